Context: an optimization exercise on an open-source flow, tuned for small area, a short achievable clock period and few clock cycles per item. The choices shown serve that exercise and are no tape-out recipe.
Only simulation tests tie the RTL to the original design; equivalence was not proved.
Order is by start time. A run may have started before the one above it ended, and the first run may already hold edits.
Not every run is shown, and edits may drop behaviour that the tests do not exercise.
Power is estimated from default activity; no workload was simulated.

===== design/flow/config.mk =====
export PLATFORM = sky130hd
export DESIGN_NAME = epdc
export DESIGN_NICKNAME = epdc
export VERILOG_FILES = /design/flow/design.v
export SDC_FILE = /design/flow/constraint.sdc
export NUM_CORES = 4
export LEC_CHECK = 0
export CAP_MARGIN = 20
export CORE_MARGIN = 2
export CORE_UTILIZATION = 40
export PLACE_DENSITY = 0.6
export SLEW_MARGIN = 20

===== design/flow/constraint.sdc =====
create_clock -name core_clock -period 22.0 [get_ports {clk}]
set_input_delay 4.4000 -clock core_clock [delete_from_list [all_inputs] [get_ports {clk}]]
set_output_delay 4.4000 -clock core_clock [all_outputs]
set_load 0.01 [all_outputs]

===== design/flow/design.v =====
module epdc (
    input  wire        clk,
    input  wire        rst,           
    input  wire        wr_en,
    input  wire [7:0]  wr_addr,       
    input  wire [15:0] wr_data,
    input  wire        start,
    input  wire [7:0]  len,           
    output reg         busy,
    output reg         done,
    output reg  [8:0]  edge_pos,      
    output reg  [8:0]  liq_pos,       
    output reg  [16:0] thr_near,
    output reg  [7:0]  bnd_near,      
    output reg  [16:0] thr_far,
    output reg  [7:0]  bnd_far,       
    output reg         edge_ext,
    output reg  [5:0]  n_peaks,
    input  wire [4:0]  pk_idx,
    output wire [7:0]  pk_pos,        
    output wire [15:0] pk_amp,
    output wire [7:0]  pk_left,       
    output wire [7:0]  pk_right,      
    output wire [15:0] pk_prom,
    output wire [1:0]  pk_role        
);
    localparam WIN_OFF   = 40;
    localparam WIN_LAST  = 130;
    localparam DET_THR   = 225;
    localparam BND_THR   = 90;
    localparam MIN_PROM  = 60;
    localparam QUIET_THR = 250;
    localparam ROLE_EDGE  = 2'd1;
    localparam ROLE_LIQ   = 2'd2;
    localparam ROLE_INTF  = 2'd3;
    localparam S_IDLE   = 5'd0;
    localparam S_SMOOTH = 5'd1;
    localparam S_DINIT0 = 5'd2;
    localparam S_DINIT1 = 5'd3;
    localparam S_SCAN   = 5'd4;
    localparam S_WALKL  = 5'd5;
    localparam S_WALKR  = 5'd6;
    localparam S_PROML  = 5'd7;
    localparam S_PROMR  = 5'd8;
    localparam S_MERGE  = 5'd9;
    localparam S_FLUSH  = 5'd10;
    localparam S_CLASS  = 5'd11;
    localparam S_LIQ    = 5'd12;
    localparam S_BETW   = 5'd13;
    localparam S_EXT    = 5'd14;
    localparam S_FAR    = 5'd15;
    localparam S_FARCHK = 5'd16;
    localparam S_SRCH   = 5'd17;
    localparam S_FINAL  = 5'd18;
    localparam S_SENT   = 5'd19;
    reg [4:0] state;
    reg  [15:0] mem [0:WIN_LAST];
    reg  [7:0]  ra;                   
    wire [15:0] rd = mem[ra];
    reg         eng_we;
    reg  [7:0]  eng_wa;
    reg  [15:0] eng_wd;
    wire [7:0]  host_wa = wr_addr - WIN_OFF;
    wire        host_we = wr_en && !busy && wr_addr >= WIN_OFF && wr_addr <= WIN_OFF + WIN_LAST;
    always @(posedge clk) begin
        if (eng_we)
            mem[eng_wa] <= eng_wd;
        else if (host_we)
            mem[host_wa] <= wr_data;
    end
    reg [7:0]  p_pos  [0:31];
    reg [15:0] p_amp  [0:31];
    reg [7:0]  p_lb   [0:31];
    reg [7:0]  p_rb   [0:31];
    reg [15:0] p_prom [0:31];
    reg [5:0]  np;                    
    reg [4:0]  li;                    
    assign pk_pos   = p_pos[pk_idx] + WIN_OFF;
    assign pk_amp   = p_amp[pk_idx];
    assign pk_left  = p_lb[pk_idx] + WIN_OFF;
    assign pk_right = p_rb[pk_idx] + WIN_OFF;
    assign pk_prom  = p_prom[pk_idx];
    assign pk_role  = (pk_idx == 5'd0) ? ROLE_EDGE :
                      (pk_idx == li)   ? ROLE_LIQ  : ROLE_INTF;
    reg [7:0]  j;                     
    reg [15:0] sh1, sh2, sh3, sh4;
    reg [7:0]  i;
    reg [15:0] s_m1, s_0, s_p1;
    reg [5:0]  ncand;
    reg [7:0]  c_pos, c_lb, c_rb;
    reg [15:0] c_amp, c_prom;
    reg [15:0] cur;                   
    reg [15:0] vmin_l, vmin_r;
    reg [1:0]  vcnt;
    reg        clv;
    reg [7:0]  cl_pos, cl_lb, cl_rb;
    reg [15:0] cl_amp, cl_prom;
    reg [4:0]  k;
    reg [7:0]  lim;
    reg        lfound;
    reg        stv;
    reg [4:0]  st;
    reg        ext;
    reg [7:0]  cr;
    reg [15:0] ca;
    reg        fne;                   
    reg [7:0]  f_rb;
    reg [15:0] f_amp;
    reg [7:0]  p;
    reg [7:0]  bfl;
    wire [15:0] sm_in  = (j <= WIN_LAST) ? rd : 16'd0;
    wire [18:0] sm_sum = sh1 + sh2 + sh3 + sh4 + sm_in;
    wire [7:0]  sm_idx = j - 8'd2;
    wire [18:0] sm_q   = (sm_idx == 8'd0 || sm_idx == WIN_LAST)     ? sm_sum / 3 :
                         (sm_idx == 8'd1 || sm_idx == WIN_LAST - 1) ? sm_sum / 4 :
                                                                      sm_sum / 5;
    wire [15:0] mg_min = (c_amp < cl_amp) ? c_amp : cl_amp;
    wire [15:0] mg_max = (c_amp < cl_amp) ? cl_amp : c_amp;
    wire        mg_ok  = (c_pos - cl_pos <= 8'd3) && (mg_min * 10 > mg_max * 7);
    wire [7:0]  e_pos  = p_pos[0];
    wire [7:0]  l_pos  = p_pos[li];
    wire [7:0]  k_pos  = p_pos[k];
    wire [15:0] k_amp  = p_amp[k];
    wire [16:0] tn_w   = ca + (ca * 3) / 20;
    wire [15:0] fa_w   = fne ? f_amp : 16'd250;
    wire [16:0] tf_w   = fa_w + (fa_w * 2 + 5) / 10;
    wire [7:0]  bn_l1  = cr + 8'd3;
    wire [7:0]  bn_l2  = l_pos - 8'd3;
    wire [7:0]  bn_raw = ((bn_l1 < bn_l2) ? bn_l1 : bn_l2) + WIN_OFF;
    wire [7:0]  bf_cap = l_pos - 8'd2;
    wire [7:0]  bf_raw = ((bfl < bf_cap) ? bfl : bf_cap) + WIN_OFF;
    always @(*) begin
        ra     = j;
        eng_we = 1'b0;
        eng_wa = sm_idx;
        eng_wd = sm_q[15:0];
        case (state)
            S_SMOOTH: begin
                ra     = j;
                eng_we = (j >= 8'd2);
            end
            S_DINIT0, S_DINIT1: ra = j;
            S_SCAN:   ra = i + 8'd1;
            S_WALKL:  ra = c_lb - 8'd1;
            S_WALKR:  ra = c_rb + 8'd1;
            S_PROML:  ra = c_lb - vcnt;
            S_PROMR:  ra = c_rb + vcnt;
            S_SRCH:   ra = p + vcnt;
            default:  ra = j;
        endcase
    end
    always @(posedge clk) begin
        if (rst) begin
            state <= S_IDLE;
            busy  <= 1'b0;
            done  <= 1'b0;
        end else begin
            case (state)
                S_IDLE: begin
                    if (start) begin
                        busy <= 1'b1;
                        done <= 1'b0;
                        if (len < 8'd171) begin
                            state <= S_SENT;
                        end else begin
                            j     <= 8'd0;
                            sh1   <= 16'd0;
                            sh2   <= 16'd0;
                            sh3   <= 16'd0;
                            sh4   <= 16'd0;
                            state <= S_SMOOTH;
                        end
                    end
                end
                S_SMOOTH: begin
                    sh1 <= sh2;
                    sh2 <= sh3;
                    sh3 <= sh4;
                    sh4 <= sm_in;
                    if (j == WIN_LAST + 2) begin
                        j     <= 8'd0;
                        state <= S_DINIT0;
                    end else begin
                        j <= j + 8'd1;
                    end
                end
                S_DINIT0: begin
                    s_m1  <= rd;
                    j     <= 8'd1;
                    state <= S_DINIT1;
                end
                S_DINIT1: begin
                    s_0   <= rd;
                    i     <= 8'd1;
                    ncand <= 6'd0;
                    np    <= 6'd0;
                    clv   <= 1'b0;
                    state <= S_SCAN;
                end
                S_SCAN: begin
                    s_p1 <= rd;
                    if (s_0 > s_m1 && s_0 >= rd && s_0 >= DET_THR) begin
                        c_pos <= i;
                        c_amp <= s_0;
                        c_lb  <= i;
                        c_rb  <= i;
                        cur   <= s_0;
                        state <= S_WALKL;
                    end else if (i == WIN_LAST - 1) begin
                        state <= S_FLUSH;
                    end else begin
                        s_m1 <= s_0;
                        s_0  <= rd;
                        i    <= i + 8'd1;
                    end
                end
                S_WALKL: begin
                    if (c_lb != 8'd0 && rd <= cur && rd > BND_THR) begin
                        c_lb <= c_lb - 8'd1;
                        cur  <= rd;
                    end else begin
                        cur   <= c_amp;
                        state <= S_WALKR;
                    end
                end
                S_WALKR: begin
                    if (c_rb != WIN_LAST && rd <= cur && rd > BND_THR) begin
                        c_rb <= c_rb + 8'd1;
                        cur  <= rd;
                    end else begin
                        vcnt   <= 2'd0;
                        vmin_l <= 16'hffff;
                        state  <= S_PROML;
                    end
                end
                S_PROML: begin
                    if (rd < vmin_l)
                        vmin_l <= rd;
                    if (vcnt == 2'd2 || c_lb == {6'd0, vcnt}) begin
                        vcnt   <= 2'd0;
                        vmin_r <= 16'hffff;
                        state  <= S_PROMR;
                    end else begin
                        vcnt <= vcnt + 2'd1;
                    end
                end
                S_PROMR: begin
                    if (vcnt == 2'd2 || c_rb + vcnt == WIN_LAST) begin
                        if (rd < vmin_r && rd < vmin_l)
                            c_prom <= c_amp - rd;
                        else if (vmin_r < vmin_l)
                            c_prom <= c_amp - vmin_r;
                        else
                            c_prom <= c_amp - vmin_l;
                        state <= S_MERGE;
                    end else begin
                        if (rd < vmin_r)
                            vmin_r <= rd;
                        vcnt <= vcnt + 2'd1;
                    end
                end
                S_MERGE: begin
                    if (!clv) begin
                        clv     <= 1'b1;
                        cl_pos  <= c_pos;
                        cl_amp  <= c_amp;
                        cl_lb   <= c_lb;
                        cl_rb   <= c_rb;
                        cl_prom <= c_prom;
                    end else if (mg_ok) begin
                        if (c_amp > cl_amp) begin
                            cl_pos <= c_pos;
                            cl_amp <= c_amp;
                        end
                        if (c_lb < cl_lb)     cl_lb   <= c_lb;
                        if (c_rb > cl_rb)     cl_rb   <= c_rb;
                        if (c_prom > cl_prom) cl_prom <= c_prom;
                    end else begin
                        if (cl_prom >= MIN_PROM) begin
                            p_pos[np[4:0]]  <= cl_pos;
                            p_amp[np[4:0]]  <= cl_amp;
                            p_lb[np[4:0]]   <= cl_lb;
                            p_rb[np[4:0]]   <= cl_rb;
                            p_prom[np[4:0]] <= cl_prom;
                            np <= np + 6'd1;
                        end
                        cl_pos  <= c_pos;
                        cl_amp  <= c_amp;
                        cl_lb   <= c_lb;
                        cl_rb   <= c_rb;
                        cl_prom <= c_prom;
                    end
                    ncand <= ncand + 6'd1;
                    if (ncand == 6'd31 || i == WIN_LAST - 1) begin
                        state <= S_FLUSH;
                    end else begin
                        s_m1  <= s_0;
                        s_0   <= s_p1;
                        i     <= i + 8'd1;
                        state <= S_SCAN;
                    end
                end
                S_FLUSH: begin
                    if (clv && cl_prom >= MIN_PROM) begin
                        p_pos[np[4:0]]  <= cl_pos;
                        p_amp[np[4:0]]  <= cl_amp;
                        p_lb[np[4:0]]   <= cl_lb;
                        p_rb[np[4:0]]   <= cl_rb;
                        p_prom[np[4:0]] <= cl_prom;
                        np <= np + 6'd1;
                    end
                    state <= S_CLASS;
                end
                S_CLASS: begin
                    if (np < 6'd2) begin
                        state <= S_SENT;
                    end else begin
                        lim    <= e_pos + ((8'd131 - e_pos) * 40) / 100;
                        k      <= 5'd1;
                        li     <= 5'd0;
                        lfound <= 1'b0;
                        state  <= S_LIQ;
                    end
                end
                S_LIQ: begin
                    if (k_pos > lim && (!lfound || k_amp > p_amp[li])) begin
                        li     <= k;
                        lfound <= 1'b1;
                    end
                    if ({1'b0, k} == np - 6'd1) begin
                        if (!(k_pos > lim && (!lfound || k_amp > p_amp[li])) && !lfound)
                            li <= k;
                        k     <= 5'd1;
                        stv   <= 1'b0;
                        st    <= 5'd0;
                        state <= S_BETW;
                    end else begin
                        k <= k + 5'd1;
                    end
                end
                S_BETW: begin
                    if (k != li && k_pos < l_pos && (!stv || k_amp > p_amp[st])) begin
                        st  <= k;
                        stv <= 1'b1;
                    end
                    if ({1'b0, k} == np - 6'd1) begin
                        state <= S_EXT;
                    end else begin
                        k <= k + 5'd1;
                    end
                end
                S_EXT: begin
                    if (stv && p_amp[st] >= p_amp[0]) begin
                        ext <= 1'b1;
                        cr  <= p_rb[st];
                        ca  <= p_amp[st];
                    end else begin
                        ext <= 1'b0;
                        cr  <= p_rb[0];
                        ca  <= p_amp[0];
                    end
                    k     <= 5'd1;
                    fne   <= 1'b0;
                    f_rb  <= 8'd0;
                    f_amp <= 16'd0;
                    state <= S_FAR;
                end
                S_FAR: begin
                    if (k != li && (!ext || k_pos > p_pos[st])) begin
                        fne <= 1'b1;
                        if (p_rb[k] > f_rb) f_rb  <= p_rb[k];
                        if (k_amp > f_amp)  f_amp <= k_amp;
                    end
                    if ({1'b0, k} == np - 6'd1) begin
                        state <= S_FARCHK;
                    end else begin
                        k <= k + 5'd1;
                    end
                end
                S_FARCHK: begin
                    bfl  <= 8'd152;
                    p    <= f_rb;
                    vcnt <= 2'd0;
                    if (fne && f_rb + 8'd2 < l_pos)
                        state <= S_SRCH;
                    else
                        state <= S_FINAL;
                end
                S_SRCH: begin
                    if (rd >= QUIET_THR) begin
                        vcnt <= 2'd0;
                        if (p + 8'd3 < l_pos)
                            p <= p + 8'd1;
                        else
                            state <= S_FINAL;
                    end else if (vcnt == 2'd2) begin
                        bfl   <= p;
                        state <= S_FINAL;
                    end else begin
                        vcnt <= vcnt + 2'd1;
                    end
                end
                S_FINAL: begin
                    edge_pos <= {1'b0, e_pos} + WIN_OFF;
                    liq_pos  <= {1'b0, l_pos} + WIN_OFF;
                    thr_near <= tn_w;
                    thr_far  <= tf_w;
                    edge_ext <= ext;
                    n_peaks  <= np;
                    if (bf_raw < bn_raw) begin
                        bnd_near <= bf_raw;
                        bnd_far  <= bn_raw;
                    end else if (bf_raw == bn_raw) begin
                        bnd_near <= bn_raw;
                        bnd_far  <= bf_raw + 8'd1;
                    end else begin
                        bnd_near <= bn_raw;
                        bnd_far  <= bf_raw;
                    end
                    busy  <= 1'b0;
                    done  <= 1'b1;
                    state <= S_IDLE;
                end
                S_SENT: begin
                    edge_pos <= 9'h1ff;
                    liq_pos  <= 9'h1ff;
                    thr_near <= 17'd400;
                    bnd_near <= 8'd60;
                    thr_far  <= 17'd250;
                    bnd_far  <= 8'd152;
                    edge_ext <= 1'b0;
                    n_peaks  <= 6'd0;
                    busy     <= 1'b0;
                    done     <= 1'b1;
                    state    <= S_IDLE;
                end
                default: state <= S_IDLE;
            endcase
        end
    end
endmodule

===== design/flow/run.sh =====
#!/bin/bash
# synth_recipe.tcl (not shown) runs the flow's synth.tcl, then flattens the netlist and writes it again
# the make line also repeats each setting of config.mk as NAME=value (left out here)
make -C /OpenROAD-flow-scripts/flow DESIGN_CONFIG=/design/flow/config.mk WORK_HOME=/design/flow/orfs CLKGATE_MAP_FILE= SYNTH_SCRIPT=/design/flow/synth_recipe.tcl finish

==> results of run 1 <==
-- sequential cells by signal, summed over array words and instances (netlist names), 17 cells and up, named ones only --
register,cells
p_prom,512
p_pos,256
mem,2096
p_rb,256
p_amp,512
thr_far,17
thr_near,17
p_lb,256
-- logic make-up after synthesis --
family	Yosys count	share of synthesized area, %
AOI/OAI and AO/OA	2973	9.22
adders and majority gates	595	3.62
xor gates and xnor gates	361	1.47
and+or+nand+nor	3352	7.18
DFF	4379	59.8
muxes	1735	16.2
buffers and inverters	1414	2.45
-- cell usage after synthesis (all sizes together) (22+ instances only) --
master and count:
ha 500, nor2b 93, mux2i 144, nand3 115
nor3 104, o22ai 29, inv 407, nand2b 96
xnor2 262, nand4 60, a311oi 283, a31oi 298
a21o 73, a211o 22, clkbuf 783, a211oi 817
o21bai 56, nor2 560, fa 74, xor2 98
nor4 35, or3 32, and3 43, a22oi 31
or2 35, and2 641, o21a 38, dfxtp 22
a21oi 680, edfxtp 4357, mux2 150, mux4 1441
o21ai 366, nand2 1480, o211ai 57, buf 219
-- what timing repair did --
action | CTS | global route
endpoints found under the setup margin | 0 | 235
resized for setup | 0 | 6
hold endpoints to repair | 0 | 0
hold buffers | 0 | 0
setup buffers | 0 | 0
-- critical path: cells and delay by family, from the launching register on --
family	cells	cell delay, ns
fa+ha+maj	7	2.56
compound gates	39	11.32
mux	1	0.27
flops	1	0.54
simple gates	11	3.24
buf+inv	7	2.10
-- layer usage --
layer / routed length [µm] / vias up / global-route usage [%]
met3: 52700 / 1204 / 3.39
met4: 27500 / 10 / 8.59
met5: 66 / - / 0
met1: 260000 / 71600 / 31.1
met2: 320000 / 6341 / 38.7
li1: - / 59400 / -
-- stage by stage --
stage / hold slack (ns) / worst slack, ns / area, µm²
3_3_place_gp: 0.432 / 1.20 / 231000
5_1_grt: 0.458 / 0.104 / 247000
4_1_cts: 0.450 / 0.935 / 246000
2_1_floorplan: 0.424 / 1.60 / 219000
6_report: 0.448 / 1.47 / 247000
3_5_place_dp: 0.435 / 1.03 / 231000
-- worst min-delay path by stage --
stage | end | startpoint | cells past startpoint | slack [ns]
floorplan | c_pos[2] | i[2] | 0 | 0.42
global placement | cl_pos[0] | c_pos[0] | 0 | 0.43
detailed placement | cl_pos[0] | c_pos[0] | 0 | 0.44
CTS | cl_pos[0] | c_pos[0] | 0 | 0.45
global route | cl_pos[0] | c_pos[0] | 0 | 0.46
finish | cl_pos[0] | c_pos[0] | 0 | 0.45
-- final cells by class --
class	count	area (µm²)	area share, %
Inverter	412	1550	0.627
Timing Repair Buffer	688	6230	2.52
Antenna cell	9	22.5	0.00913
Clock inverter	281	2900	1.18
Tap cell	7261	9080	3.68
Multi-Input combinational cell	9016	83500	33.8
Sequential cell	4379	131000	53.2
Clock buffer	568	12100	4.89
==> results.yml, run 1 <==
synthesis:
  syn_nets: 15400
  ys_types: 124
  syn-cell-area_um2: 219000
  dominantRegCellSynth: "sky130_fd_sc_hd__edfxtp_1"
  yosysWarningCount: 1
  syn-mean-instance-area_um2: 14.8
  synth_cells: 14800
  yosysSeqAreaShare_pct: 59.8
  flop_and_latch_count_out_of_synthesis: 4379
  post-synth-top-area-fraction_pct: 59.6
  synth_edf_count: 4357
  synthTopCellsByArea: "sky130_fd_sc_hd__edfxtp_1, sky130_fd_sc_hd__mux4_2, sky130_fd_sc_hd__ha_1"
  postSynth.asyncResetShare_pct: 0
  area_leader_netlist: "sky130_fd_sc_hd__edfxtp_1"
global_routing:
  initial_antenna_violation_count: 25
  first_pass_grt_wire_length_um: 950000
  grt_use_total_pct: 23.3
  grt_pass1_vias: 134000
  overall_overflow_remaining_after_global_route: 0
  largest_net_degree_at_the_start_of_global_routing: 132
worst_setup_path:
  critical_path.endpoint_type: "register"
  critical_path_arrival_ns: 21.24
  timing.critical_path.required_ns: 22.71
  critical_path_source_type: "register"
  critical_path.slowest_cell: "sky130_fd_sc_hd__o211a_4"
  rrSetupSlack_ns: 1.47
  critical-path-top-cell-by-count: "sky130_fd_sc_hd__a21oi_1"
  regToRegEndpoint: "mem[20][0]"
  crit_path_start: "state[1]"
  r2r-start: "state[1]"
  cpPeakStageDelay_ns: 0.76
  worst-r2r-cell-count: 65
  crit_fanout: 104
  criticalPathCategory: "register to register"
  crit_end: "mem[20][0]"
finish:
  final_common_cell: "sky130_fd_sc_hd__edfxtp_1"
  layout-area-overhead-vs-synth_pct: 12.4
  mostFrequentLayoutCells: "sky130_fd_sc_hd__edfxtp_1, sky130_fd_sc_hd__nand2_1, sky130_fd_sc_hd__mux4_2, sky130_fd_sc_hd__a211oi_1, sky130_fd_sc_hd__a21oi_1"
  final_cells: 22600
  post-route-util_pct: 45.0
  fillCellCount: 47700
  nNetsFinal: 15600
  share_of_post_route_cells_with_drive_strength_above_1_pct: 19.6
place:
  hpwl_um: 399000
  port_buffers: 175
  dp_cell_count: 21700
  globalplace.congestion: 0.852
floorplanning:
  die-width_um: 745
  die_area_um2: 554000
  ioPinCount: 176
  core_um2: 548000
  core.rowCount: 272
  floorplan.initialDensity_pct: 40.1
  chipHeight_um: 745
sta:
  final-hold-violation-count: 0
  period_needed_ns: 20.53
  fin_worst_skew_ns: 0.0762
  setup_violations_final: 0
  slew-limit-headroom_pct: 18.9
  timing_worst_slew_pin_value_ns: 1.22
  timing.setup.tns_ns: 0
  report.final.slew_viol_count: 0
  timing.fmax_mhz: 48.7
  setup_repair_after_global_routing_missed_its_margin: "no"
  layout_worst_path_cycle_share_pct: 93.3
detailed_routing:
  antenna_left: 0
  via_count: 139000
  first_pass_iters: 6
  remaining_drc_errors: 0
  first_iter_violations: 16200
  via_per_inst: 6.13
  detail_route.wirelength_um: 660000
  routedWlPerCell_um: 29.2
cts:
  tritoncts_num_sinks: 4379
  cts_max_level: 5
  cts-buffers-inserted: 458
  clock_latency_ns: 1.06
  clk_pin_slew_ns: 0.06
  tritoncts: "done"
  clock_tree.buffer_depth: 4
  ctsRootBufferMaster: "sky130_fd_sc_hd__clkbuf_16"
status:
  outcome: "no timing/DRC/antenna violations"
worst_hold_path:
  worstHoldPathType: "register to register"
job:
  max_cap_violations: 0
Testbench counts, summed over its fixed seeds: cycles 177,932, items 384.
Power of run 1 is left out: the tool's default activity adds up to more than one toggle a clock period on the data nets, which glitch-free logic cannot reach.
==> run 2: changes to the inputs <==
==> design/flow/design.v (replaced) <==
module epdc (
    input  wire        clk,
    input  wire        rst,           
    input  wire        wr_en,
    input  wire [7:0]  wr_addr,       
    input  wire [15:0] wr_data,
    input  wire        start,
    input  wire [7:0]  len,           
    output reg         busy,
    output reg         done,
    output reg  [8:0]  edge_pos,      
    output reg  [8:0]  liq_pos,       
    output reg  [16:0] thr_near,
    output reg  [7:0]  bnd_near,      
    output reg  [16:0] thr_far,
    output reg  [7:0]  bnd_far,       
    output reg         edge_ext,
    output reg  [5:0]  n_peaks,
    input  wire [4:0]  pk_idx,
    output wire [7:0]  pk_pos,        
    output wire [15:0] pk_amp,
    output wire [7:0]  pk_left,       
    output wire [7:0]  pk_right,      
    output wire [15:0] pk_prom,
    output wire [1:0]  pk_role        
);
    localparam WIN_OFF   = 40;
    localparam DET_THR   = 225;
    localparam BND_THR   = 90;
    localparam MIN_PROM  = 60;
    localparam QUIET_THR = 250;
    function [15:0] div5;
        input [18:0] x;
        reg   [39:0] pr;
        begin
            pr   = x * 21'd419431;
            div5 = pr[36:21];
        end
    endfunction
    function [15:0] div3;
        input [17:0] x;
        reg   [35:0] pr;
        begin
            pr   = x * 18'd174763;
            div3 = pr[34:19];
        end
    endfunction
    reg        run;                   
    reg        sent;                  
    reg [5:0]  t;                     
    wire       adv;                   
    reg [15:0] mem0 [0:32];
    reg [15:0] mem1 [0:32];
    reg [15:0] mem2 [0:32];
    reg [15:0] mem3 [0:31];
    wire host_we = wr_en && !busy && wr_addr >= WIN_OFF && wr_addr <= 8'd170;
    wire [5:0] host_row = wr_addr[7:2] - 6'd10;
    always @(posedge clk) begin
        if (host_we) begin
            case (wr_addr[1:0])
                2'd0: mem0[host_row] <= wr_data;
                2'd1: mem1[host_row] <= wr_data;
                2'd2: mem2[host_row] <= wr_data;
                default: mem3[host_row[4:0]] <= wr_data;
            endcase
        end
    end
    reg [15:0] rb0, rb1, rb2, rb3;
    always @(*) begin
        rb0 = 16'd0; rb1 = 16'd0; rb2 = 16'd0; rb3 = 16'd0;
        if (t <= 6'd32) begin
            rb0 = mem0[t];
            rb1 = mem1[t];
            rb2 = mem2[t];
        end
        if (t <= 6'd31)
            rb3 = mem3[t[4:0]];
    end
    reg [15:0] wr_0, wr_1, wr_2, wr_3;    
    reg [15:0] wp_0, wp_1, wp_2, wp_3;    
    wire [5:0] sc = t - 6'd1;             
    wire [18:0] sum0 = wp_0 + wp_1 + wp_2 + wp_3 + wr_0;
    wire [18:0] sum1 = wp_1 + wp_2 + wp_3 + wr_0 + wr_1;
    wire [18:0] sum2 = wp_2 + wp_3 + wr_0 + wr_1 + wr_2;
    wire [18:0] sum3 = wp_3 + wr_0 + wr_1 + wr_2 + wr_3;
    wire c_first = (sc == 6'd0);          
    wire c_last  = (sc == 6'd33);         
    wire [15:0] q3 = div3(c_first ? sum2[17:0] : sum0[17:0]);
    wire [15:0] sn0 = c_last  ? q3 : div5(sum0);
    wire [15:0] sn1 = c_last  ? 16'hffff : div5(sum1);
    wire [15:0] sn2 = c_first ? q3 : c_last ? 16'hffff : div5(sum2);
    wire [15:0] sn3 = (c_first || sc == 6'd32) ? sum3[17:2] :
                      c_last ? 16'hffff : div5(sum3);
    reg [15:0] sr_0, sr_1, sr_2, sr_3;    
    reg [15:0] sp_0, sp_1, sp_2, sp_3;    
    always @(posedge clk) begin
        if (adv) begin
            wp_0 <= run && t != 6'd0 ? wr_0 : 16'd0;
            wp_1 <= run && t != 6'd0 ? wr_1 : 16'd0;
            wp_2 <= run && t != 6'd0 ? wr_2 : 16'd0;
            wp_3 <= run && t != 6'd0 ? wr_3 : 16'd0;
            wr_0 <= rb0; wr_1 <= rb1; wr_2 <= rb2; wr_3 <= rb3;
            sp_0 <= sr_0; sp_1 <= sr_1; sp_2 <= sr_2; sp_3 <= sr_3;
            sr_0 <= c_first ? 16'hffff : sn0;
            sr_1 <= c_first ? 16'hffff : sn1;
            sr_2 <= sn2;
            sr_3 <= sn3;
        end
    end
    wire        e_val = run && t >= 6'd3 && t <= 6'd35;
    wire [7:0]  e_base = {t - 6'd3, 2'b00};
    wire [15:0] sv [0:7];
    assign sv[0] = sp_0; assign sv[1] = sp_1; assign sv[2] = sp_2; assign sv[3] = sp_3;
    assign sv[4] = sr_0; assign sv[5] = sr_1; assign sv[6] = sr_2; assign sv[7] = sr_3;
    reg  [15:0] m3 [0:5];
    integer k;
    always @(*) begin
        for (k = 0; k < 6; k = k + 1) begin
            if (sv[k] <= sv[k+1] && sv[k] <= sv[k+2])
                m3[k] = sv[k];
            else if (sv[k+1] <= sv[k+2])
                m3[k] = sv[k+1];
            else
                m3[k] = sv[k+2];
        end
    end
    reg [1:0]  off;                   
    reg [7:0]  lr_pos;                
    reg [15:0] lr_min;                
    reg        pd_v;                  
    reg [7:0]  pd_pos, pd_lb;
    reg [15:0] pd_amp, pd_lmin;
    reg [5:0]  ncand;
    reg        e_comp;
    reg [1:0]  e_jc;
    reg        e_more;                
    reg [7:0]  n_lr_pos;
    reg [15:0] n_lr_min;
    reg        n_pd_v;
    reg [7:0]  n_pd_pos, n_pd_lb;
    reg [15:0] n_pd_amp, n_pd_lmin;
    reg [5:0]  n_ncand;
    reg [7:0]  c_pos, c_lb, c_rb;
    reg [15:0] c_amp, c_lmin, c_rmin;
    reg        c_q;
    reg        qb_v;                  
    reg [7:0]  qb_pos;
    reg [7:0]  p;
    reg        stop, act;
    reg        f_a, f_dn, f_cand, f_q;
    integer    j;
    always @(*) begin
        n_lr_pos  = lr_pos;
        n_lr_min  = lr_min;
        n_pd_v    = pd_v;
        n_pd_pos  = pd_pos;
        n_pd_lb   = pd_lb;
        n_pd_amp  = pd_amp;
        n_pd_lmin = pd_lmin;
        n_ncand   = ncand;
        e_comp    = 1'b0;
        e_jc      = 2'd3;
        e_more    = 1'b0;
        c_pos = pd_pos; c_lb = pd_lb; c_rb = 8'd0;
        c_amp = pd_amp; c_lmin = pd_lmin; c_rmin = 16'd0; c_q = 1'b0;
        qb_v   = 1'b0;
        qb_pos = 8'd0;
        stop   = 1'b0;
        for (j = 0; j < 4; j = j + 1) begin
            p      = e_base + j;
            f_a    = (p != 8'd0) && sv[j+1] <= sv[j+2] && sv[j+1] > BND_THR;
            f_dn   = (p != 8'd130) && sv[j+3] <= sv[j+2] && sv[j+3] > BND_THR;
            f_cand = (p != 8'd0) && (p <= 8'd129) && sv[j+2] > sv[j+1] &&
                     sv[j+2] >= sv[j+3] && sv[j+2] >= DET_THR;
            f_q    = (p <= 8'd128) && sv[j+2] < QUIET_THR && sv[j+3] < QUIET_THR &&
                     sv[j+4] < QUIET_THR;
            act    = e_val && (j >= off) && (p <= 8'd130);
            if (act && stop)
                e_more = 1'b1;
            if (act && !stop) begin
                if (!f_a) begin
                    n_lr_pos = p;
                    n_lr_min = m3[j];
                end
                if (f_cand && !n_pd_v && n_ncand != 6'd32) begin
                    n_pd_v    = 1'b1;
                    n_pd_pos  = p;
                    n_pd_amp  = sv[j+2];
                    n_pd_lb   = n_lr_pos;
                    n_pd_lmin = n_lr_min;
                    n_ncand   = n_ncand + 6'd1;
                end
                if (f_q && !qb_v) begin
                    qb_v   = 1'b1;
                    qb_pos = p;
                end
                if (n_pd_v && !f_dn) begin
                    e_comp = 1'b1;
                    e_jc   = j;
                    c_pos  = n_pd_pos;
                    c_lb   = n_pd_lb;
                    c_amp  = n_pd_amp;
                    c_lmin = n_pd_lmin;
                    c_rb   = p;
                    c_rmin = m3[j+2];
                    c_q    = f_q;
                    n_pd_v = 1'b0;
                    stop   = 1'b1;
                end
            end
        end
    end
    assign adv = !(e_comp && e_more);
    reg        rc_v;
    reg [7:0]  rc_pos, rc_lb, rc_rb;
    reg [15:0] rc_amp, rc_lmin, rc_rmin;
    reg        rc_nqv;
    reg [7:0]  rc_nq;
    reg        cl_v;
    reg [7:0]  cl_pos, cl_lb, cl_rb;
    reg [15:0] cl_amp, cl_prom;
    reg        cl_nqv;
    reg [7:0]  cl_nq;
    wire        m_flush = run && t == 6'd37;
    wire [15:0] rc_vmin = (rc_lmin < rc_rmin) ? rc_lmin : rc_rmin;
    wire [15:0] rc_prom = rc_amp - rc_vmin;
    wire        rc_nqv_r = rc_nqv || qb_v;
    wire [7:0]  rc_nq_r  = rc_nqv ? rc_nq : qb_pos;
    wire        cl_nqv_r = cl_nqv || qb_v;
    wire [7:0]  cl_nq_r  = cl_nqv ? cl_nq : qb_pos;
    wire        mg_gt    = rc_amp > cl_amp;
    wire [15:0] mg_min   = mg_gt ? cl_amp : rc_amp;
    wire [15:0] mg_max   = mg_gt ? rc_amp : cl_amp;
    wire [19:0] mg_min10 = {1'b0, mg_min, 3'b0} + {3'b0, mg_min, 1'b0};
    wire [19:0] mg_max7  = {1'b0, mg_max, 3'b0} - {4'b0, mg_max};
    wire        mg_ok    = (rc_pos - cl_pos <= 8'd3) && (mg_min10 > mg_max7);
    wire        cl_keep  = cl_prom >= MIN_PROM;
    reg        em_v;
    reg [7:0]  em_pos, em_lb, em_rb;
    reg [15:0] em_amp, em_prom;
    reg        em_nqv;
    reg [7:0]  em_nq;
    wire       em_nqv_r = em_nqv || qb_v;
    wire [7:0] em_nq_r  = em_nqv ? em_nq : qb_pos;
    reg [7:0]  tb_pos  [0:31];        
    reg [15:0] tb_amp  [0:31];
    reg [7:0]  tb_lb   [0:31];        
    reg [7:0]  tb_rb   [0:31];        
    reg [15:0] tb_prom [0:31];
    reg [5:0]  np;
    reg [4:0]  li;                    
    reg        lfound;                
    reg [7:0]  e_pos;                 
    reg [7:0]  e_rb;
    reg [15:0] e_amp;
    reg [7:0]  lim;
    reg [7:0]  lq_pos;                
    reg [15:0] lq_amp;
    reg        pf_v;
    reg [15:0] pf_amp;
    reg [7:0]  pf_rb;
    reg        pa_v;
    reg [15:0] pa_amp;
    reg        st_v;
    reg [15:0] st_amp;
    reg [7:0]  st_rb;
    reg        sa_v;                  
    reg [15:0] sa_amp;
    reg        sf_v;                  
    reg [15:0] sf_amp;
    reg        lp_nqv;
    reg [7:0]  lp_nq;
    reg        bl_nqv;
    reg [7:0]  bl_nq;
    wire       lp_nqv_r = lp_nqv || qb_v;
    wire [7:0] lp_nq_r  = lp_nqv ? lp_nq : qb_pos;
    wire       bl_nqv_r = bl_nqv || qb_v;
    wire [7:0] bl_nq_r  = bl_nqv ? bl_nq : qb_pos;
    wire [7:0] lim_w  = em_pos + ((8'd131 - em_pos) * 40) / 100;
    wire       em_first = (np == 6'd0);
    wire       upd_li = !em_first && (!lfound || (em_pos > lim && em_amp > lq_amp));
    assign pk_pos   = tb_pos[pk_idx];
    assign pk_amp   = tb_amp[pk_idx];
    assign pk_left  = tb_lb[pk_idx];
    assign pk_right = tb_rb[pk_idx];
    assign pk_prom  = tb_prom[pk_idx];
    assign pk_role  = (pk_idx == 5'd0) ? 2'd1 : (pk_idx == li) ? 2'd2 : 2'd3;
    reg        f_ok, f_ext, f_fne;
    reg [7:0]  f_bnl, f_bfl;
    reg [15:0] f_ca, f_fa;
    wire       w_ext  = st_v && st_amp >= e_amp;
    wire [7:0] w_cr   = w_ext ? st_rb : e_rb;
    wire       w_lv   = w_ext ? sa_v : st_v;
    wire [15:0] w_la  = w_ext ? sa_amp : st_amp;
    wire       w_fne  = w_lv || sf_v;
    wire [15:0] w_fa  = !w_lv ? sf_amp : !sf_v ? w_la : (w_la > sf_amp ? w_la : sf_amp);
    wire       w_nqv  = sf_v ? lp_nqv : bl_nqv;
    wire [7:0] w_nq   = sf_v ? lp_nq : bl_nq;
    wire [7:0] w_bfs  = (w_fne && w_nqv && w_nq + 8'd2 < lq_pos) ? w_nq : 8'd152;
    wire [7:0] w_bfc  = lq_pos - 8'd2;
    wire [7:0] w_bn1  = w_cr + 8'd3;
    wire [7:0] w_bn2  = lq_pos - 8'd3;
    wire [16:0] tn_w  = f_ca + div5({3'b0, f_ca, 1'b0} + {4'b0, f_ca} >> 2);
    wire [15:0] fa_w  = f_fne ? f_fa : 16'd250;
    wire [16:0] tf_w  = fa_w + div5(({2'b0, fa_w, 1'b0} + 19'd5) >> 1);
    wire [7:0]  bn_raw = f_bnl + WIN_OFF;
    wire [7:0]  bf_raw = f_bfl + WIN_OFF;
    always @(posedge clk) begin
        if (e_val) begin
            off     <= adv ? 2'd0 : e_jc + 2'd1;
            lr_pos  <= n_lr_pos;
            lr_min  <= n_lr_min;
            pd_v    <= n_pd_v;
            pd_pos  <= n_pd_pos;
            pd_lb   <= n_pd_lb;
            pd_amp  <= n_pd_amp;
            pd_lmin <= n_pd_lmin;
            ncand   <= n_ncand;
        end
        rc_v    <= e_comp;
        rc_pos  <= c_pos;
        rc_lb   <= c_lb;
        rc_rb   <= c_rb;
        rc_amp  <= c_amp;
        rc_lmin <= c_lmin;
        rc_rmin <= c_rmin;
        rc_nqv  <= c_q;
        rc_nq   <= c_rb;
        em_v   <= 1'b0;
        em_nqv <= em_nqv_r;
        em_nq  <= em_nq_r;
        cl_nqv <= cl_nqv_r;
        cl_nq  <= cl_nq_r;
        if (rc_v) begin
            if (!cl_v || !mg_ok) begin
                if (cl_v && cl_keep) begin
                    em_v    <= 1'b1;
                    em_pos  <= cl_pos;
                    em_amp  <= cl_amp;
                    em_lb   <= cl_lb;
                    em_rb   <= cl_rb;
                    em_prom <= cl_prom;
                    em_nqv  <= cl_nqv_r;
                    em_nq   <= cl_nq_r;
                end
                cl_v    <= 1'b1;
                cl_pos  <= rc_pos;
                cl_amp  <= rc_amp;
                cl_lb   <= rc_lb;
                cl_rb   <= rc_rb;
                cl_prom <= rc_prom;
                cl_nqv  <= rc_nqv_r;
                cl_nq   <= rc_nq_r;
            end else begin
                if (mg_gt) begin
                    cl_pos <= rc_pos;
                    cl_amp <= rc_amp;
                end
                if (rc_lb < cl_lb) cl_lb <= rc_lb;
                if (rc_rb > cl_rb) begin
                    cl_rb  <= rc_rb;
                    cl_nqv <= rc_nqv_r;
                    cl_nq  <= rc_nq_r;
                end
                if (rc_prom > cl_prom) cl_prom <= rc_prom;
            end
        end else if (m_flush) begin
            if (cl_v && cl_keep) begin
                em_v    <= 1'b1;
                em_pos  <= cl_pos;
                em_amp  <= cl_amp;
                em_lb   <= cl_lb;
                em_rb   <= cl_rb;
                em_prom <= cl_prom;
                em_nqv  <= cl_nqv_r;
                em_nq   <= cl_nq_r;
            end
            cl_v <= 1'b0;
        end
        lp_nqv <= lp_nqv_r;
        lp_nq  <= lp_nq_r;
        bl_nqv <= bl_nqv_r;
        bl_nq  <= bl_nq_r;
        if (em_v) begin
            tb_pos[np[4:0]]  <= em_pos + WIN_OFF;
            tb_amp[np[4:0]]  <= em_amp;
            tb_lb[np[4:0]]   <= em_lb + WIN_OFF;
            tb_rb[np[4:0]]   <= em_rb + WIN_OFF;
            tb_prom[np[4:0]] <= em_prom;
            np <= np + 6'd1;
            lp_nqv <= em_nqv_r;
            lp_nq  <= em_nq_r;
            if (em_first) begin
                e_pos <= em_pos;
                e_rb  <= em_rb;
                e_amp <= em_amp;
                lim   <= lim_w;
            end else begin
                if (upd_li) begin
                    li     <= np[4:0];
                    lfound <= lfound || em_pos > lim;
                    lq_pos <= em_pos;
                    lq_amp <= em_amp;
                    st_v   <= pf_v;
                    st_amp <= pf_amp;
                    st_rb  <= pf_rb;
                    sa_v   <= pa_v;
                    sa_amp <= pa_amp;
                    sf_v   <= 1'b0;
                    bl_nqv <= lp_nqv_r;
                    bl_nq  <= lp_nq_r;
                end else begin
                    sf_v   <= 1'b1;
                    if (!sf_v || em_amp > sf_amp) sf_amp <= em_amp;
                end
                if (!pf_v || em_amp > pf_amp) begin
                    pf_v   <= 1'b1;
                    pf_amp <= em_amp;
                    pf_rb  <= em_rb;
                    pa_v   <= 1'b0;
                end else begin
                    pa_v   <= 1'b1;
                    if (!pa_v || em_amp > pa_amp) pa_amp <= em_amp;
                end
            end
        end
        f_ok  <= np >= 6'd2;
        f_ext <= w_ext;
        f_ca  <= w_ext ? st_amp : e_amp;
        f_fne <= w_fne;
        f_fa  <= w_fa;
        f_bnl <= (w_bn1 < w_bn2) ? w_bn1 : w_bn2;
        f_bfl <= (w_bfs < w_bfc) ? w_bfs : w_bfc;
        if (rst) begin
            run  <= 1'b0;
            sent <= 1'b0;
            busy <= 1'b0;
            done <= 1'b0;
            t    <= 6'd0;
            rc_v <= 1'b0;
            em_v <= 1'b0;
        end else if (!run && !sent) begin
            if (start) begin
                busy <= 1'b1;
                done <= 1'b0;
                if (len < 8'd171) begin
                    sent <= 1'b1;
                end else begin
                    run    <= 1'b1;
                    t      <= 6'd0;
                    off    <= 2'd0;
                    lr_pos <= 8'd0;
                    lr_min <= 16'hffff;
                    pd_v   <= 1'b0;
                    ncand  <= 6'd0;
                    cl_v   <= 1'b0;
                    np     <= 6'd0;
                    li     <= 5'd0;
                    lfound <= 1'b0;
                    pf_v   <= 1'b0;
                    pa_v   <= 1'b0;
                    st_v   <= 1'b0;
                    sa_v   <= 1'b0;
                    sf_v   <= 1'b0;
                    lp_nqv <= 1'b0;
                    bl_nqv <= 1'b0;
                end
            end
        end else if (sent) begin
            sent     <= 1'b0;
            edge_pos <= 9'h1ff;
            liq_pos  <= 9'h1ff;
            thr_near <= 17'd400;
            bnd_near <= 8'd60;
            thr_far  <= 17'd250;
            bnd_far  <= 8'd152;
            edge_ext <= 1'b0;
            n_peaks  <= 6'd0;
            busy     <= 1'b0;
            done     <= 1'b1;
        end else begin
            if (adv)
                t <= t + 6'd1;
            if (t == 6'd40) begin
                run  <= 1'b0;
                busy <= 1'b0;
                done <= 1'b1;
                if (f_ok) begin
                    edge_pos <= {1'b0, e_pos} + WIN_OFF;
                    liq_pos  <= {1'b0, lq_pos} + WIN_OFF;
                    thr_near <= tn_w;
                    thr_far  <= tf_w;
                    edge_ext <= f_ext;
                    n_peaks  <= np;
                    if (bf_raw < bn_raw) begin
                        bnd_near <= bf_raw;
                        bnd_far  <= bn_raw;
                    end else if (bf_raw == bn_raw) begin
                        bnd_near <= bn_raw;
                        bnd_far  <= bf_raw + 8'd1;
                    end else begin
                        bnd_near <= bn_raw;
                        bnd_far  <= bf_raw;
                    end
                end else begin
                    edge_pos <= 9'h1ff;
                    liq_pos  <= 9'h1ff;
                    thr_near <= 17'd400;
                    bnd_near <= 8'd60;
                    thr_far  <= 17'd250;
                    bnd_far  <= 8'd152;
                    edge_ext <= 1'b0;
                    n_peaks  <= 6'd0;
                end
            end
        end
    end
endmodule
==> results.yml, run 2 <==
worst_hold_path:
  worstHoldPathType: "register to register"
detailed_routing:
  first_pass_iters: 6
  first_iter_violations: 13200
  routedWlPerCell_um: 25.5
  detail_route.wirelength_um: 675000
  via_per_inst: 5.52
  remaining_drc_errors: 0
  antenna_left: 0
  via_count: 146000
sta:
  final-hold-violation-count: 0
  timing.setup.tns_ns: 0
  layout_worst_path_cycle_share_pct: 80.4
  fin_worst_skew_ns: 0.103
  timing_worst_slew_pin_value_ns: 1.23
  slew-limit-headroom_pct: 17.7
  setup_violations_final: 0
  report.final.slew_viol_count: 0
  period_needed_ns: 17.68
  timing.fmax_mhz: 56.6
  setup_repair_after_global_routing_missed_its_margin: "no"
finish:
  layout-area-overhead-vs-synth_pct: 11.8
  share_of_post_route_cells_with_drive_strength_above_1_pct: 13.9
  nNetsFinal: 20400
  final_cell_area_um2: 281000
  final_cells: 26400
  post-route-util_pct: 44.8
  final_common_cell: "sky130_fd_sc_hd__edfxtp_1"
  fillCellCount: 55200
  mostFrequentLayoutCells: "sky130_fd_sc_hd__edfxtp_1, sky130_fd_sc_hd__inv_1, sky130_fd_sc_hd__ha_1, sky130_fd_sc_hd__fa_1, sky130_fd_sc_hd__a21oi_1"
worst_setup_path:
  critical_path.endpoint_type: "register"
  critical_path_source_type: "register"
  critical_path.slowest_cell: "sky130_fd_sc_hd__a311oi_2"
  critical_path_arrival_ns: 18.45
  cpPeakStageDelay_ns: 0.55
  crit_fanout: 23
  timing.critical_path.required_ns: 22.77
  criticalPathCategory: "register to register"
  critical-path-top-cell-by-count: "sky130_fd_sc_hd__ha_1"
synthesis:
  ys_types: 123
  syn-mean-instance-area_um2: 14.5
  flop_and_latch_count_out_of_synthesis: 4762
  area_leader_netlist: "sky130_fd_sc_hd__edfxtp_1"
  syn-cell-area_um2: 251000
  yosysWarningCount: 2
  post-synth-top-area-fraction_pct: 54.3
  synth_edf_count: 4539
  yosysSeqAreaShare_pct: 56.1
  syn_nets: 20000
  synth_cells: 17300
  netlist_top_cells_count: "sky130_fd_sc_hd__edfxtp_1, sky130_fd_sc_hd__inv_1, sky130_fd_sc_hd__ha_1"
  post-synth-top-count-cell: "sky130_fd_sc_hd__edfxtp_1"
  dominantRegCellSynth: "sky130_fd_sc_hd__edfxtp_1"
  synthTopCellsByArea: "sky130_fd_sc_hd__edfxtp_1, sky130_fd_sc_hd__ha_1, sky130_fd_sc_hd__fa_1"
  postSynth.asyncResetShare_pct: 0
cts:
  clock_latency_ns: 1.10
  ctsResizeCount: 0
  cts_max_level: 5
  cts-buffers-inserted: 485
  clock_tree.buffer_depth: 4
  clk_pin_slew_ns: 0.06
  tritoncts_num_sinks: 4762
  ctsHoldBuffers: 0
  ctsRootBufferMaster: "sky130_fd_sc_hd__clkbuf_16"
  cts_post_setup_buffers_inserted: 0
  tritoncts: "done"
place:
  globalplace.congestion: 0.904
  port_buffers: 175
  dp_cell_count: 25500
  placed_cell_area_um2: 265000
  hpwl_um: 447000
floorplanning:
  core.rowCount: 291
  die_area_um2: 634000
  chipHeight_um: 796
  ioPinCount: 176
  core_um2: 627000
  floorplan.initialDensity_pct: 40.1
  die-width_um: 796
job:
  max_cap_violations: 0
global_routing:
  grt_pass1_vias: 148000
  overall_overflow_remaining_after_global_route: 0
  first_pass_grt_wire_length_um: 999000
  grt_use_total_pct: 20.9
  largest_net_degree_at_the_start_of_global_routing: 145
  initial_antenna_violation_count: 22
status:
  outcome: "no timing/DRC/antenna violations"
==> run 2: cell count changes after synthesis, sizes merged, moves of 277 or more <==
| cell | change |
|---|---|
| nand2 | -882 |
| clkbuf | -292 |
| and2 | -536 |
| inv | +1400 |
| ha | +1177 |
| a21oi | +282 |
| a211oi | -738 |
| mux2i | +486 |
| fa | +927 |
| a311oi | -277 |
| mux4 | -625 |
==> run 2: cell families after synthesis <==
family | share of synthesized area [%]
xor gates and xnor gates | 1.16
muxes | 11.1
adders and majority gates | 16.4
and+or+nand+nor | 4.72
DFF | 56.1
AOI/OAI and AO/OA | 6.88
buffers and inverters | 3.76
==> run 2: layout make-up <==
class | count | area (µm²) | area share (%)
diodes | 9 | 22.5 | 0.00803
flip-flops and latches | 4762 | 141000 | 50.2
well taps | 8350 | 10400 | 3.72
repair buffers | 618 | 5150 | 1.84
clock inverters | 282 | 2740 | 0.978
clock buffers | 601 | 12800 | 4.56
inverters | 1809 | 6790 | 2.42
multi-input cells | 9999 | 102000 | 36.3
==> run 2: final timing paths <==
check                                 to  slack (ns)  cells after the start       from
worst max-delay path              lim[7]        4.32                     60  em_pos[3]
worst min-delay path            st_rb[1]        0.42                      0   pf_rb[1]
worst max register to register    lim[7]        4.32                     60  em_pos[3]
worst min register to register  st_rb[1]        0.42                      0   pf_rb[1]
==> run 2: layer usage <==
metal / part of all wire [%] / GRT usage [%]
met1: 42 / 28.2
met2: 50 / 36.1
met3: 5.2 / 1.98
met5: 0.0090 / 0
met4: 3.3 / 6.10
==> run 2: critical path: cells and delay by family (launching register included) <==
kind | cells | cell delay [ns]
AO/OA/AOI/OAI | 29 | 8.63
XOR/XNOR | 4 | 0.63
adder cells (fa/ha/maj) | 7 | 2.38
buffers and inverters | 5 | 1.19
flip-flops | 1 | 0.51
multiplexers | 5 | 1.77
AND/OR/NAND/NOR | 10 | 2.29
==> run 2: through the flow <==
stage | hold WS (ns) | setup slack [ns]
floorplan | 0.400 | 3.31
global placement | 0.401 | 4.07
detailed placement | 0.405 | 4.39
CTS | 0.420 | 4.35
global route | 0.429 | 2.87
finish | 0.417 | 4.32
Testbench counts for the RTL of run 2, summed over its fixed seeds: cycles 67,545, items 384.
Power of run 2 is left out for the same reason.
==> run 3: changes to the inputs <==
==> design/flow/design.v (replaced) <==
module epdc (
    input  wire        clk,
    input  wire        rst,           
    input  wire        wr_en,
    input  wire [7:0]  wr_addr,       
    input  wire [15:0] wr_data,
    input  wire        start,
    input  wire [7:0]  len,           
    output reg         busy,
    output reg         done,
    output wire [8:0]  edge_pos,      
    output wire [8:0]  liq_pos,       
    output wire [16:0] thr_near,
    output wire [7:0]  bnd_near,      
    output wire [16:0] thr_far,
    output wire [7:0]  bnd_far,       
    output wire        edge_ext,
    output wire [5:0]  n_peaks,
    input  wire [4:0]  pk_idx,
    output wire [7:0]  pk_pos,        
    output wire [15:0] pk_amp,
    output wire [7:0]  pk_left,       
    output wire [7:0]  pk_right,      
    output wire [15:0] pk_prom,
    output wire [1:0]  pk_role        
);
    localparam WIN_OFF   = 40;
    localparam DET_THR   = 225;
    localparam BND_THR   = 90;
    localparam MIN_PROM  = 60;
    localparam QUIET_THR = 250;
    function lt16;
        input [15:0] a, b;
        reg   [15:0] g, e;
        reg   [7:0]  g1, e1;
        reg   [3:0]  g2, e2;
        reg   [1:0]  g3, e3;
        integer      n;
        begin
            g = ~a & b;
            e = ~(a ^ b);
            for (n = 0; n < 8; n = n + 1) begin
                g1[n] = g[2*n+1] | (e[2*n+1] & g[2*n]);
                e1[n] = e[2*n+1] & e[2*n];
            end
            for (n = 0; n < 4; n = n + 1) begin
                g2[n] = g1[2*n+1] | (e1[2*n+1] & g1[2*n]);
                e2[n] = e1[2*n+1] & e1[2*n];
            end
            for (n = 0; n < 2; n = n + 1) begin
                g3[n] = g2[2*n+1] | (e2[2*n+1] & g2[2*n]);
                e3[n] = e2[2*n+1] & e2[2*n];
            end
            lt16 = g3[1] | (e3[1] & g3[0]);
        end
    endfunction
    function eq16;
        input [15:0] a, b;
        begin
            eq16 = &(~(a ^ b));
        end
    endfunction
    function lt8;
        input [7:0] a, b;
        begin
            lt8 = lt16({8'd0, a}, {8'd0, b});
        end
    endfunction
    function [4:0] nib_fold;
        input [18:0] x;
        reg   [6:0]  s1;
        begin
            s1 = x[3:0] + x[7:4] + x[11:8] + x[15:12] + x[18:16];
            nib_fold = s1[6:4] + s1[3:0];
        end
    endfunction
    function [2:0] mod5_small;        
        input [4:0] x;
        begin
            case (x)
                5'd0, 5'd5, 5'd10, 5'd15, 5'd20: mod5_small = 3'd0;
                5'd1, 5'd6, 5'd11, 5'd16:        mod5_small = 3'd1;
                5'd2, 5'd7, 5'd12, 5'd17:        mod5_small = 3'd2;
                5'd3, 5'd8, 5'd13, 5'd18:        mod5_small = 3'd3;
                default:                         mod5_small = 3'd4;
            endcase
        end
    endfunction
    function [1:0] mod3_small;        
        input [4:0] x;
        begin
            case (x)
                5'd0, 5'd3, 5'd6, 5'd9, 5'd12, 5'd15, 5'd18: mod3_small = 2'd0;
                5'd1, 5'd4, 5'd7, 5'd10, 5'd13, 5'd16, 5'd19: mod3_small = 2'd1;
                default:                                      mod3_small = 2'd2;
            endcase
        end
    endfunction
    function [15:0] mul3333;
        input [15:0] x;
        reg   [15:0] a, b;
        begin
            a       = x + {x[14:0], 1'b0};
            b       = a + {a[11:0], 4'b0};
            mul3333 = b + {b[7:0], 8'b0};
        end
    endfunction
    function [15:0] div5;
        input [18:0] x;
        begin
            div5 = mul3333({13'd0, mod5_small(nib_fold(x))} - x[15:0]);
        end
    endfunction
    function [15:0] div3;
        input [17:0] x;
        reg   [15:0] y, a, b;
        begin
            y    = {14'd0, mod3_small(nib_fold({1'b0, x}))} - x[15:0];
            a    = y + {y[13:0], 2'b0};           
            b    = a + {a[11:0], 4'b0};           
            div3 = b + {b[7:0], 8'b0};            
        end
    endfunction
    function [15:0] qfix;
        input [2:0] r;
        begin
            case (r)
                3'd0:    qfix = 16'h0005;
                3'd1:    qfix = 16'h3338;
                3'd2:    qfix = 16'h666b;
                3'd3:    qfix = 16'h999e;
                default: qfix = 16'hccd1;
            endcase
        end
    endfunction
    reg        run;                   
    reg        sent;                  
    reg [5:0]  t;                     
    wire       adv;                   
    reg [15:0] mem0 [0:32];
    reg [15:0] mem1 [0:32];
    reg [15:0] mem2 [0:32];
    reg [15:0] mem3 [0:31];
    wire host_we = wr_en && !busy && wr_addr >= WIN_OFF && wr_addr <= 8'd170;
    wire [5:0] host_row = wr_addr[7:2] - 6'd10;
    always @(posedge clk) begin
        if (host_we) begin
            case (wr_addr[1:0])
                2'd0: mem0[host_row] <= wr_data;
                2'd1: mem1[host_row] <= wr_data;
                2'd2: mem2[host_row] <= wr_data;
                default: mem3[host_row[4:0]] <= wr_data;
            endcase
        end
    end
    reg [15:0] rb0, rb1, rb2, rb3;
    reg [15:0] rsel;
    integer r;
    always @(*) begin
        rb0 = 16'd0; rb1 = 16'd0; rb2 = 16'd0; rb3 = 16'd0;
        for (r = 0; r < 33; r = r + 1) begin
            rsel = {16{t == r}};
            rb0  = rb0 | (mem0[r] & rsel);
            rb1  = rb1 | (mem1[r] & rsel);
            rb2  = rb2 | (mem2[r] & rsel);
            if (r < 32)
                rb3 = rb3 | (mem3[r] & rsel);
        end
    end
    reg  [15:0] wu0, wu1, wu2, wu3, pu0, pu1, pu2, pu3;
    reg  [2:0]  wm0, wm1, wm2, wm3, pm0, pm1, pm2, pm3;
    wire [5:0] sc = t - 6'd1;
    function [15:0] lane;
        input [15:0] u0, u1, u2, u3, u4;
        input [2:0]  m0, m1, m2, m3, m4;
        begin
            lane = ~u0 + ~u1 + ~u2 + ~u3 + ~u4 +
                   qfix(mod5_small({2'b0, m0} + {2'b0, m1} + {2'b0, m2} + {2'b0, m3} + {2'b0, m4}));
        end
    endfunction
    wire [15:0] ln0 = lane(pu0, pu1, pu2, pu3, wu0, pm0, pm1, pm2, pm3, wm0);
    wire [15:0] ln1 = lane(pu1, pu2, pu3, wu0, wu1, pm1, pm2, pm3, wm0, wm1);
    wire [15:0] ln2 = lane(pu2, pu3, wu0, wu1, wu2, pm2, pm3, wm0, wm1, wm2);
    wire [15:0] ln3 = lane(pu3, wu0, wu1, wu2, wu3, pm3, wm0, wm1, wm2, wm3);
    reg         ed_back;
    reg  [17:0] ed_s3;
    reg  [15:0] ed_s4, ed_q3, ed_q4;
    wire [15:0] ed_a = ed_back ? mem2[32] : mem0[0];
    wire [15:0] ed_b = ed_back ? mem1[32] : mem1[0];
    wire [15:0] ed_c = ed_back ? mem0[32] : mem2[0];
    wire [15:0] ed_d = ed_back ? mem3[31] : mem3[0];
    wire [17:0] ed_3 = ed_a + ed_b + ed_c;
    wire [17:0] ed_4 = ed_3 + ed_d;
    always @(posedge clk) begin
        ed_back <= run && t >= 6'd7;
        ed_s3   <= ed_3;
        ed_s4   <= ed_4[17:2];
        ed_q3   <= div3(ed_s3);
        ed_q4   <= ed_s4;
    end
    wire c_first = (sc == 6'd0);          
    wire c_sp01  = (sc == 6'd1);          
    wire c_32    = (sc == 6'd32);         
    wire c_last  = (sc == 6'd33);         
    reg [15:0] sr_0, sr_1, sr_2, sr_3;    
    reg [15:0] sp_0, sp_1, sp_2, sp_3;    
    always @(posedge clk) begin
        if (adv) begin
            pu0 <= wu0; pu1 <= wu1; pu2 <= wu2; pu3 <= wu3;
            pm0 <= wm0; pm1 <= wm1; pm2 <= wm2; pm3 <= wm3;
            if (!run) begin
                wu0 <= 16'd0; wu1 <= 16'd0; wu2 <= 16'd0; wu3 <= 16'd0;
                wm0 <= 3'd0;  wm1 <= 3'd0;  wm2 <= 3'd0;  wm3 <= 3'd0;
            end else begin
                wu0 <= mul3333(rb0); wu1 <= mul3333(rb1);
                wu2 <= mul3333(rb2); wu3 <= mul3333(rb3);
                wm0 <= mod5_small(nib_fold({3'd0, rb0}));
                wm1 <= mod5_small(nib_fold({3'd0, rb1}));
                wm2 <= mod5_small(nib_fold({3'd0, rb2}));
                wm3 <= mod5_small(nib_fold({3'd0, rb3}));
            end
            sp_0 <= sr_0; sp_1 <= sr_1;
            sp_2 <= c_sp01 ? ed_q3 : sr_2;
            sp_3 <= c_sp01 ? ed_q4 : sr_3;
            sr_0 <= c_first ? 16'hffff : c_last ? ed_q3 : ln0;
            sr_1 <= (c_first || c_last) ? 16'hffff : ln1;
            sr_2 <= c_last ? 16'hffff : ln2;
            sr_3 <= c_32 ? ed_q4 : c_last ? 16'hffff : ln3;
        end
    end
    wire        e_val = run && t >= 6'd3 && t <= 6'd35;
    wire [7:0]  e_base = {t - 6'd3, 2'b00};
    wire [15:0] sv [0:7];
    assign sv[0] = sp_0; assign sv[1] = sp_1; assign sv[2] = sp_2; assign sv[3] = sp_3;
    assign sv[4] = sr_0; assign sv[5] = sr_1; assign sv[6] = sr_2; assign sv[7] = sr_3;
    reg  [6:0]  lt1, lt1r;
    reg  [5:0]  lt2r;                 
    reg  [7:0]  gt90, ge225, lt250;
    reg  [15:0] m3 [0:5];             
    integer k;
    always @(*) begin
        for (k = 0; k < 7; k = k + 1) begin
            lt1[k]  = lt16(sv[k], sv[k+1]);
            lt1r[k] = !lt1[k] && !eq16(sv[k], sv[k+1]);
        end
        for (k = 0; k < 6; k = k + 1)
            lt2r[k] = lt16(sv[k+2], sv[k]);
        for (k = 0; k < 8; k = k + 1) begin
            gt90[k]  = lt16(BND_THR, sv[k]);
            ge225[k] = !lt16(sv[k], DET_THR);
            lt250[k] = lt16(sv[k], QUIET_THR);
        end
        for (k = 0; k < 6; k = k + 1) begin
            if (!lt1r[k] && !lt2r[k])
                m3[k] = sv[k];
            else if (!lt1r[k+1])
                m3[k] = sv[k+1];
            else
                m3[k] = sv[k+2];
        end
    end
    reg [1:0]  off;                   
    reg [7:0]  lr_pos;                
    reg [15:0] lr_min;                
    reg        pd_v;                  
    reg [7:0]  pd_pos, pd_lb;
    reg [15:0] pd_amp, pd_lmin;
    reg [5:0]  ncand;
    reg [3:0]  f_a, f_dn, f_cand, f_q, f_act;
    reg [7:0]  lp [0:3];
    integer    j;
    always @(*) begin
        for (j = 0; j < 4; j = j + 1) begin
            lp[j]     = e_base + j;
            f_a[j]    = (lp[j] != 8'd0) && !lt1r[j+1] && gt90[j+1];
            f_dn[j]   = (lp[j] != 8'd130) && !lt1[j+2] && gt90[j+3];
            f_cand[j] = (lp[j] != 8'd0) && (lp[j] != 8'd130) && lt1[j+1] &&
                        !lt1[j+2] && ge225[j+2];
            f_q[j]    = (lp[j] <= 8'd128) && lt250[j+2] && lt250[j+3] && lt250[j+4];
            f_act[j]  = e_val && (j >= off) && (lp[j] <= 8'd130);
        end
    end
    wire        nc_ok = (ncand != 6'd32);
    wire [3:0]  f_st  = f_act & f_cand;
    wire [3:0]  pend_at;
    assign pend_at[0] = pd_v || (nc_ok && f_st[0]);
    assign pend_at[1] = pd_v || (nc_ok && |f_st[1:0]);
    assign pend_at[2] = pd_v || (nc_ok && |f_st[2:0]);
    assign pend_at[3] = pd_v || (nc_ok && |f_st[3:0]);
    wire [3:0]  cmp_at = f_act & pend_at & ~f_dn;
    wire        stall = (cmp_at[0] & f_act[1]) | (cmp_at[1] & f_act[2]) |
                        (cmp_at[2] & f_act[3]);
    assign adv = !stall;
    reg        e_comp;
    reg [1:0]  e_jc;
    reg [7:0]  n_lr_pos;
    reg [15:0] n_lr_min;
    reg        n_pd_v;
    reg [7:0]  n_pd_pos, n_pd_lb;
    reg [15:0] n_pd_amp, n_pd_lmin;
    reg [5:0]  n_ncand;
    reg [7:0]  c_pos, c_lb, c_rb;
    reg [15:0] c_amp, c_lmin, c_rmin;
    reg        c_q;
    reg        qb_v;                  
    reg [7:0]  qb_pos;
    reg        stop;
    always @(*) begin
        n_lr_pos  = lr_pos;
        n_lr_min  = lr_min;
        n_pd_v    = pd_v;
        n_pd_pos  = pd_pos;
        n_pd_lb   = pd_lb;
        n_pd_amp  = pd_amp;
        n_pd_lmin = pd_lmin;
        n_ncand   = ncand;
        e_comp    = 1'b0;
        e_jc      = 2'd3;
        c_pos = pd_pos; c_lb = pd_lb; c_rb = 8'd0;
        c_amp = pd_amp; c_lmin = pd_lmin; c_rmin = 16'd0; c_q = 1'b0;
        qb_v   = 1'b0;
        qb_pos = 8'd0;
        stop   = 1'b0;
        for (j = 0; j < 4; j = j + 1) begin
            if (f_act[j] && !stop) begin
                if (!f_a[j]) begin
                    n_lr_pos = lp[j];
                    n_lr_min = m3[j];
                end
                if (f_cand[j] && !n_pd_v && nc_ok) begin
                    n_pd_v    = 1'b1;
                    n_pd_pos  = lp[j];
                    n_pd_amp  = sv[j+2];
                    n_pd_lb   = n_lr_pos;
                    n_pd_lmin = n_lr_min;
                    n_ncand   = ncand + 6'd1;
                end
                if (f_q[j] && !qb_v) begin
                    qb_v   = 1'b1;
                    qb_pos = lp[j];
                end
                if (cmp_at[j]) begin
                    e_comp = 1'b1;
                    e_jc   = j;
                    c_pos  = n_pd_pos;
                    c_lb   = n_pd_lb;
                    c_amp  = n_pd_amp;
                    c_lmin = n_pd_lmin;
                    c_rb   = lp[j];
                    c_rmin = m3[j+2];
                    c_q    = f_q[j];
                    n_pd_v = 1'b0;
                    stop   = 1'b1;
                end
            end
        end
    end
    reg        rc_v;
    reg [7:0]  rc_rb;
    reg [15:0] rc_rmin;
    wire [7:0]  rc_pos  = pd_pos;
    wire [7:0]  rc_lb   = pd_lb;
    wire [15:0] rc_amp  = pd_amp;
    wire [15:0] rc_lmin = pd_lmin;
    reg        rc_nqv;
    reg [7:0]  rc_nq;
    reg        cl_v;
    reg [7:0]  cl_pos, cl_lb, cl_rb;
    reg [15:0] cl_amp, cl_prom;
    reg        cl_nqv;
    reg [7:0]  cl_nq;
    wire        m_flush = run && t == 6'd37;
    wire [15:0] rc_vmin = lt16(rc_lmin, rc_rmin) ? rc_lmin : rc_rmin;
    wire [15:0] rc_prom = rc_amp - rc_vmin;
    wire        rc_nqv_r = rc_nqv || qb_v;
    wire [7:0]  rc_nq_r  = rc_nqv ? rc_nq : qb_pos;
    wire        cl_nqv_r = cl_nqv || qb_v;
    wire [7:0]  cl_nq_r  = cl_nqv ? cl_nq : qb_pos;
    wire        mg_gt    = lt16(cl_amp, rc_amp);
    wire [15:0] mg_min   = mg_gt ? cl_amp : rc_amp;
    wire [15:0] mg_max   = mg_gt ? rc_amp : cl_amp;
    wire [19:0] mg_min10 = {1'b0, mg_min, 3'b0} + {3'b0, mg_min, 1'b0};
    wire [19:0] mg_max7  = {1'b0, mg_max, 3'b0} - {4'b0, mg_max};
    wire [7:0]  mg_dpos  = rc_pos - cl_pos;
    wire        mg_ok    = (mg_dpos <= 8'd3) && (mg_max7 < mg_min10);
    wire        cl_keep  = !lt16(cl_prom, MIN_PROM);
    wire       em_v     = cl_v && cl_keep && ((rc_v && !mg_ok) || m_flush);
    wire [7:0] em_pos   = cl_pos;
    wire [7:0] em_lb    = cl_lb;
    wire [7:0] em_rb    = cl_rb;
    wire [15:0] em_amp  = cl_amp;
    wire [15:0] em_prom = cl_prom;
    wire       em_nqv_r = cl_nqv_r;
    wire [7:0] em_nq_r  = cl_nq_r;
    reg [7:0]  tb_pos  [0:31];        
    reg [15:0] tb_amp  [0:31];
    reg [7:0]  tb_lb   [0:31];        
    reg [7:0]  tb_rb   [0:31];        
    reg [15:0] tb_prom [0:31];
    reg [5:0]  np;
    reg [4:0]  li;                    
    reg        lfound;                
    reg [7:0]  e_pos;                 
    reg [7:0]  e_rb;
    reg [15:0] e_amp;
    reg [7:0]  lim;
    reg [7:0]  lq_pos;                
    reg [15:0] lq_amp;
    reg        pf_v;
    reg [15:0] pf_amp;
    reg [7:0]  pf_rb;
    reg        pa_v;
    reg [15:0] pa_amp;
    reg        st_v;
    reg [15:0] st_amp;
    reg [7:0]  st_rb;
    reg        sa_v;                  
    reg [15:0] sa_amp;
    reg        sf_v;                  
    reg [15:0] sf_amp;
    reg        lp_nqv;
    reg [7:0]  lp_nq;
    reg        bl_nqv;
    reg [7:0]  bl_nq;
    wire       lp_nqv_r = lp_nqv || qb_v;
    wire [7:0] lp_nq_r  = lp_nqv ? lp_nq : qb_pos;
    wire       bl_nqv_r = bl_nqv || qb_v;
    wire [7:0] bl_nq_r  = bl_nqv ? bl_nq : qb_pos;
    wire [7:0]  lim_v  = 8'd131 - em_pos;
    wire [17:0] lim_p  = lim_v * 10'd410;
    wire [7:0]  lim_w  = em_pos + lim_p[17:10];
    wire        em_first = (np == 6'd0);
    wire        em_far   = lt8(lim, em_pos);
    wire        upd_li = !em_first && (!lfound || (em_far && lt16(lq_amp, em_amp)));
    reg [7:0]  o_pos, o_lb, o_rb;
    reg [15:0] o_amp, o_prom;
    reg        psel;
    integer    e;
    always @(*) begin
        o_pos = 8'd0; o_lb = 8'd0; o_rb = 8'd0; o_amp = 16'd0; o_prom = 16'd0;
        for (e = 0; e < 32; e = e + 1) begin
            psel   = (pk_idx == e);
            o_pos  = o_pos  | (tb_pos[e]  & {8{psel}});
            o_lb   = o_lb   | (tb_lb[e]   & {8{psel}});
            o_rb   = o_rb   | (tb_rb[e]   & {8{psel}});
            o_amp  = o_amp  | (tb_amp[e]  & {16{psel}});
            o_prom = o_prom | (tb_prom[e] & {16{psel}});
        end
    end
    assign pk_pos   = o_pos;
    assign pk_amp   = o_amp;
    assign pk_left  = o_lb;
    assign pk_right = o_rb;
    assign pk_prom  = o_prom;
    assign pk_role  = (pk_idx == 5'd0) ? 2'd1 : (pk_idx == li) ? 2'd2 : 2'd3;
    reg        f_ok, f_ext;
    reg [7:0]  f_bnl, f_bfl;
    reg [15:0] f_ca, f_fa;
    wire       w_ext  = st_v && !lt16(st_amp, e_amp);
    wire [7:0] w_cr   = w_ext ? st_rb : e_rb;
    wire       w_lv   = w_ext ? sa_v : st_v;
    wire [15:0] w_la  = w_ext ? sa_amp : st_amp;
    wire       w_fne  = w_lv || sf_v;
    wire [15:0] w_fa  = !w_lv ? sf_amp : !sf_v ? w_la : (lt16(sf_amp, w_la) ? w_la : sf_amp);
    wire       w_nqv  = sf_v ? lp_nqv : bl_nqv;
    wire [7:0] w_nq   = sf_v ? lp_nq : bl_nq;
    wire [7:0] w_bfs  = (w_fne && w_nqv && lt8(w_nq + 8'd2, lq_pos)) ? w_nq : 8'd152;
    wire [7:0] w_bfc  = lq_pos - 8'd2;
    wire [7:0] w_bn1  = w_cr + 8'd3;
    wire [7:0] w_bn2  = lq_pos - 8'd3;
    wire [17:0] tn_3  = {1'b0, f_ca, 1'b0} + {2'b0, f_ca};
    reg  [15:0] g_qn, g_qf;
    wire [16:0] tn_w  = f_ca + g_qn;
    wire [16:0] tf_w  = f_fa + g_qf;
    wire [7:0]  bn_raw = f_bnl + WIN_OFF;
    wire [7:0]  bf_raw = f_bfl + WIN_OFF;
    wire        bf_lt  = lt8(bf_raw, bn_raw);
    wire        bf_eq  = (bf_raw == bn_raw);
    assign edge_pos = f_ok ? {1'b0, e_pos} + WIN_OFF : 9'h1ff;
    assign liq_pos  = f_ok ? {1'b0, lq_pos} + WIN_OFF : 9'h1ff;
    assign thr_near = f_ok ? tn_w : 17'd400;
    assign thr_far  = f_ok ? tf_w : 17'd250;
    assign bnd_near = !f_ok ? 8'd60 : bf_lt ? bf_raw : bn_raw;
    assign bnd_far  = !f_ok ? 8'd152 : bf_lt ? bn_raw : bf_eq ? bf_raw + 8'd1 : bf_raw;
    assign edge_ext = f_ok && f_ext;
    assign n_peaks  = f_ok ? np : 6'd0;
    always @(posedge clk) begin
        if (e_val) begin
            off     <= adv ? 2'd0 : e_jc + 2'd1;
            lr_pos  <= n_lr_pos;
            lr_min  <= n_lr_min;
            pd_v    <= n_pd_v;
            pd_pos  <= n_pd_pos;
            pd_lb   <= n_pd_lb;
            pd_amp  <= n_pd_amp;
            pd_lmin <= n_pd_lmin;
            ncand   <= n_ncand;
        end
        rc_v    <= e_comp;
        rc_rb   <= c_rb;
        rc_rmin <= c_rmin;
        rc_nqv  <= c_q;
        rc_nq   <= c_rb;
        cl_nqv <= cl_nqv_r;
        cl_nq  <= cl_nq_r;
        if (rc_v) begin
            if (!cl_v || !mg_ok) begin
                cl_v    <= 1'b1;
                cl_pos  <= rc_pos;
                cl_amp  <= rc_amp;
                cl_lb   <= rc_lb;
                cl_rb   <= rc_rb;
                cl_prom <= rc_prom;
                cl_nqv  <= rc_nqv_r;
                cl_nq   <= rc_nq_r;
            end else begin
                if (mg_gt) begin
                    cl_pos <= rc_pos;
                    cl_amp <= rc_amp;
                end
                if (lt8(rc_lb, cl_lb)) cl_lb <= rc_lb;
                if (lt8(cl_rb, rc_rb)) begin
                    cl_rb  <= rc_rb;
                    cl_nqv <= rc_nqv_r;
                    cl_nq  <= rc_nq_r;
                end
                if (lt16(cl_prom, rc_prom)) cl_prom <= rc_prom;
            end
        end else if (m_flush) begin
            cl_v <= 1'b0;
        end
        lp_nqv <= lp_nqv_r;
        lp_nq  <= lp_nq_r;
        bl_nqv <= bl_nqv_r;
        bl_nq  <= bl_nq_r;
        if (rc_v || m_flush) begin
            tb_pos[np[4:0]]  <= em_pos + WIN_OFF;
            tb_amp[np[4:0]]  <= em_amp;
            tb_lb[np[4:0]]   <= em_lb + WIN_OFF;
            tb_rb[np[4:0]]   <= em_rb + WIN_OFF;
            tb_prom[np[4:0]] <= em_prom;
        end
        if (em_v) begin
            np <= np + 6'd1;
            lp_nqv <= em_nqv_r;
            lp_nq  <= em_nq_r;
            if (em_first) begin
                e_pos <= em_pos;
                e_rb  <= em_rb;
                e_amp <= em_amp;
                lim   <= lim_w;
            end else begin
                if (upd_li) begin
                    li     <= np[4:0];
                    lfound <= lfound || em_far;
                    lq_pos <= em_pos;
                    lq_amp <= em_amp;
                    st_v   <= pf_v;
                    st_amp <= pf_amp;
                    st_rb  <= pf_rb;
                    sa_v   <= pa_v;
                    sa_amp <= pa_amp;
                    sf_v   <= 1'b0;
                    bl_nqv <= lp_nqv_r;
                    bl_nq  <= lp_nq_r;
                end else begin
                    sf_v   <= 1'b1;
                    if (!sf_v || lt16(sf_amp, em_amp)) sf_amp <= em_amp;
                end
                if (!pf_v || lt16(pf_amp, em_amp)) begin
                    pf_v   <= 1'b1;
                    pf_amp <= em_amp;
                    pf_rb  <= em_rb;
                    pa_v   <= 1'b0;
                end else begin
                    pa_v   <= 1'b1;
                    if (!pa_v || lt16(pa_amp, em_amp)) pa_amp <= em_amp;
                end
            end
        end
        g_qn <= div5({3'b0, tn_3[17:2]});
        g_qf <= div5({3'b0, f_fa} + 19'd2);
        f_ok  <= np >= 6'd2;
        f_ext <= w_ext;
        f_ca  <= w_ext ? st_amp : e_amp;
        f_fa  <= w_fne ? w_fa : 16'd250;
        f_bnl <= lt8(w_bn1, w_bn2) ? w_bn1 : w_bn2;
        f_bfl <= lt8(w_bfs, w_bfc) ? w_bfs : w_bfc;
        if (rst) begin
            run  <= 1'b0;
            sent <= 1'b0;
            busy <= 1'b0;
            done <= 1'b0;
            t    <= 6'd0;
            rc_v <= 1'b0;
        end else if (!run && !sent) begin
            if (start) begin
                busy <= 1'b1;
                done <= 1'b0;
                np   <= 6'd0;
                if (len < 8'd171) begin
                    sent <= 1'b1;
                end else begin
                    run    <= 1'b1;
                    t      <= 6'd0;
                    off    <= 2'd0;
                    lr_pos <= 8'd0;
                    lr_min <= 16'hffff;
                    pd_v   <= 1'b0;
                    ncand  <= 6'd0;
                    cl_v   <= 1'b0;
                    li     <= 5'd0;
                    lfound <= 1'b0;
                    pf_v   <= 1'b0;
                    pa_v   <= 1'b0;
                    st_v   <= 1'b0;
                    sa_v   <= 1'b0;
                    sf_v   <= 1'b0;
                    lp_nqv <= 1'b0;
                    bl_nqv <= 1'b0;
                end
            end
        end else if (sent) begin
            sent     <= 1'b0;
            busy     <= 1'b0;
            done     <= 1'b1;
        end else begin
            if (adv)
                t <= t + 6'd1;
            if (t == 6'd39) begin
                run  <= 1'b0;
                busy <= 1'b0;
                done <= 1'b1;
            end
        end
    end
endmodule
==> design/flow/flow/run.sh (new file) <==
#!/bin/bash
set -euo pipefail
sed 's/"\${@:-finish}"/SETUP_SLACK_MARGIN=11 "${@:-finish}"/' standard.sh > strong.sh
grep -q 'SETUP_SLACK_MARGIN=11' strong.sh
bash strong.sh > make.log 2>&1
==> design/flow/standard.sh (new file) <==
#!/bin/bash
# synth_recipe.tcl (not shown) runs the flow's synth.tcl, then flattens the netlist and writes it again
# the make line also repeats each setting of config.mk as NAME=value (left out here)
make -C /OpenROAD-flow-scripts/flow DESIGN_CONFIG=/design/flow/config.mk WORK_HOME=/design/flow/orfs CLKGATE_MAP_FILE= SYNTH_SCRIPT=/design/flow/synth_recipe.tcl "${@:-finish}"
removed: design/flow/run.sh
==> results.yml, run 3 <==
status:
  outcome: "no timing/DRC/antenna violations"
floorplanning:
  core.rowCount: 268
  die-width_um: 736
  die_area_um2: 542000
  ioPinCount: 176
  floorplan.initialDensity_pct: 40.2
  core_um2: 533000
  chipHeight_um: 736
sta:
  period_needed_ns: 11.10
  hold-worst-slack_ns: 0.330
  fin_worst_skew_ns: 0.125
  slew-limit-headroom_pct: 16.6
  layout_worst_path_cycle_share_pct: 50.5
  setup_repair_after_global_routing_missed_its_margin: "yes"
  timing.setup.tns_ns: 0
  timing.fmax_mhz: 90.1
  timing_worst_slew_pin_value_ns: 1.25
  report.final.slew_viol_count: 0
  final-hold-violation-count: 0
  setup_violations_final: 0
worst_setup_path:
  timing.critical_path.required_ns: 17.60
  critical_path_source_type: "primary input"
  critical_path.endpoint_type: "output pin"
  criticalPathCategory: "primary input to output pin"
  critical_path_arrival_ns: 6.70
  crit_fanout: 13
synthesis:
  yosys-mux-area-fraction_pct: 1.38
  synth_edf_count: 4432
  netlist_top_cells_count: "sky130_fd_sc_hd__edfxtp_1, sky130_fd_sc_hd__a22oi_1, sky130_fd_sc_hd__ha_1"
  post-synth-top-count-cell: "sky130_fd_sc_hd__edfxtp_1"
  synth_cells: 15400
  yosysSeqAreaShare_pct: 64.6
  synthTopCellsByArea: "sky130_fd_sc_hd__edfxtp_1, sky130_fd_sc_hd__ha_1, sky130_fd_sc_hd__a22oi_1"
  syn-cell-area_um2: 214000
  postSynth.asyncResetShare_pct: 0
  dominantRegCellSynth: "sky130_fd_sc_hd__edfxtp_1"
  syn-mean-instance-area_um2: 13.9
  largest_family_of_logic_cells_by_synthesized_area: "compound AO/OA/AOI/OAI gates"
  synthXorXnorAreaFrac_pct: 2.29
  flop_and_latch_count_out_of_synthesis: 4695
  yosysWarningCount: 3
  synthSimpleGateAreaFrac_pct: 6.62
  ys_types: 95
  area_leader_netlist: "sky130_fd_sc_hd__edfxtp_1"
  post-synth-top-area-fraction_pct: 62.1
  synth_compound_gate_area_share_pct: 12.8
  adder_cell_share_of_the_synthesized_area_pct: 9.41
  syn_nets: 16800
detailed_routing:
  met3WireLength_um: 95600
  remaining_drc_errors: 0
  first_iter_violations: 22700
  dr_wl_met2_um: 349000
  detail_route.wirelength_um: 782000
  wl_met1_um: 289000
  antenna_left: 0
  topRoutingLayerUsed: "met5"
  via_count: 146000
  routedWlPerCell_um: 33.4
  first_pass_iters: 9
  via_per_inst: 6.23
worst_hold_path:
  worstHoldPathType: "register to register"
finish:
  fillCellCount: 46200
  final_cells: 23400
  nNetsFinal: 17400
  final_common_cell: "sky130_fd_sc_hd__edfxtp_1"
  layout-area-overhead-vs-synth_pct: 15.4
  layout.area.seq_um2: 138000
  mostFrequentLayoutCells: "sky130_fd_sc_hd__edfxtp_1, sky130_fd_sc_hd__a22oi_1, sky130_fd_sc_hd__ha_1, sky130_fd_sc_hd__inv_1, sky130_fd_sc_hd__nand2_1"
  multi_input_area_um2: 72900
  share_of_post_route_cells_with_drive_strength_above_1_pct: 12.3
job:
  max_cap_violations: 0
cts:
  tritoncts: "done"
  clock_tree.buffer_depth: 4
  clock_latency_ns: 1.10
  tritoncts_num_sinks: 4695
  cts-buffers-inserted: 476
  clk_pin_slew_ns: 0.06
  ctsRootBufferMaster: "sky130_fd_sc_hd__clkbuf_16"
  cts_max_level: 5
  ctsHoldBuffers: 0
power_and_ir_drop:
  cellPowerDensity_nw_per_um2: 170
  power.static_leakage_nw: 88.0
  vdd_drop_max_mv: 1.71
global_routing:
  largest_net_degree_at_the_start_of_global_routing: 158
  grt_use_total_pct: 27.7
  initial_antenna_violation_count: 43
  grt_pass1_vias: 137000
  overall_overflow_remaining_after_global_route: 0
  first_pass_grt_wire_length_um: 1070000
place:
  globalplace.congestion: 0.959
  hpwl_um: 460000
  dp_cell_count: 22300
  port_buffers: 175
## run 3: final timing paths
kind	from	endpoint	slack, ns	cells after the start
setup / recovery	pk_idx[3]	pk_amp[13]	10.90	10
hold / removal	ed_s4[14]	ed_q4[14]	0.33	0
setup reg to reg	f_ca[1]	g_qn[15]	11.36	51
hold reg to reg	ed_s4[14]	ed_q4[14]	0.33	0
## run 3: what timing repair did
action / CTS / global route
gates cloned: 42 / 13
resized for setup: 400 / 223
setup endpoints to repair: 64 / 64
pin swaps: 92 / 102
setup buffers: 87 / 58
## run 3: area by class of cell
cell class	instances	share of cell area, %
multi-input combinational	9047	29.5
sequential	4695	55.9
inverter	1012	1.54
timing repair buffer	751	3.23
antenna	24	0.0243
tap	7020	3.55
clock inverter	298	1.22
clock buffer	593	5.05
## run 3: power by group
group / switching, mW / total [mW] / leakage, nW / internal, mW
combinational: 12.9 / 22.7 / 37.8 / 9.81
clock: 3.62 / 8.17 / 7.51 / 4.55
sequential: 0.472 / 11.3 / 42.7 / 10.8
total: 17.0 / 42.1 / 88.0 / 25.2
## run 3: critical path, cell delays in order
cell,delay (ns)
sky130_fd_sc_hd__buf_8,0.13
sky130_fd_sc_hd__or3b_4,0.32
sky130_fd_sc_hd__buf_4,0.16
sky130_fd_sc_hd__nor2_4,0.09
sky130_fd_sc_hd__buf_12,0.18
sky130_fd_sc_hd__a22o_1,0.25
sky130_fd_sc_hd__a221oi_2,0.21
sky130_fd_sc_hd__nand4_1,0.29
sky130_fd_sc_hd__or3_4,0.50
sky130_fd_sc_hd__buf_2,0.16
## run 3: metal layers
metal / vias up / global-route usage, %
met4: 12 / 13.4
met1: 72600 / 36.7
met3: 2155 / 5.67
li1: 60500 / -
met2: 10700 / 43.5
met5: - / 0
## run 3: per-stage QoR
stage / setup slack [ns] / utilization, % / cell area [µm²] / power (mW)
after detailed placement: 8.66 / 42.6 / 227000 / 32.7
final: 10.90 / 46.4 / 247000 / 42.1
after global routing: 10.76 / 46.4 / 247000 / 45.2
after floorplan: 11.11 / - / 214000 / 27.1
after CTS: 10.90 / 46.1 / 246000 / 41.1
after global placement: 8.70 / 42.6 / 227000 / 32.3
## run 3: cells by family after synthesis
logic type               Yosys count
flip-flops                      4695
multiplexers                     275
XOR/XNOR                         553
adder cells (fa/ha/maj)         1390
buffers and inverters           1644
AO/OA/AOI/OAI                   3897
AND/OR/NAND/NOR                 2927
Testbench counts for the RTL of run 3, summed over its fixed seeds: cycles 67,161, items 384.
==> run 4: changes to the inputs <==
--- a/design/flow/design.v
+++ b/design/flow/design.v
@@ -206,19 +206,19 @@
     reg [15:0] sp_0, sp_1, sp_2, sp_3;    
     always @(posedge clk) begin
         if (adv) begin
-            pu0 <= wu0; pu1 <= wu1; pu2 <= wu2; pu3 <= wu3;
-            pm0 <= wm0; pm1 <= wm1; pm2 <= wm2; pm3 <= wm3;
             if (!run) begin
-                wu0 <= 16'd0; wu1 <= 16'd0; wu2 <= 16'd0; wu3 <= 16'd0;
-                wm0 <= 3'd0;  wm1 <= 3'd0;  wm2 <= 3'd0;  wm3 <= 3'd0;
+                pu0 <= 16'd0; pu1 <= 16'd0; pu2 <= 16'd0; pu3 <= 16'd0;
+                pm0 <= 3'd0;  pm1 <= 3'd0;  pm2 <= 3'd0;  pm3 <= 3'd0;
             end else begin
-                wu0 <= mul3333(rb0); wu1 <= mul3333(rb1);
-                wu2 <= mul3333(rb2); wu3 <= mul3333(rb3);
-                wm0 <= mod5_small(nib_fold({3'd0, rb0}));
-                wm1 <= mod5_small(nib_fold({3'd0, rb1}));
-                wm2 <= mod5_small(nib_fold({3'd0, rb2}));
-                wm3 <= mod5_small(nib_fold({3'd0, rb3}));
+                pu0 <= wu0; pu1 <= wu1; pu2 <= wu2; pu3 <= wu3;
+                pm0 <= wm0; pm1 <= wm1; pm2 <= wm2; pm3 <= wm3;
             end
+            wu0 <= mul3333(rb0); wu1 <= mul3333(rb1);
+            wu2 <= mul3333(rb2); wu3 <= mul3333(rb3);
+            wm0 <= mod5_small(nib_fold({3'd0, rb0}));
+            wm1 <= mod5_small(nib_fold({3'd0, rb1}));
+            wm2 <= mod5_small(nib_fold({3'd0, rb2}));
+            wm3 <= mod5_small(nib_fold({3'd0, rb3}));
             sp_0 <= sr_0; sp_1 <= sr_1;
             sp_2 <= c_sp01 ? ed_q3 : sr_2;
             sp_3 <= c_sp01 ? ed_q4 : sr_3;
@@ -369,7 +369,8 @@
     reg [15:0] cl_amp, cl_prom;
     reg        cl_nqv;
     reg [7:0]  cl_nq;
-    wire        m_flush = run && t == 6'd37;
+    reg         flushed, fin1, fin2;
+    wire        m_flush = run && !flushed && t >= 6'd36 && !rc_v;
     wire [15:0] rc_vmin = lt16(rc_lmin, rc_rmin) ? rc_lmin : rc_rmin;
     wire [15:0] rc_prom = rc_amp - rc_vmin;
     wire        rc_nqv_r = rc_nqv || qb_v;
@@ -432,27 +433,27 @@
     wire        em_first = (np == 6'd0);
     wire        em_far   = lt8(lim, em_pos);
     wire        upd_li = !em_first && (!lfound || (em_far && lt16(lq_amp, em_amp)));
-    reg [7:0]  o_pos, o_lb, o_rb;
-    reg [15:0] o_amp, o_prom;
+    reg [55:0] o_lo, o_hi;
     reg        psel;
     integer    e;
     always @(*) begin
-        o_pos = 8'd0; o_lb = 8'd0; o_rb = 8'd0; o_amp = 16'd0; o_prom = 16'd0;
-        for (e = 0; e < 32; e = e + 1) begin
-            psel   = (pk_idx == e);
-            o_pos  = o_pos  | (tb_pos[e]  & {8{psel}});
-            o_lb   = o_lb   | (tb_lb[e]   & {8{psel}});
-            o_rb   = o_rb   | (tb_rb[e]   & {8{psel}});
-            o_amp  = o_amp  | (tb_amp[e]  & {16{psel}});
-            o_prom = o_prom | (tb_prom[e] & {16{psel}});
+        o_lo = 56'd0;
+        o_hi = 56'd0;
+        for (e = 0; e < 16; e = e + 1) begin
+            psel = (pk_idx[3:0] == e);
+            o_lo = o_lo | ({tb_pos[e], tb_lb[e], tb_rb[e], tb_amp[e], tb_prom[e]} & {56{psel}});
+            o_hi = o_hi | ({tb_pos[e+16], tb_lb[e+16], tb_rb[e+16], tb_amp[e+16], tb_prom[e+16]} &
+                           {56{psel}});
         end
     end
-    assign pk_pos   = o_pos;
-    assign pk_amp   = o_amp;
-    assign pk_left  = o_lb;
-    assign pk_right = o_rb;
-    assign pk_prom  = o_prom;
-    assign pk_role  = (pk_idx == 5'd0) ? 2'd1 : (pk_idx == li) ? 2'd2 : 2'd3;
+    wire [55:0] o_pk = pk_idx[4] ? o_hi : o_lo;
+    assign pk_pos   = o_pk[55:48];
+    assign pk_left  = o_pk[47:40];
+    assign pk_right = o_pk[39:32];
+    assign pk_amp   = o_pk[31:16];
+    assign pk_prom  = o_pk[15:0];
+    wire   pk_e0    = (pk_idx == 5'd0);
+    assign pk_role  = {!pk_e0, pk_e0 || (pk_idx != li)};
     reg        f_ok, f_ext;
     reg [7:0]  f_bnl, f_bfl;
     reg [15:0] f_ca, f_fa;
@@ -602,7 +603,10 @@
                     sent <= 1'b1;
                 end else begin
                     run    <= 1'b1;
-                    t      <= 6'd0;
+                    t      <= 6'd1;
+                    flushed <= 1'b0;
+                    fin1   <= 1'b0;
+                    fin2   <= 1'b0;
                     off    <= 2'd0;
                     lr_pos <= 8'd0;
                     lr_min <= 16'hffff;
@@ -627,7 +631,12 @@
         end else begin
             if (adv)
                 t <= t + 6'd1;
-            if (t == 6'd39) begin
+            fin1 <= m_flush;
+            fin2 <= fin1;
+            if (m_flush)
+                flushed <= 1'b1;
+            if (fin2) begin
+                t    <= 6'd0;
                 run  <= 1'b0;
                 busy <= 1'b0;
                 done <= 1'b1;
--- a/design/flow/config.mk
+++ b/design/flow/config.mk
@@ -8,5 +8,8 @@
 export CAP_MARGIN = 20
 export CORE_MARGIN = 2
 export CORE_UTILIZATION = 40
+export CTS_BUF_LIST = sky130_fd_sc_hd__clkbuf_16
+export CTS_CLUSTER_DIAMETER = 80
+export CTS_CLUSTER_SIZE = 24
 export PLACE_DENSITY = 0.6
 export SLEW_MARGIN = 20
==> results.yml, run 4 <==
worst_setup_path:
  criticalPathCategory: "primary input to output pin"
  cpPeakStageDelay_ns: 0.38
  timing.critical_path.required_ns: 17.60
  crit_fanout: 8
  critical-path-top-cell-by-count: "sky130_fd_sc_hd__buf_12"
  path_cells: "buf_12, nand2b_4, buf_6, nor2_4, clkbuf_16, buf_12, buf_16, buf_4, a222oi_1, nand3_1, nor2_1, a31oi_1, dlygate4sd2_1"
  critical_path.slowest_cell: "sky130_fd_sc_hd__nor2_4"
  critical_path_source_type: "primary input"
  critical_path.endpoint_type: "output pin"
  critical_path_arrival_ns: 6.75
  worst-path-buf-inv: 7
  timing.critical_path.max_delay_family: "buffers and inverters"
sta:
  timing_worst_slew_pin_value_ns: 1.24
  report.final.slew_viol_count: 0
  final-hold-violation-count: 0
  slew-limit-headroom_pct: 17.5
  fin_worst_skew_ns: 0.0945
  timing.fmax_mhz: 89.7
  period_needed_ns: 11.15
  setup_violations_final: 0
  setup_repair_after_global_routing_missed_its_margin: "yes"
  layout_worst_path_cycle_share_pct: 50.7
  timing.setup.tns_ns: 0
finish:
  layout.area.seq_um2: 138000
  nNetsFinal: 17300
  final_common_cell: "sky130_fd_sc_hd__edfxtp_1"
  share_of_post_route_cells_with_drive_strength_above_1_pct: 10.6
  fillCellCount: 46800
  multi_input_area_um2: 73100
  layout-area-overhead-vs-synth_pct: 12.6
  mostFrequentLayoutCells: "sky130_fd_sc_hd__edfxtp_1, sky130_fd_sc_hd__a22oi_1, sky130_fd_sc_hd__inv_1, sky130_fd_sc_hd__ha_1, sky130_fd_sc_hd__nand2_1"
floorplanning:
  core.rowCount: 268
  ioPinCount: 176
  die-width_um: 736
  die_area_um2: 542000
  core_um2: 533000
  floorplan.initialDensity_pct: 40.2
  chipHeight_um: 736
detailed_routing:
  antenna_left: 0
  via_count: 143000
  remaining_drc_errors: 0
  via_per_inst: 6.18
  routedWlPerCell_um: 32.9
  first_pass_iters: 9
  detail_route.wirelength_um: 761000
  first_iter_violations: 22300
cts:
  clock_tree.buffer_depth: 4
  ctsRootBufferMaster: "sky130_fd_sc_hd__clkbuf_16"
  cts-buffers-inserted: 263
  tritoncts_num_sinks: 4698
  clock_latency_ns: 1.03
  clk_pin_slew_ns: 0.10
  ctsHoldBuffers: 0
  tritoncts: "done"
  cts_max_level: 5
job:
  max_cap_violations: 0
global_routing:
  grt_pass1_vias: 134000
  overall_overflow_remaining_after_global_route: 0
  initial_antenna_violation_count: 34
  first_pass_grt_wire_length_um: 1040000
  grt_use_total_pct: 26.7
  largest_net_degree_at_the_start_of_global_routing: 100
synthesis:
  post-synth-top-area-fraction_pct: 62.1
  synthTopCellsByArea: "sky130_fd_sc_hd__edfxtp_1, sky130_fd_sc_hd__ha_1, sky130_fd_sc_hd__a22oi_1"
  post-synth-top-count-cell: "sky130_fd_sc_hd__edfxtp_1"
  flop_and_latch_count_out_of_synthesis: 4698
  yosysSeqAreaShare_pct: 64.5
  yosysWarningCount: 3
  netlist_top_cells_count: "sky130_fd_sc_hd__edfxtp_1, sky130_fd_sc_hd__a22oi_1, sky130_fd_sc_hd__inv_1"
  syn_nets: 16900
  synth_cells: 15400
  area_leader_netlist: "sky130_fd_sc_hd__edfxtp_1"
  ys_types: 105
  dominantRegCellSynth: "sky130_fd_sc_hd__edfxtp_1"
  syn-mean-instance-area_um2: 13.9
  syn-cell-area_um2: 215000
  synth_edf_count: 4435
  postSynth.asyncResetShare_pct: 0
status:
  outcome: "no timing/DRC/antenna violations"
place:
  port_buffers: 175
  globalplace.congestion: 0.942
  hpwl_um: 434000
worst_hold_path:
  worstHoldPathType: "register to register"
[run 4: changes by cell type in the layout (fill, tap and decap cells not counted), sizes merged, moves of 82 or more]
| cell | before | now |
|---|---|---|
| a21oi | 607 | 515 |
| a221oi | 224 | 86 |
| a222oi | 25 | 116 |
| a22o | 212 | 82 |
| clkbuf | 628 | 299 |
| clkinv | 211 | 53 |
| mux2i | 135 | 217 |
| nand3 | 233 | 342 |
[run 4: cells by family (layout without fill, tap and decap cells)]
kind of cell | Yosys count | after routing | share of synthesized area, %
fa+ha+maj | 1389 | 1389 | 9.39
simple gates | 2948 | 2949 | 6.57
mux | 336 | 336 | 1.64
buf+inv | 1687 | 2199 | 2.98
compound gates | 3804 | 3804 | 12.5
flops | 4698 | 4698 | 64.5
xor+xnor | 572 | 572 | 2.37
other cells | 0 | 17 | 0
[run 4: through the flow]
stage | hold slack (ns) | util (%) | worst slack [ns] | cell area, µm² | std cells
final | 0.336 | 45.3 | 10.85 | 242000 | 23100
after detailed placement | 0.312 | 42.6 | 8.27 | 227000 | 22500
after floorplan | 0.310 | - | 11.19 | 215000 | 15400
after global routing | 0.348 | 45.3 | 10.62 | 241000 | 23100
after CTS | 0.335 | 44.8 | 10.88 | 239000 | 23000
after global placement | 0.313 | 42.5 | 8.27 | 227000 | 22500
[run 4: routing by layer]
layer | up-vias | wire length (µm) | global-route usage (%)
met5 | - | 201 | 0
met4 | 26 | 39700 | 11.1
met3 | 1741 | 91400 | 5.23
met2 | 9457 | 347000 | 42.9
met1 | 71800 | 283000 | 35.4
li1 | 59900 | - | -
[run 4: worst reg2reg max path: cells and delay by family, from the launching register on]
| kind | cells | cell delay (ns) |
|---|---|---|
| compound gates | 25 | 4.32 |
| simple gates | 3 | 0.36 |
| flops | 1 | 0.36 |
| fa+ha+maj | 10 | 3.32 |
| buf+inv | 6 | 0.57 |
| xor+xnor | 10 | 1.79 |
[run 4: what timing repair did]
item / 4_1_cts / 5_1_grt
pin swaps: 68 / 169
gates resized for setup: 588 / 219
setup buffers: 67 / 101
gates cloned: 55 / 24
endpoints found under the hold margin: 0 / 0
endpoints found under the setup margin: 60 / 60
[run 4: final cells by class]
| type | instances | area share, % |
|---|---|---|
| multi-input combinational | 9050 | 30.3 |
| clock buffer | 266 | 2.76 |
| antenna | 17 | 0.0176 |
| timing repair buffer | 799 | 3.77 |
| clock inverter | 112 | 0.563 |
| tap | 7155 | 3.71 |
| inverter | 1022 | 1.59 |
| sequential | 4698 | 57.3 |
[run 4: final timing paths]
path / startpoint / to / slack [ns] / cells after the start
max reg2reg: f_ca[2] / g_qn[15] / 11.19 / 54
max: pk_idx[3] / pk_left[3] / 10.85 / 13
min reg2reg: ed_s4[4] / ed_q4[4] / 0.34 / 0
min: ed_s4[4] / ed_q4[4] / 0.34 / 0
Testbench counts for the RTL of run 4, summed over its fixed seeds: cycles 66,417, items 384.
Power of run 4 is not shown: default switching activity piles up to over one toggle a cycle in this logic, so the estimate is an artifact.
==> run 5: changes to the inputs <==
--- a/design/flow/design.v
+++ b/design/flow/design.v
@@ -280,16 +280,18 @@
             f_act[j]  = e_val && (j >= off) && (lp[j] <= 8'd130);
         end
     end
-    wire        nc_ok = (ncand != 6'd32);
-    wire [3:0]  f_st  = f_act & f_cand;
+    wire        nc_ok  = (ncand != 6'd32);
+    wire        nc_ok2 = pd_v ? nc_ok : (ncand < 6'd31);
+    wire [3:0]  f_st   = f_act & f_cand;
     wire [3:0]  pend_at;
     assign pend_at[0] = pd_v || (nc_ok && f_st[0]);
     assign pend_at[1] = pd_v || (nc_ok && |f_st[1:0]);
     assign pend_at[2] = pd_v || (nc_ok && |f_st[2:0]);
     assign pend_at[3] = pd_v || (nc_ok && |f_st[3:0]);
-    wire [3:0]  cmp_at = f_act & pend_at & ~f_dn;
-    wire        stall = (cmp_at[0] & f_act[1]) | (cmp_at[1] & f_act[2]) |
-                        (cmp_at[2] & f_act[3]);
+    wire [3:0]  cmp_at  = f_act & pend_at & ~f_dn;
+    wire [3:0]  cmp_1st = cmp_at & ~{|cmp_at[2:0], |cmp_at[1:0], cmp_at[0], 1'b0};
+    wire        stall = nc_ok2 && ((cmp_1st[0] & |f_st[3:1]) | (cmp_1st[1] & |f_st[3:2]) |
+                                   (cmp_1st[2] & f_st[3]));
     assign adv = !stall;
     reg        e_comp;
     reg [1:0]  e_jc;
@@ -299,9 +301,9 @@
     reg [7:0]  n_pd_pos, n_pd_lb;
     reg [15:0] n_pd_amp, n_pd_lmin;
     reg [5:0]  n_ncand;
-    reg [7:0]  c_pos, c_lb, c_rb;
+    reg [7:0]  c_pos, c_lb, c_rb, c_nq;
     reg [15:0] c_amp, c_lmin, c_rmin;
-    reg        c_q;
+    reg        c_q, done1;
     reg        qb_v;                  
     reg [7:0]  qb_pos;
     reg        stop;
@@ -317,17 +319,22 @@
         e_comp    = 1'b0;
         e_jc      = 2'd3;
         c_pos = pd_pos; c_lb = pd_lb; c_rb = 8'd0;
-        c_amp = pd_amp; c_lmin = pd_lmin; c_rmin = 16'd0; c_q = 1'b0;
+        c_amp = pd_amp; c_lmin = pd_lmin; c_rmin = 16'd0; c_q = 1'b0; c_nq = 8'd0;
         qb_v   = 1'b0;
         qb_pos = 8'd0;
         stop   = 1'b0;
+        done1  = 1'b0;
         for (j = 0; j < 4; j = j + 1) begin
+            if (f_act[j] && !stop && done1 && f_cand[j] && n_ncand != 6'd32) begin
+                stop = 1'b1;
+                e_jc = j;
+            end
             if (f_act[j] && !stop) begin
                 if (!f_a[j]) begin
                     n_lr_pos = lp[j];
                     n_lr_min = m3[j];
                 end
-                if (f_cand[j] && !n_pd_v && nc_ok) begin
+                if (f_cand[j] && !n_pd_v && n_ncand != 6'd32) begin
                     n_pd_v    = 1'b1;
                     n_pd_pos  = lp[j];
                     n_pd_amp  = sv[j+2];
@@ -339,9 +346,13 @@
                     qb_v   = 1'b1;
                     qb_pos = lp[j];
                 end
-                if (cmp_at[j]) begin
+                if (done1 && f_q[j] && !c_q) begin
+                    c_q  = 1'b1;
+                    c_nq = lp[j];
+                end
+                if (cmp_at[j] && !done1) begin
                     e_comp = 1'b1;
-                    e_jc   = j;
+                    done1  = 1'b1;
                     c_pos  = n_pd_pos;
                     c_lb   = n_pd_lb;
                     c_amp  = n_pd_amp;
@@ -349,8 +360,8 @@
                     c_rb   = lp[j];
                     c_rmin = m3[j+2];
                     c_q    = f_q[j];
+                    c_nq   = lp[j];
                     n_pd_v = 1'b0;
-                    stop   = 1'b1;
                 end
             end
         end
@@ -487,7 +498,7 @@
     assign n_peaks  = f_ok ? np : 6'd0;
     always @(posedge clk) begin
         if (e_val) begin
-            off     <= adv ? 2'd0 : e_jc + 2'd1;
+            off     <= adv ? 2'd0 : e_jc;
             lr_pos  <= n_lr_pos;
             lr_min  <= n_lr_min;
             pd_v    <= n_pd_v;
@@ -501,7 +512,7 @@
         rc_rb   <= c_rb;
         rc_rmin <= c_rmin;
         rc_nqv  <= c_q;
-        rc_nq   <= c_rb;
+        rc_nq   <= c_nq;
         cl_nqv <= cl_nqv_r;
         cl_nq  <= cl_nq_r;
         if (rc_v) begin
==> results.yml, run 5 <==
job:
  max_cap_violations: 0
detailed_routing:
  antenna_left: 0
  first_pass_iters: 19
  via_per_inst: 6.21
  via_count: 145000
  remaining_drc_errors: 0
  first_iter_violations: 22100
  detail_route.wirelength_um: 777000
  routedWlPerCell_um: 33.3
floorplanning:
  ioPinCount: 176
  die-width_um: 738
  chipHeight_um: 738
  die_area_um2: 544000
  core_um2: 536000
  core.rowCount: 269
  floorplan.initialDensity_pct: 40.1
synthesis:
  post-synth-top-area-fraction_pct: 61.9
  flop_and_latch_count_out_of_synthesis: 4706
  yosysSeqAreaShare_pct: 64.4
  post-synth-top-count-cell: "sky130_fd_sc_hd__edfxtp_1"
  synth_edf_count: 4435
  area_leader_netlist: "sky130_fd_sc_hd__edfxtp_1"
  syn-cell-area_um2: 215000
  ys_types: 101
  dominantRegCellSynth: "sky130_fd_sc_hd__edfxtp_1"
  syn_nets: 17000
  netlist_top_cells_count: "sky130_fd_sc_hd__edfxtp_1, sky130_fd_sc_hd__a22oi_1, sky130_fd_sc_hd__inv_1"
  yosysWarningCount: 3
  synthTopCellsByArea: "sky130_fd_sc_hd__edfxtp_1, sky130_fd_sc_hd__ha_1, sky130_fd_sc_hd__a22oi_1"
  postSynth.asyncResetShare_pct: 0
  syn-mean-instance-area_um2: 13.9
  synth_cells: 15500
sta:
  period_needed_ns: 11.11
  fin_worst_skew_ns: 0.157
  timing_worst_slew_pin_value_ns: 1.24
  timing.fmax_mhz: 90.0
  setup_repair_after_global_routing_missed_its_margin: "yes"
  report.final.slew_viol_count: 0
  setup_violations_final: 0
  slew-limit-headroom_pct: 16.6
  timing.setup.tns_ns: 0
  final-hold-violation-count: 0
  layout_worst_path_cycle_share_pct: 50.5
global_routing:
  largest_net_degree_at_the_start_of_global_routing: 162
  initial_antenna_violation_count: 34
  first_pass_grt_wire_length_um: 1060000
  overall_overflow_remaining_after_global_route: 0
  grt_pass1_vias: 136000
  grt_use_total_pct: 27.3
finish:
  mostFrequentLayoutCells: "sky130_fd_sc_hd__edfxtp_1, sky130_fd_sc_hd__a22oi_1, sky130_fd_sc_hd__inv_1, sky130_fd_sc_hd__ha_1, sky130_fd_sc_hd__nand2_1"
  layout.area.seq_um2: 139000
  layout-area-overhead-vs-synth_pct: 13.3
  final_common_cell: "sky130_fd_sc_hd__edfxtp_1"
  nNetsFinal: 17400
  share_of_post_route_cells_with_drive_strength_above_1_pct: 10.9
  multi_input_area_um2: 74200
  fillCellCount: 47100
cts:
  clk_pin_slew_ns: 0.07
  tritoncts: "done"
  cts_max_level: 5
  ctsRootBufferMaster: "sky130_fd_sc_hd__clkbuf_16"
  cts-buffers-inserted: 272
  tritoncts_num_sinks: 4706
  clock_latency_ns: 1.05
  clock_tree.buffer_depth: 4
place:
  globalplace.congestion: 0.947
  hpwl_um: 446000
  port_buffers: 175
worst_setup_path:
  criticalPathCategory: "primary input to output pin"
  critical_path_source_type: "primary input"
  critical_path.endpoint_type: "output pin"
  crit_fanout: 27
  critical_path_arrival_ns: 6.71
  timing.critical_path.required_ns: 17.60
status:
  outcome: "no timing/DRC/antenna violations"
worst_hold_path:
  worstHoldPathType: "register to register"
[run 5: kinds of logic (layout without fill, tap and decap cells)]
kind of cell / count (synthesis) / after routing / share of synthesized area [%]
AO/OA/AOI/OAI: 3794 / 3794 / 12.5
XOR/XNOR: 556 / 556 / 2.31
adder cells (fa/ha/maj): 1391 / 1391 / 9.38
buffers and inverters: 1679 / 2277 / 2.95
flip-flops: 4706 / 4706 / 64.4
multiplexers: 370 / 370 / 1.81
other: 0 / 27 / 0
AND/OR/NAND/NOR: 3023 / 3023 / 6.64
[run 5: critical path, cell delays in order]
cell,delay [ns]
sky130_fd_sc_hd__buf_16,0.11
sky130_fd_sc_hd__buf_12,0.14
sky130_fd_sc_hd__nand2_8,0.10
sky130_fd_sc_hd__nor3_2,0.06
sky130_fd_sc_hd__clkbuf_16,0.22
sky130_fd_sc_hd__buf_16,0.24
sky130_fd_sc_hd__a222oi_1,0.38
sky130_fd_sc_hd__nand3_2,0.17
sky130_fd_sc_hd__a2111oi_4,0.41
sky130_fd_sc_hd__a31oi_4,0.17
sky130_fd_sc_hd__buf_6,0.24
[run 5: worst paths after layout]
| check | from | end | slack, ns | cells after the start |
|---|---|---|---|---|
| hold / removal | ed_s4[6] | ed_q4[6] | 0.33 | 0 |
| setup reg to reg | f_ca[1] | g_qn[15] | 11.07 | 51 |
| setup / recovery | pk_idx[3] | pk_amp[13] | 10.89 | 11 |
| hold reg to reg | ed_s4[6] | ed_q4[6] | 0.33 | 0 |
[run 5: layout make-up]
cell class	instances	area share (%)
sequential	4706	56.8
timing repair buffer	820	3.94
multi-input combinational	9134	30.4
clock buffer	278	2.85
clock inverter	128	0.674
antenna	27	0.0277
inverter	1051	1.62
tap	7181	3.68
[run 5: per-layer routing]
layer,wire length [µm],track usage [%],vias up
li1,-,-,60500
met1,287000,35.7,72900
met2,354000,43.9,9466
met3,89300,5.30,1943
met4,46300,13.1,15
met5,310,0.0524,-
[run 5: stage by stage]
| stage | setup slack (ns) | cells | area, µm² | utilization, % | hold WS (ns) |
|---|---|---|---|---|---|
| floorplan | 11.26 | 15500 | 215000 | - | 0.310 |
| global placement | 8.34 | 22600 | 228000 | 42.6 | 0.313 |
| detailed placement | 8.35 | 22600 | 228000 | 42.6 | 0.312 |
| CTS | 10.86 | 23200 | 242000 | 45.0 | 0.334 |
| global route | 10.51 | 23300 | 244000 | 45.5 | 0.336 |
| finish | 10.89 | 23300 | 244000 | 45.5 | 0.333 |
[run 5: what timing repair did]
action / in CTS / in global routing
resized for setup: 600 / 241
setup buffers: 83 / 95
cloned: 70 / 18
pin swaps: 85 / 179
hold buffers: 0 / 0
endpoints found under the setup margin: 59 / 58
Testbench counts for the RTL of run 5, summed over its fixed seeds: cycles 65,553, items 384.
Power of run 5 is left out for the same reason.
==> run 6: changes to the inputs <==
--- a/design/flow/design.v
+++ b/design/flow/design.v
@@ -381,7 +381,9 @@
     reg        cl_nqv;
     reg [7:0]  cl_nq;
     reg         flushed, fin1, fin2;
-    wire        m_flush = run && !flushed && t >= 6'd36 && !rc_v;
+    wire        e_last_comp = pd_v || (nc_ok && |f_st[1:0]);
+    wire        m_flush = run && !flushed && !rc_v &&
+                          (t >= 6'd36 || (t == 6'd35 && !e_last_comp));
     wire [15:0] rc_vmin = lt16(rc_lmin, rc_rmin) ? rc_lmin : rc_rmin;
     wire [15:0] rc_prom = rc_amp - rc_vmin;
     wire        rc_nqv_r = rc_nqv || qb_v;
==> results.yml, run 6 <==
status:
  outcome: "no timing/DRC/antenna violations"
synthesis:
  flop_and_latch_count_out_of_synthesis: 4706
  netlist_top_cells_count: "sky130_fd_sc_hd__edfxtp_1, sky130_fd_sc_hd__a22oi_1, sky130_fd_sc_hd__inv_1"
  postSynth.asyncResetShare_pct: 0
  area_leader_netlist: "sky130_fd_sc_hd__edfxtp_1"
  yosys-mux-area-fraction_pct: 1.71
  syn_nets: 17000
  yosysWarningCount: 3
  syn-cell-area_um2: 215000
  ys_types: 111
  synthTopCellsByArea: "sky130_fd_sc_hd__edfxtp_1, sky130_fd_sc_hd__ha_1, sky130_fd_sc_hd__a22oi_1"
  synth_compound_gate_area_share_pct: 12.7
  dominantRegCellSynth: "sky130_fd_sc_hd__edfxtp_1"
  adder_cell_share_of_the_synthesized_area_pct: 9.37
  post-synth-top-area-fraction_pct: 61.9
  yosysSeqAreaShare_pct: 64.4
  synthSimpleGateAreaFrac_pct: 6.52
  synthXorXnorAreaFrac_pct: 2.35
  syn-mean-instance-area_um2: 13.9
  synth_edf_count: 4435
  synth_cells: 15500
  post-synth-top-count-cell: "sky130_fd_sc_hd__edfxtp_1"
  largest_family_of_logic_cells_by_synthesized_area: "compound AO/OA/AOI/OAI gates"
detailed_routing:
  antenna_left: 0
  remaining_drc_errors: 0
  via_count: 143000
  topRoutingLayerUsed: "met5"
  dr_wl_met2_um: 348000
  first_pass_iters: 9
  detail_route.wirelength_um: 759000
  first_iter_violations: 21600
  met3WireLength_um: 85800
  wl_met1_um: 283000
  via_per_inst: 6.16
  routedWlPerCell_um: 32.7
worst_setup_path:
  timing.critical_path.required_ns: 17.60
  critical_path_source_type: "primary input"
  worst-r2r-cell-count: 54
  critical_path.endpoint_type: "output pin"
  rrSetupSlack_ns: 11.18
  crit_fanout: 20
  criticalPathCategory: "primary input to output pin"
  crit_end: "pk_left[1]"
  r2r-start: "f_ca[1]"
  regToRegEndpoint: "g_qn[15]"
  critical_path_arrival_ns: 6.74
  crit_path_start: "pk_idx[0]"
place:
  port_buffers: 175
  hpwl_um: 438000
  placed_cell_area_um2: 228000
  globalplace.congestion: 0.914
sta:
  setup_repair_after_global_routing_missed_its_margin: "yes"
  timing_worst_slew_pin_value_ns: 1.24
  timing.setup.tns_ns: 0
  period_needed_ns: 11.14
  hold-worst-slack_ns: 0.335
  final-hold-violation-count: 0
  setup_violations_final: 0
  layout_worst_path_cycle_share_pct: 50.6
  timing.fmax_mhz: 89.8
  fin_worst_skew_ns: 0.154
  report.final.slew_viol_count: 0
  slew-limit-headroom_pct: 16.5
finish:
  fillCellCount: 47200
  post-route-util_pct: 45.3
  share_of_post_route_cells_with_drive_strength_above_1_pct: 10.6
  mostFrequentLayoutCells: "sky130_fd_sc_hd__edfxtp_1, sky130_fd_sc_hd__a22oi_1, sky130_fd_sc_hd__inv_1, sky130_fd_sc_hd__ha_1, sky130_fd_sc_hd__nand2_1"
  layout-area-overhead-vs-synth_pct: 12.9
  nNetsFinal: 17400
  final_common_cell: "sky130_fd_sc_hd__edfxtp_1"
  final_cell_area_um2: 243000
global_routing:
  largest_net_degree_at_the_start_of_global_routing: 165
  overall_overflow_remaining_after_global_route: 0
  first_pass_grt_wire_length_um: 1040000
  initial_antenna_violation_count: 24
  grt_pass1_vias: 135000
  grt_use_total_pct: 26.8
worst_hold_path:
  worstHoldPathType: "register to register"
floorplanning:
  core.rowCount: 269
  floorplan.initialDensity_pct: 40.1
  core_um2: 536000
  die_area_um2: 544000
  chipHeight_um: 738
  ioPinCount: 176
  die-width_um: 738
cts:
  clock_latency_ns: 1.06
  clk_pin_slew_ns: 0.08
  tritoncts_num_sinks: 4706
  cts-buffers-inserted: 275
  clock_tree.buffer_depth: 4
  tritoncts: "done"
  cts_max_level: 5
  ctsHoldBuffers: 0
  ctsRootBufferMaster: "sky130_fd_sc_hd__clkbuf_16"
job:
  max_cap_violations: 0
run 6: changes by cell type in the layout (fill, tap and decap cells not counted), moves of 27 or more:
| cell | change |
|---|---|
| sky130_fd_sc_hd__nor3_1 | -31 |
| sky130_fd_sc_hd__xnor2_1 | +27 |
| sky130_fd_sc_hd__and2_1 | +28 |
| sky130_fd_sc_hd__mux2_2 | -40 |
| sky130_fd_sc_hd__nor2_1 | -61 |
| sky130_fd_sc_hd__o21ai_0 | -63 |
| sky130_fd_sc_hd__a21oi_1 | +133 |
| sky130_fd_sc_hd__inv_1 | -31 |
| sky130_fd_sc_hd__a211oi_1 | -38 |
| sky130_fd_sc_hd__a22o_1 | +45 |
run 6: area by class of cell:
class	count	area [µm²]	area share (%)
clock buffers	276	6910	2.84
clock inverters	134	1760	0.725
diodes	7	17.5	0.00721
well taps	7181	8980	3.70
flip-flops and latches	4706	139000	57.0
multi-input cells	9136	74000	30.4
repair buffers	780	8920	3.67
inverters	1024	3850	1.58
run 6: kinds of logic (layout without fill, tap and decap cells):
kind of cell / count (synthesis) / in the layout
multiplexers: 354 / 354
buffers and inverters: 1683 / 2214
AO/OA/AOI/OAI: 3866 / 3866
adder cells (fa/ha/maj): 1391 / 1391
AND/OR/NAND/NOR: 2952 / 2952
XOR/XNOR: 573 / 573
flip-flops: 4706 / 4706
other: 0 / 7
run 6: timing repair:
action                     in CTS  in global routing
pin swaps                     102                166
resized for setup             649                175
setup endpoints to repair      63                 55
cloned                         65                 12
setup buffers                  69                 77
run 6: per-stage QoR:
step	cells	setup WS (ns)
after floorplan	15500	11.10
after global placement	22600	8.12
after detailed placement	22600	8.18
after CTS	23100	10.84
after global routing	23200	10.54
final	23200	10.86
run 6: how the worst min path moves through the flow:
stage                    end  startpoint  cells after the start  slack (ns)
finish              ed_q4[1]    ed_s4[1]                      0        0.33
global route        ed_q4[2]    ed_s4[2]                      0        0.34
CTS                 ed_q4[1]    ed_s4[1]                      0        0.34
detailed placement  ed_q4[1]    ed_s4[1]                      0        0.32
global placement    ed_q4[6]    ed_s4[6]                      0        0.31
floorplan           ed_q4[0]    ed_s4[0]                      0        0.31
run 6: routing by layer:
layer | up-vias | GRT usage, %
li1 | 60200 | -
met4 | 8 | 12.5
met1 | 72200 | 35.3
met5 | - | 0
met3 | 1672 | 5.03
met2 | 9002 | 43.1
run 6: critical path, stage by stage:
cell and delay [ns]:
sky130_fd_sc_hd__buf_16 0.13, sky130_fd_sc_hd__buf_4 0.14, sky130_fd_sc_hd__nor3_4 0.27, sky130_fd_sc_hd__buf_12 0.25, sky130_fd_sc_hd__bufbuf_16 0.42, sky130_fd_sc_hd__a22oi_1 0.13, sky130_fd_sc_hd__nand4_1 0.18, sky130_fd_sc_hd__a2111oi_4 0.06
sky130_fd_sc_hd__a31oi_4 0.48, sky130_fd_sc_hd__buf_2 0.23
Testbench counts for the RTL of run 6, summed over its fixed seeds: cycles 65,247, items 384.
Power of run 6 is not shown: the default activity estimate is doubtful for this run.

-- afterwards: timing with drivers on the ports --
How much do the figures lean on ideal ports? The routed layouts below were timed once more, with nothing changed but the port constraints. Step 1 assumes that a clkbuf_16 drives the clock port and a buf_2 every other input. Step 2, shift: input delay + t, output delay - t, t = (earliest + latest rising clock arrival at the registers) / 2. This alone moves slack from input paths to output paths. a / b / c = ideal / step 1 / step 2; a / b = the first two.
| run | t, ns | setup slack, ns | cell pins on the clock port's net |
|---|---|---|---|
| run 1 | 1.158 | 1.471 / 1.471 / 1.471 | 1 |
| run 2 | 1.151 | 4.323 / 4.323 / 4.323 | 1 |
| run 3 | 1.171 | 10.896 / 10.849 / 10.849 | 1 |
| run 4 | 1.111 | 10.852 / 10.778 / 10.778 | 1 |
| run 5 | 1.071 | 10.886 / 10.820 / 10.820 | 1 |
| run 6 | 1.076 | 10.862 / 10.797 / 10.797 | 1 |
After both steps setup and hold are still met in every run listed. For run 4, which loses most, drivers alone change the setup slack by -0.074 ns; drivers and shift together by -0.074 ns.
